Context: an optimization exercise on an open-source flow, tuned for small area, a short achievable clock period and few clock cycles. The choices shown serve that exercise and are no tape-out recipe.
Function was checked by simulation only, so behaviour that the tests miss may differ from the original.
The runs stand in the order in which they began. Some may have run side by side, so a run need not build on the results above it, and the first need not be the original design.
The series may have gaps, and a smaller design here may also do less where the tests do not look.
No activity file was given, so power comes from the tool's default toggle rates.

## design/flow/run.sh

```bash
#!/bin/bash
# synth_recipe.tcl (not shown) runs the flow's synth.tcl, then flattens the netlist and writes it again
# the make line also repeats each setting of config.mk as NAME=value (left out here)
make -C /OpenROAD-flow-scripts/flow DESIGN_CONFIG=/design/flow/config.mk WORK_HOME=/design/flow/orfs CLKGATE_MAP_FILE= SYNTH_SCRIPT=/design/flow/synth_recipe.tcl finish
```

## design/flow/config.mk

```make
export PLATFORM = sky130hd
export DESIGN_NAME = viterbi_dec
export DESIGN_NICKNAME = viterbi_dec
export VERILOG_FILES = /design/flow/design.v
export SDC_FILE = /design/flow/constraint.sdc
export NUM_CORES = 4
export LEC_CHECK = 0
export CAP_MARGIN = 20
export CORE_MARGIN = 2
export CORE_UTILIZATION = 40
export SLEW_MARGIN = 20
```

## design/flow/constraint.sdc

```tcl
create_clock -name core_clock -period 20.0 [get_ports {clk}]
set_input_delay 4.0000 -clock core_clock [delete_from_list [all_inputs] [get_ports {clk}]]
set_output_delay 4.0000 -clock core_clock [all_outputs]
set_load 0.01 [all_outputs]
```

## design/flow/design.v

```verilog
module viterbi_dec (
    input  wire       clk,
    input  wire       rst,         
    input  wire       in_valid,
    output wire       in_ready,
    input  wire [1:0] in_sym,      
    input  wire       in_last,     
    output reg        out_valid,
    output reg        out_bit,
    output reg        out_last
);
    localparam K        = 5;
    localparam NS       = 32;       
    localparam W        = 16;       
    localparam POLY0    = 5'h13;
    localparam POLY1    = 5'h1D;
    localparam MIN_TB   = 20;
    localparam TB_GROUP = 12;
    localparam CAP      = 32;       
    localparam RENORM_I = 122;
    localparam S_RUN    = 2'd0;     
    localparam S_SEARCH = 2'd1;     
    localparam S_TB     = 2'd2;     
    localparam S_EMIT   = 2'd3;     
    reg  [1:0]    state;
    reg  [W-1:0]  pm [0:NS-1];      
    reg  [NS-1:0] hist [0:CAP-1];   
    reg  [4:0]    h_cursor;
    reg  [5:0]    h_len;
    reg  [6:0]    rn_count;
    reg  [2:0]    warm;             
    reg           renorm_due;
    reg           tb_due;
    reg           last_seen;        
    reg           flushing;         
    reg  [4:0]    tb_state;
    reg  [4:0]    tb_idx;
    reg  [5:0]    tb_j;
    reg  [5:0]    tb_skip;
    reg  [5:0]    tb_n;
    reg  [31:0]   fetched;
    reg  [5:0]    emit_i;
    assign in_ready = (state == S_RUN);
    function [1:0] table_out(input [4:0] st);
        table_out = {^(st & POLY1), ^(st & POLY0)};
    endfunction
    function [1:0] bm_hard(input [4:0] st, input [1:0] y);
        reg [1:0] x;
        begin
            x = table_out(st) ^ y;
            bm_hard = {1'b0, x[0]} + {1'b0, x[1]};
        end
    endfunction
    reg [W-1:0]  acs_m  [0:NS-1];
    reg [W-1:0]  warm_m [0:NS-1];
    reg [NS-1:0] acs_d;
    reg [W-1:0]  m0, m1;
    reg [1:0]    bm;
    integer s;
    always @(*) begin
        for (s = 0; s < NS; s = s + 1) begin
            bm = bm_hard(s[4:0], in_sym);
            m0 = pm[s >> 1] + {{(W-2){1'b0}}, bm};
            m1 = pm[(s >> 1) | (NS / 2)] + {{(W-2){1'b0}}, bm};
            warm_m[s] = m0;
            if (m0 <= m1) begin
                acs_m[s] = m0;
                acs_d[s] = 1'b0;
            end else begin
                acs_m[s] = m1;
                acs_d[s] = 1'b1;
            end
        end
    end
    reg [W-1:0] lvl_m [0:2*NS-2];
    reg [4:0]   lvl_s [0:2*NS-2];
    wire [W-1:0] best_m = lvl_m[2*NS-2];
    wire [4:0]   best_s = lvl_s[2*NS-2];
    integer q;
    always @(*) begin
        for (q = 0; q < NS; q = q + 1) begin
            lvl_m[q] = pm[q];
            lvl_s[q] = q[4:0];
        end
        for (q = 0; q < NS - 1; q = q + 1) begin
            if (lvl_m[2*q+1] < lvl_m[2*q]) begin
                lvl_m[NS+q] = lvl_m[2*q+1];
                lvl_s[NS+q] = lvl_s[2*q+1];
            end else begin
                lvl_m[NS+q] = lvl_m[2*q];
                lvl_s[NS+q] = lvl_s[2*q];
            end
        end
    end
    wire          take    = in_valid && in_ready;
    wire          rn_hit  = (rn_count + 7'd1 == RENORM_I);
    wire          cap_hit = (h_len + 6'd1 == CAP);
    wire [4:0]    rd_idx  = tb_idx - 5'd1;
    wire [NS-1:0] rd_row  = hist[rd_idx];
    wire          tb_d    = rd_row[tb_state];
    integer i;
    always @(posedge clk) begin
        out_valid <= 1'b0;
        out_last  <= 1'b0;
        if (rst) begin
            state      <= S_RUN;
            h_cursor   <= 5'd0;
            h_len      <= 6'd0;
            rn_count   <= 7'd0;
            warm       <= 3'd0;
            renorm_due <= 1'b0;
            tb_due     <= 1'b0;
            last_seen  <= 1'b0;
            flushing   <= 1'b0;
            out_bit    <= 1'b0;
            for (i = 0; i < NS; i = i + 1)
                pm[i] <= {W{1'b0}};
        end else begin
            case (state)
            S_RUN: begin
                if (take) begin
                    last_seen <= in_last;
                    if (warm < K) begin
                        for (i = 0; i < NS; i = i + 1)
                            pm[i] <= warm_m[i];
                        warm <= warm + 3'd1;
                        if (in_last)
                            state <= S_SEARCH;
                    end else begin
                        for (i = 0; i < NS; i = i + 1)
                            pm[i] <= acs_m[i];
                        hist[h_cursor] <= acs_d;
                        h_cursor   <= h_cursor + 5'd1;
                        h_len      <= h_len + 6'd1;
                        rn_count   <= rn_hit ? 7'd0 : rn_count + 7'd1;
                        renorm_due <= rn_hit;
                        tb_due     <= cap_hit;
                        if (rn_hit || cap_hit || in_last)
                            state <= S_SEARCH;
                    end
                end
            end
            S_SEARCH: begin
                renorm_due <= 1'b0;
                tb_due     <= 1'b0;
                if (renorm_due)
                    for (i = 0; i < NS; i = i + 1)
                        pm[i] <= pm[i] - best_m;
                if (tb_due) begin
                    tb_state <= best_s;
                    tb_idx   <= h_cursor;
                    tb_j     <= 6'd0;
                    tb_skip  <= MIN_TB;
                    tb_n     <= (h_len > MIN_TB) ? h_len - MIN_TB : 6'd0;
                    flushing <= 1'b0;
                    state    <= S_TB;
                end else if (last_seen) begin
                    tb_state <= 5'd0;
                    tb_idx   <= h_cursor;
                    tb_j     <= 6'd0;
                    tb_skip  <= 6'd0;
                    tb_n     <= h_len;
                    flushing <= 1'b1;
                    state    <= S_TB;
                end else begin
                    state <= S_RUN;
                end
            end
            S_TB: begin
                if (tb_j == h_len) begin
                    emit_i <= tb_n;
                    state  <= S_EMIT;
                end else begin
                    if (tb_j >= tb_skip)
                        fetched[tb_j - tb_skip] <= tb_d;
                    tb_state <= {tb_d, tb_state[4:1]};
                    tb_idx   <= rd_idx;
                    tb_j     <= tb_j + 6'd1;
                end
            end
            S_EMIT: begin
                if (emit_i == 6'd0) begin
                    h_len <= h_len - tb_n;
                    if (flushing) begin
                        flushing  <= 1'b0;
                        last_seen <= 1'b0;
                        h_cursor  <= 5'd0;
                        h_len     <= 6'd0;
                        rn_count  <= 7'd0;
                        warm      <= 3'd0;
                        for (i = 0; i < NS; i = i + 1)
                            pm[i] <= {W{1'b0}};
                        state <= S_RUN;
                    end else if (last_seen) begin
                        state <= S_SEARCH;
                    end else begin
                        state <= S_RUN;
                    end
                end else begin
                    out_valid <= 1'b1;
                    out_bit   <= fetched[emit_i - 6'd1];
                    out_last  <= flushing && (emit_i == 6'd1);
                    emit_i    <= emit_i - 6'd1;
                end
            end
            endcase
        end
    end
endmodule
```

==> out/metrics.yaml, run 1 <==
path_delay_family: "compound AO/OA/AOI/OAI gates"
via_per_inst: 6.443
wl_per_cell_um: 30.79
fp-row-count: 218
grt_pass1_vias: 117200
cts-root-buf: "clkbuf_16"
dieArea_um2: 357400
yosys_warnings: 6
hold_path_class: "flop to flop"
core-area_um2: 351900
dr_total_vias: 129600
drt_wl_total_um: 619300
drcViolationCount: 0
setup_viol: 0
cts_buffers: 195
fin_skew_ps: 61.64
drive_gt1_share_pct: 9.313
num_io_pins: 10
drtIter0Drc: 18170
ys.flop_type: "edfxtp_1"
worstSetupEndpointType: "flop"
worstPathMaxFanout: 35
portBuffers: 9
crit_type: "flop to flop"
synth-seq-cells: 1627
cts.clk_slew.worst_paths_ps: 70
grt_setup_unrepaired: "false"
synth_area_per_cell_um2: 8.992
async_flop_share_pct: 0
cp_slowest_cell: "nor3_1"
fin_tns_setup_ps: 0
first_pass_iters: 8
die_h_um: 597.9
synth-edff-count: 1085
antenna_left: 0
cts_max_level: 4
overflow: 0
synth_area_um2: 141100
grt_max_degree: 145
grt_usage_pct: 33.50
grt_antenna_before_repair: 43
outcome: "finished clean"
die_w_um: 597.9
max_stage_delay_ps: 810
clockBufferDepth: 4
timing.slew.headroom_pct: 8.428
worst_setup_path_start_kind: "flop"
post_cts_resize_count: 0
cts_tree: "built"
grt_pass1_wl_um: 869500
hold_viol: 0
min_period_ps: 18600
synth_top_area_share_pct: 23.10
final_common_cell: "nor2_1"
min_period_over_period_pct: 92.98
syn-num-nets: 17130
layout.nets: 16750
fmax_mhz: 53.78
num-fill-cells: 33970
crit_cells: 74
slew_violations: 0
place_congestion: 1.096
postCtsHoldBufs: 0
layout_common_cells: "nor2_1, ha_1, a21oi_1, edfxtp_1, nand2_1"
cts_setup_buffers: 0
cts.sinks: 1627
area_growth_syn_to_layout_pct: 9.246
synth-seq-area-share_pct: 30.79
netlist_instances: 15690
worstRegToRegCells: 74
initial_core_util_pct: 40.09
synth_area_leaders: "edfxtp_1, ha_1, dfxtp_1"
worstHoldPathCells: 1
arrival_ps: 19330
cap_violations: 0
synth.distinct_cells: 119
crit_top_cell: "a21o_1"
required_ps: 20730
clk_latency_ps: 900
critPathBufInv: 7
yosysTopAreaCell: "edfxtp_1"
place_hpwl_um: 454600
worst_pin_slew_ps: 1371
-- worst reg2reg max path, delay by kind of cell, from the launching register on --
family	cells	cell delay, ps
compound gates	38	8530
xor+xnor	1	110
fa+ha+maj	7	2390
buf+inv	7	1540
flops	1	450
mux	2	830
simple gates	19	4570
-- metal layers --
metal  GRT usage [%]  vias to the layer above  routed length (um)
met4           17.19                       34               37440
met1           45.88                    62980              253300
met3           9.929                     1499               77460
li1                -                    57440                   -
met5               0                        -                 281
met2           47.43                     7629              250800
-- final cells by class --
class                           instances  area (um2)  share of cell area [%]
Antenna cell                           29       72.57                 0.04709
Clock buffer                          250        5258                   3.412
Clock inverter                         99       988.4                  0.6414
Inverter                              690        2595                   1.684
Multi-Input combinational cell      12370       92340                   59.92
Sequential cell                      1627       43440                   28.19
Tap cell                             4620        5781                   3.751
Timing Repair Buffer                  430        3637                   2.360
-- logic make-up (layout without fill, tap and decap cells) --
group,after synthesis,in the layout,share of synthesized area (%)
other cells,0,29,0
xor+xnor,1327,1327,8.239
fa+ha+maj,1586,1586,14.16
simple gates,4722,4722,15.47
compound gates,4022,4022,18.50
flops,1627,1627,30.79
buf+inv,1694,1469,4.620
mux,710,710,8.223
-- sequential cells by signal (all words and copies together) (netlist names), 3 cells and up, named ones only --
register  count
rn_count      7
h_cursor      5
fetched      32
tb_state      5
hist       1024
emit_i        6
warm          3
tb_n          6
pm          512
tb_idx        5
tb_j          6
h_len         6
-- metrics by stage --
step	setup slack [ps]	util [%]	instances	instance area (um2)	hold slack, ps
global placement	1937	41.96	19730	147600	461.8
CTS	1803	43.75	20080	154000	481.3
finish	1404	43.80	20110	154100	488.3
global route	395.8	43.78	20090	154100	513.1
detailed placement	1851	41.98	19730	147700	466.9
floorplan	1010	-	15690	141100	434.1
-- synth_stat cells (91+ instances only) --
cell type	number
nand2b_1	137
nand2_1	1086
o21ai_0	842
o211ai_1	101
o32ai_1	116
nor2_1	1729
nand3_1	451
and2_1	91
a211oi_1	166
mux2i_1	281
xor2_1	282
buf_1	120
clkbuf_1	802
inv_1	659
o221ai_1	150
nor3_1	322
nand4_1	233
o31ai_1	108
a21oi_1	1304
mux4_2	351
xnor2_1	1045
ha_1	1369
a221oi_1	133
a21o_1	235
dfxtp_1	542
maj3_1	136
a31oi_1	99
edfxtp_1	1085
and3_1	155
nor2b_1	162
nor4_1	99
-- final timing paths --
path	start	endpoint	slack, ps
worst max-delay path	pm[28][7]	pm[9][13]	1400
worst min-delay path	renorm_due	renorm_due	490
worst max register to register	pm[28][7]	pm[9][13]	1400
worst min register to register	renorm_due	renorm_due	490
Testbench counts, summed over its fixed seeds: cycles 256,078.
Power of run 1 is not shown: default switching activity piles up to over one toggle a cycle in this logic, so the estimate is an artifact.
==> run 2, diff against run 1 <==
==> design/flow/design.v (replaced) <==
module viterbi_dec (
    input  wire       clk,
    input  wire       rst,         
    input  wire       in_valid,
    output wire       in_ready,
    input  wire [1:0] in_sym,      
    input  wire       in_last,     
    output reg        out_valid,
    output reg        out_bit,
    output reg        out_last
);
    localparam K        = 5;
    localparam NP       = 16;       
    localparam W        = 4;        
    localparam POLY0    = 5'h13;
    localparam POLY1    = 5'h1D;
    localparam MIN_TB   = 20;
    localparam TB_GROUP = 12;
    localparam CAP      = 32;       
    function [1:0] bm_hard(input [4:0] st, input [1:0] y);
        reg [1:0] x;
        begin
            x = {^(st & POLY1), ^(st & POLY0)} ^ y;
            bm_hard = {1'b0, x[0]} + {1'b0, x[1]};
        end
    endfunction
    reg        rdy;                 
    reg        v_r, rdy_r, last_r;
    reg  [1:0] sym_r;
    assign in_ready = rdy;
    always @(posedge clk) begin
        v_r    <= in_valid;
        rdy_r  <= rdy & ~rst;
        sym_r  <= in_sym;
        last_r <= in_last;
    end
    wire tk = v_r & rdy_r;          
    reg  [W-1:0]   ms [0:NP-1];     
    reg  [1:0]     ylast;
    reg  [CAP-1:0] path [0:NP-1];   
    reg  [2:0]     wc;              
    reg  [4:0]     h_len;           
    reg            tb_due;          
    reg            fin_due;         
    reg  [4:0]     fin_n;           
    wire warm  = (wc != K);
    wire first = (wc == 3'd0);
    reg  [W-1:0] acs_m [0:NP-1];
    reg  [NP-1:0] acs_d;
    reg  [W-1:0] wrm_m [0:NP-1];
    reg  [W-1:0] ma, mb, df;
    integer q;
    always @(*) begin
        for (q = 0; q < NP; q = q + 1) begin
            ma = ms[q >> 1]       + {2'b00, bm_hard(q[4:0], ylast)};
            mb = ms[(q >> 1) | 8] + {2'b00, bm_hard(q[4:0] | 5'd16, ylast)};
            df = mb - ma;
            acs_d[q] = df[W-1];             
            acs_m[q] = df[W-1] ? mb : ma;
            wrm_m[q] = first ? {W{1'b0}} : ma;
        end
    end
    reg [W-1:0] lv_m [0:2*NP-2];
    reg [3:0]   lv_s [0:2*NP-2];
    reg [W-1:0] cmp;
    reg [1:0]   b2;
    always @(*) begin
        for (q = 0; q < NP; q = q + 1) begin
            b2 = bm_hard({q[3:0], 1'b0}, ylast);
            lv_m[q] = ms[q] + {{(W-1){1'b0}}, (b2 == 2'd1)};
            lv_s[q] = q[3:0];
        end
        for (q = 0; q < NP - 1; q = q + 1) begin
            cmp = lv_m[2*q+1] - lv_m[2*q];
            if (cmp[W-1]) begin
                lv_m[NP+q] = lv_m[2*q+1];
                lv_s[NP+q] = lv_s[2*q+1];
            end else begin
                lv_m[NP+q] = lv_m[2*q];
                lv_s[NP+q] = lv_s[2*q];
            end
        end
    end
    wire [3:0]     best   = lv_s[2*NP-2];
    wire [CAP-1:0] best_p = path[best];
    reg  [TB_GROUP-1:0] sbuf;       
    reg  [3:0]          s_cnt;
    reg  [CAP-1:0]      fbuf;       
    reg  [5:0]          f_cnt;
    wire f_free = (f_cnt == 6'd0) || (f_cnt == 6'd1 && s_cnt == 4'd0);
    wire fin_go = fin_due && f_free;
    reg  [2:0] wc_n;
    reg  [4:0] h_len_n;
    reg        fin_due_n;
    always @(*) begin
        wc_n      = wc;
        h_len_n   = h_len;
        fin_due_n = fin_due && !f_free;
        if (tk) begin
            if (warm) begin
                wc_n = wc + 3'd1;
            end else begin
                h_len_n = (h_len == 5'd31) ? MIN_TB : h_len + 5'd1;
            end
            if (last_r) begin
                wc_n    = 3'd0;
                h_len_n = 5'd0;
                if (!warm) fin_due_n = 1'b1;
            end
        end
    end
    integer i;
    always @(posedge clk) begin
        if (tk) begin
            ylast <= sym_r;
            for (i = 0; i < NP; i = i + 1)
                ms[i] <= warm ? wrm_m[i] : acs_m[i];
            if (!warm)
                for (i = 0; i < NP; i = i + 1)
                    path[i] <= {path[(i >> 1) | (acs_d[i] ? 8 : 0)][CAP-2:0], acs_d[i]};
        end
        if (tb_due)
            sbuf <= best_p[CAP-1:MIN_TB];
        else
            sbuf <= {sbuf[TB_GROUP-2:0], 1'b0};
        if (fin_go)
            fbuf <= path[0];
        if (tk && last_r && !warm)
            fin_n <= (h_len == 5'd31) ? MIN_TB : h_len + 5'd1;
        if (rst) begin
            rdy       <= 1'b1;
            wc        <= 3'd0;
            h_len     <= 5'd0;
            tb_due    <= 1'b0;
            fin_due   <= 1'b0;
            s_cnt     <= 4'd0;
            f_cnt     <= 6'd0;
            out_valid <= 1'b0;
            out_bit   <= 1'b0;
            out_last  <= 1'b0;
        end else begin
            wc      <= wc_n;
            h_len   <= h_len_n;
            tb_due  <= tk && !warm && (h_len == 5'd31);
            fin_due <= fin_due_n;
            rdy     <= !(fin_due_n && wc_n >= 3'd4);
            out_valid <= 1'b0;
            out_last  <= 1'b0;
            if (s_cnt != 4'd0) begin
                out_valid <= 1'b1;
                out_bit   <= sbuf[TB_GROUP-1];
                s_cnt     <= s_cnt - 4'd1;
            end else if (f_cnt != 6'd0) begin
                out_valid <= 1'b1;
                out_bit   <= fbuf[f_cnt - 6'd1];
                out_last  <= (f_cnt == 6'd1);
                f_cnt     <= f_cnt - 6'd1;
            end
            if (tb_due)
                s_cnt <= TB_GROUP;
            if (fin_go)
                f_cnt <= {1'b0, fin_n};
        end
    end
endmodule
==> out/metrics.yaml, run 2 <==
peakVddDrop_v: 0.0001405
power_uw: 5066
cts_max_level: 3  # -1
grt_usage_pct: 19.82  # -14 points
grt_setup_unrepaired: "false"
seq_area_um2: 19290  # -56%
largest_reg_flops: 512  # -50%
hold_viol: 0  # unchanged
crit_type: "flop to flop"
area_growth_syn_to_layout_pct: 11.82
grt_max_degree: 179  # +23%
fin_ws_ps: 9957  # +8553 ps
die_w_um: 303.9  # -49%
synth_area_leaders: "edfxtp_1, mux2_2, ha_1"
synth_area_per_cell_um2: 13.55  # +51%
synth_most_common_cell: "edfxtp_1"
rr_startpoint: "ylast[0]"
utilization_pct: 45.31  # +1.5 points
grt_antenna_before_repair: 2  # -95%
min_period_ps: 10040  # -8553 ps
num_io_pins: 10  # unchanged
fin_tns_setup_ps: 0  # unchanged
cts.sinks: 656  # -60%
timing.slew.headroom_pct: 25.17  # +17 points
yosys_warnings: 7  # +1
die_h_um: 303.9  # -49%
cap_violations: 0  # unchanged
initial_core_util_pct: 40.52  # +0.43 points
fp-row-count: 109  # -50%
synth-seq-cells: 656  # -60%
worst_setup_path_start_kind: "flop"
antenna_left: 0  # unchanged
overflow: 0  # unchanged
grt_pass1_wl_um: 141200  # -84%
max_stage_delay_ps: 730  # -80 ps
hold_path_class: "flop to flop"
multiInputGateArea_um2: 16250  # -82%
yosysTopAreaCell: "edfxtp_1"
slew_violations: 0  # unchanged
p_leak_uw: 0.01401
cts_tree: "built"
place_congestion: 0.9163  # -16%
drtIter0Drc: 2289  # -87%
num_antenna_cells: 0  # -100%
synth_area_um2: 35980  # -74%
outcome: "finished clean"
arrival_ps: 10560  # -8770 ps
cts-root-buf: "clkbuf_16"
dieArea_um2: 92360  # -74%
synth_top_area_share_pct: 51.33  # +28 points
layout_common_cells: "edfxtp_1, mux2_2, nand2_1, ha_1, a21oi_1"
min_from: "sym_r[1]"
worstRegToRegCells: 34  # -54%
layout.nets: 2849  # -83%
required_ps: 20520  # -210 ps
synth.area.mux_share_pct: 18.55  # +10 points
final_common_cell: "edfxtp_1"
dr_total_vias: 22310  # -83%
portBuffers: 9  # unchanged
postCtsHoldBufs: 0  # unchanged
worstHoldPathCells: 0  # -1
min_period_over_period_pct: 50.21  # -43 points
fmax_mhz: 99.57  # +85%
grt_pass1_vias: 22750  # -81%
cts.clk_slew.worst_paths_ps: 60  # about the same
post_cts_resize_count: 0  # unchanged
crit_top_cell: "ha_1"
synth-edff-count: 615  # -43%
synth_comb_area_leader: "multiplexers"
async_flop_share_pct: 0  # unchanged
regMostFlops: "path"
netlist_instances: 2655  # -83%
ys.flop_type: "edfxtp_1"
clk_latency_ps: 640  # -260 ps
core-area_um2: 88780  # -75%
synth.distinct_cells: 91  # -24%
drive_gt1_share_pct: 28.57  # +19 points
synth_top_cells_by_count: "edfxtp_1, mux2_2, nand2_1"
power_density_nw_per_um2: 125.9
synth-seq-area-share_pct: 53.62  # +23 points
path_delay_family: "adder cells"
first_pass_iters: 7  # -1
drcViolationCount: 0  # unchanged
r2r_slack_ps: 9960  # +8550 ps
syn-num-nets: 2830  # -83%
place_hpwl_um: 62180  # -86%
whs_endpoint: "ylast[1]"
cp_slowest_cell: "xor2_2"
synth_compound_area_share_pct: 7.568  # -11 points
synthXorXnorAreaFrac_pct: 5.186  # -3.1 points
pre_cts_ws_ps: 9653  # +7802 ps
worstSetupEndpointType: "flop"
yosys.area_share.simple_pct: 5.919  # -9.5 points
critPathBufInv: 6  # -1
via_per_inst: 5.722  # -11%
reg.largest.list: "path x512, ms x64, fbuf x32"
clockBufferDepth: 3  # -1
fin_skew_ps: 35.77  # -25.87 ps
worst_pin_slew_ps: 1122  # -248.6 ps
drt_wl_total_um: 92710  # -85%
r2r_end: "sbuf[11]"
hold_ws_ps: 419.6  # -68.72 ps
worstPathMaxFanout: 18  # -49%
cts_setup_buffers: 0  # unchanged
num-fill-cells: 7803  # -77%
wl_per_cell_um: 23.78  # -23%
setup_viol: 0  # unchanged
cts_buffers: 73  # -63%
yosys.area_share.adder_pct: 7.067  # -7.1 points
run 2: worst max path at each step:
stage | slack, ps | to | cells past startpoint | startpoint
2_1_floorplan | 4920 | h_len[1] | 5 | flop
3_3_place_gp | 10160 | sbuf[11] | 34 | ylast[0]
3_5_place_dp | 9650 | sbuf[11] | 34 | ylast[0]
4_1_cts | 9640 | sbuf[11] | 34 | ylast[0]
5_1_grt | 9210 | sbuf[11] | 34 | ylast[0]
6_report | 9960 | sbuf[11] | 34 | ylast[0]
run 2: through the flow:
stage,std cells,cell area [um2]
finish,3899,40230
global route,3899,40230
CTS,3899,40200
detailed placement,3764,37680
global placement,3764,37680
floorplan,2655,35980
run 2: cells by family (layout without fill, tap and decap cells):
group,Yosys count,after routing
fa+ha+maj,187,187
simple gates,445,445
compound gates,413,413
buf+inv,185,264
flops,656,656
mux,586,586
xor+xnor,183,183
run 2: cell type report:
cell class                      count  area share, %
Sequential cell                   656          47.95
Multi-Input combinational cell   1814          40.40
Clock buffer                       95          4.998
Tap cell                         1165          3.624
Clock inverter                     40          1.263
Inverter                           78         0.7278
Timing Repair Buffer               51          1.039
run 2: power by group:
part / internal [uW] / switching [uW] / total, uW
Sequential: 1570 / 20.6 / 1590
Clock: 814 / 590 / 1400
Combinational: 840 / 1240 / 2080
run 2: worst register-to-register path: cells and delay by family (launching register included):
family                     cells  cell delay [ps]
and+or+nand+nor                8             2250
AOI/OAI and AO/OA              9             1860
buffers and inverters          6             1160
xor gates and xnor gates       3             1540
adders and majority gates      7             2250
DFF                            1              380
muxes                          1              520
run 2: per-layer routing:
metal  routed length (um)  share of wire [%]  track usage, %
met1                40110                 43           27.01
met2                43670                 47           32.32
met5                   15              0.016               0
met4                 2406                2.6           5.878
met3                 6515                7.0           3.517
Testbench counts for the RTL of run 2, summed over its fixed seeds: cycles 56,598.
==> run 3, diff against run 2 <==
==> design/flow/design.v (replaced) <==
module viterbi_dec (
    input  wire       clk,
    input  wire       rst,         
    input  wire       in_valid,
    output wire       in_ready,
    input  wire [1:0] in_sym,      
    input  wire       in_last,     
    output reg        out_valid,
    output reg        out_bit,
    output reg        out_last
);
    localparam K        = 5;
    localparam NP       = 16;       
    localparam W        = 4;        
    localparam POLY0    = 5'h13;
    localparam POLY1    = 5'h1D;
    localparam MIN_TB   = 20;
    localparam TB_GROUP = 12;
    localparam CAP      = 32;       
    function [1:0] bm_hard(input [4:0] st, input [1:0] y);
        reg [1:0] x;
        begin
            x = {^(st & POLY1), ^(st & POLY0)} ^ y;
            bm_hard = {1'b0, x[0]} + {1'b0, x[1]};
        end
    endfunction
    function e2(input [4:0] st, input [1:0] y);
        e2 = (bm_hard(st, y) == 2'd2);
    endfunction
    function c1(input [3:0] x, input [1:0] y);
        c1 = (bm_hard({x, 1'b0}, y) == 2'd1);
    endfunction
    reg        rdy;                 
    reg        v_r, rdy_r, last_r;
    reg  [1:0] sym_r;
    assign in_ready = rdy;
    always @(posedge clk) begin
        v_r    <= in_valid;
        rdy_r  <= rdy & ~rst;
        sym_r  <= in_sym;
        last_r <= in_last;
    end
    wire tk = v_r & rdy_r;          
    reg  [W-1:0]   vm [0:NP-1];     
    reg  [1:0]     ylast;
    reg  [2:0]     wc;              
    reg  [4:0]     h_len;           
    wire warm  = (wc != K);
    wire first = (wc == 3'd0);
    reg  [W-1:0]  nvm [0:NP-1];
    reg  [NP-1:0] acs_d;
    reg  [W-1:0]  dx [0:NP/2-1];
    reg  [W-1:0]  ra, rb;
    reg  [W+1:0]  dd;
    reg           sub8;
    integer q;
    always @(*) begin
        sub8 = 1'b1;
        for (q = 0; q < NP; q = q + 1)
            sub8 = sub8 & vm[q][W-1];
        for (q = 0; q < NP / 2; q = q + 1)
            dx[q] = vm[q] - vm[q | 8];
        for (q = 0; q < NP; q = q + 1) begin
            ra = vm[q >> 1]       + {2'b00, e2(q[4:0], ylast), 1'b0};
            rb = vm[(q >> 1) | 8] + {2'b00, e2(q[4:0] | 5'd16, ylast), 1'b0};
            dd = {{2{dx[q >> 1][W-1]}}, dx[q >> 1]}
               + {3'b000, e2(q[4:0], ylast), 1'b0}
               - {3'b000, e2(q[4:0] | 5'd16, ylast), 1'b0};
            acs_d[q] = !dd[W+1] && (dd != 0);
            if (warm)
                nvm[q] = (first ? {W{1'b0}} : ra) + {3'b000, c1(q[3:0], sym_r)};
            else
                nvm[q] = (acs_d[q] ? rb : ra) + {3'b000, c1(q[3:0], sym_r)};
            nvm[q][W-1] = nvm[q][W-1] ^ (sub8 & !first);
        end
    end
    reg  [NP-1:0]  d_r;             
    reg            upd_r;           
    reg            tbq_r;           
    reg            lst_r;           
    reg  [4:0]     n_r;             
    reg  [CAP-1:0] path [0:NP-1];
    reg  [3:0]     best_r;
    reg            cap_r;           
    reg            fin_due;         
    reg  [4:0]     fin_n;
    reg [NP-1:0] cand;
    reg          any0;
    reg [3:0]    best;
    integer b;
    always @(*) begin
        cand = {NP{1'b1}};
        for (b = W - 1; b >= 0; b = b - 1) begin
            any0 = 1'b0;
            for (q = 0; q < NP; q = q + 1)
                any0 = any0 | (cand[q] & ~vm[q][b]);
            for (q = 0; q < NP; q = q + 1)
                cand[q] = cand[q] & ~(any0 & vm[q][b]);
        end
        best = 4'd0;
        for (q = NP - 1; q >= 0; q = q - 1)
            if (cand[q]) best = q[3:0];
    end
    wire [CAP-1:0] best_p = path[best_r];
    reg  [TB_GROUP-1:0] sbuf;       
    reg  [3:0]          s_cnt;
    reg  [CAP-1:0]      fbuf;       
    reg  [5:0]          f_cnt;
    wire f_free = (f_cnt == 6'd0) || (f_cnt == 6'd1 && s_cnt == 4'd0);
    wire fin_go = fin_due && f_free;
    reg  [2:0] wc_n;
    reg  [4:0] h_len_n;
    reg        lst_n;
    reg        fin_due_n;
    always @(*) begin
        wc_n    = wc;
        h_len_n = h_len;
        lst_n   = 1'b0;
        if (tk) begin
            if (warm) begin
                wc_n = wc + 3'd1;
            end else begin
                h_len_n = (h_len == 5'd31) ? MIN_TB : h_len + 5'd1;
            end
            if (last_r) begin
                wc_n    = 3'd0;
                h_len_n = 5'd0;
                lst_n   = !warm;
            end
        end
        fin_due_n = (fin_due && !f_free) || lst_r;
    end
    integer i;
    always @(posedge clk) begin
        if (tk) begin
            ylast <= sym_r;
            for (i = 0; i < NP; i = i + 1)
                vm[i] <= nvm[i];
        end
        d_r <= acs_d;
        n_r <= (h_len == 5'd31) ? MIN_TB : h_len + 5'd1;
        if (upd_r)
            for (i = 0; i < NP; i = i + 1)
                path[i] <= {~path[(i >> 1) | (d_r[i] ? 8 : 0)][CAP-2:0], d_r[i]};
        if (tbq_r)
            best_r <= best;
        if (lst_r)
            fin_n <= n_r;
        if (cap_r)
            sbuf <= best_p[CAP-1:MIN_TB];
        else
            sbuf <= {sbuf[TB_GROUP-2:0], 1'b0};
        if (fin_go)
            fbuf <= path[0];
        if (rst) begin
            rdy       <= 1'b1;
            wc        <= 3'd0;
            h_len     <= 5'd0;
            upd_r     <= 1'b0;
            tbq_r     <= 1'b0;
            lst_r     <= 1'b0;
            cap_r     <= 1'b0;
            fin_due   <= 1'b0;
            s_cnt     <= 4'd0;
            f_cnt     <= 6'd0;
            out_valid <= 1'b0;
            out_bit   <= 1'b0;
            out_last  <= 1'b0;
        end else begin
            wc      <= wc_n;
            h_len   <= h_len_n;
            upd_r   <= tk && !warm;
            tbq_r   <= tk && !warm && (h_len == 5'd31);
            lst_r   <= lst_n;
            cap_r   <= tbq_r;
            fin_due <= fin_due_n;
            rdy     <= !((fin_due_n || lst_n) && wc_n >= 3'd4);
            out_valid <= 1'b0;
            out_last  <= 1'b0;
            if (s_cnt != 4'd0) begin
                out_valid <= 1'b1;
                out_bit   <= sbuf[TB_GROUP-1] ^ ~s_cnt[0];
                s_cnt     <= s_cnt - 4'd1;
            end else if (f_cnt != 6'd0) begin
                out_valid <= 1'b1;
                out_bit   <= fbuf[f_cnt - 6'd1] ^ ~f_cnt[0];
                out_last  <= (f_cnt == 6'd1);
                f_cnt     <= f_cnt - 6'd1;
            end
            if (cap_r)
                s_cnt <= TB_GROUP;
            if (fin_go)
                f_cnt <= {1'b0, fin_n};
        end
    end
endmodule
==> out/metrics.yaml, run 3 <==
grt_pass1_wl_um: 135500  # -4.0%
r2r_end: "best_r[2]"
worst_setup_path_start_kind: "flop"
arrival_ps: 6080  # -4480 ps
post_cts_resize_count: 0  # unchanged
fmax_mhz: 176.4  # +77%
final_common_cell: "edfxtp_1"
grt_setup_unrepaired: "false"
largest_reg_flops: 512  # unchanged
p_leak_uw: 0.01499  # +7.0%
synth_top_cells_by_count: "edfxtp_1, mux2i_1, nor2_1"
crit_top_cell: "nor4_2"
synth-edff-count: 619  # +0.65%
grt_pass1_vias: 21770  # -4.3%
drtIter0Drc: 1746  # -24%
placed_cells: 3531  # -6.2%
grt_max_degree: 88  # -51%
num_io_pins: 10  # unchanged
ys.flop_type: "edfxtp_1"
yosys_warnings: 5  # -2
cp_slowest_cell: "edfxtp_1"
die_w_um: 297.8  # -2.0%
required_ps: 20410  # -110 ps
setup_viol: 0  # unchanged
via_per_inst: 5.640  # -1.4%
min_period_ps: 5669  # -4374 ps
synth-seq-cells: 684  # +4.3%
synth-seq-area-share_pct: 57.60  # +4.0 points
clockBufferDepth: 3  # unchanged
overflow: 0  # unchanged
crit_type: "flop to flop"
layout.nets: 2679  # -6.0%
worstHoldPathCells: 0  # unchanged
worstRegToRegCells: 16  # -53%
power_density_nw_per_um2: 101.8  # -19%
dr_total_vias: 20720  # -7.1%
synth_area_leaders: "edfxtp_1, mux2i_1, ha_1"
syn-num-nets: 2671  # -5.6%
layout_common_cells: "edfxtp_1, mux2i_1, nor2_1, ha_1, inv_1"
first_pass_iters: 5  # -2
max_stage_delay_ps: 610  # -120 ps
path_delay_family: "simple AND/OR/NAND/NOR gates"
cts-root-buf: "clkbuf_16"
fp-row-count: 107  # -1.8%
crit_cells: 16  # -53%
grt_antenna_before_repair: 1  # -1
fin_tns_setup_ps: 0  # unchanged
critPathBufInv: 1  # -5
netlist_instances: 2458  # -7.4%
dieArea_um2: 88690  # -4.0%
worst_pin_slew_ps: 1091  # -31.72 ps
outcome: "finished clean"
min_period_over_period_pct: 28.34  # -22 points
cts_max_level: 3  # unchanged
postCtsHoldBufs: 0  # unchanged
min_from: "n_r[4]"
synth_area_um2: 34530  # -4.0%
yosysTopAreaCell: "edfxtp_1"
peakVddDrop_v: 0.00007553  # -46%
drive_gt1_share_pct: 8.465  # -20 points
r2r_slack_ps: 14330  # +4370 ps
initial_core_util_pct: 40.43  # -0.095 points
antenna_left: 0  # unchanged
worstSetupEndpointType: "flop"
reg.largest.list: "path x512, vm x64, fbuf x32"
regMostFlops: "path"
cts_tree: "built"
cts.clk_slew.worst_paths_ps: 60  # about the same
hold_path_class: "flop to flop"
crit_chain: "o22ai_2, nor4_2, o311ai_1, nor4_2, o211ai_2, buf_4, o21ai_0, or4b_1, o21bai_4, a211oi_1, or4_1, nor4_2, nand2_4, a221oi_1, nor4_1, a2111oi_2"
worstPathMaxFanout: 23  # +5
synth.distinct_cells: 71  # -22%
cts_setup_buffers: 0  # unchanged
die_h_um: 297.8  # -2.0%
synth_most_common_cell: "edfxtp_1"
cts_buffers: 77  # +5.5%
drt_wl_total_um: 88980  # -4.0%
cap_violations: 0  # unchanged
slew_violations: 0  # unchanged
place_hpwl_um: 57950  # -6.8%
cts.sinks: 684  # +4.3%
synth_top_area_share_pct: 53.83  # +2.5 points
drcViolationCount: 0  # unchanged
area_growth_syn_to_layout_pct: 11.23
whs_endpoint: "fin_n[4]"
fin_skew_ps: 30.53  # -5.244 ps
grt_usage_pct: 20.07  # +0.25 points
wl_per_cell_um: 24.23  # +1.9%
layout.cells.non_filler: 3673  # -5.8%
place_congestion: 0.9091  # -0.79%
async_flop_share_pct: 0  # unchanged
rr_startpoint: "vm[2][3]"
synth_area_per_cell_um2: 14.05  # +3.7%
clk_latency_ps: 630  # about the same
timing.slew.headroom_pct: 27.29  # +2.1 points
core-area_um2: 85410  # -3.8%
hold_viol: 0  # unchanged
portBuffers: 9  # unchanged
run 3: changes by cell type after synthesis, sizes merged, moves of 25 or more:
cell / delta
a21oi: -32
nand2: -109
inv: +25
nor2: +48
xor2: -32
mux2: -515
mux2i: +485
o21ai: -72
xnor2: -38
nand4: +34
a22oi: +62
nand3: -27
run 3: cell families after synthesis:
family	count (synthesis)	share of synthesized area (%)
AOI/OAI and AO/OA	328	6.754
DFF	684	57.60
muxes	555	16.45
xor gates and xnor gates	113	2.866
buffers and inverters	230	2.707
adders and majority gates	207	8.718
and+or+nand+nor	341	4.903
run 3: metal layers:
layer / up-vias / routed length, um / global-route usage [%]
met1: 10570 / 39740 / 27.49
li1: 9362 / - / -
met2: 635 / 42040 / 32.66
met3: 153 / 4711 / 3.464
met5: - / 0 / 0
met4: 0 / 2496 / 6.018
run 3: worst max path at each step:
stage	start	end	slack (ps)
after global placement	rst	lst_r	14380
after CTS	out_bit	out_bit	14290
after floorplan	upd_r	path[0][0]	7570
after global routing	vm[2][3]	best_r[2]	13860
after detailed placement	vm[2][3]	best_r[2]	14350
final	vm[2][3]	best_r[2]	14330
run 3: cell type report:
cell class | count | area, um2
inverter | 105 | 394.1
sequential | 684 | 19920
clock inverter | 40 | 434.2
antenna | 1 | 2.502
timing repair buffer | 54 | 431.7
tap | 1144 | 1431
clock buffer | 101 | 2078
multi-input combinational | 1544 | 13720
fill | 7717 | 47010
run 3: where the power goes:
part / switching (uW) / total [uW] / internal (uW) / leakage, uW
logic: 468 / 807 / 339 / 0.00763
registers: 62.8 / 1690 / 1630 / 0.00614
clock network: 589 / 1410 / 819 / 0.00122
total: 1120 / 3910 / 2790 / 0.0150
run 3: metrics by stage:
stage	worst slack [ps]	utilization (%)	total power, uW	hold WS (ps)	area [um2]
finish	14330	44.97	3908	402.8	38410
detailed placement	14350	42.01	2533	389.5	35890
global placement	14380	42.01	2504	388.6	35890
CTS	14290	44.96	3945	403.6	38400
global route	13860	44.96	4068	409.8	38400
floorplan	7566	-	2274	385.5	34530
Testbench counts for the RTL of run 3, summed over its fixed seeds: cycles 56,611.
==> run 4, diff against run 3 <==
--- a/design/flow/design.v
+++ b/design/flow/design.v
@@ -51,7 +51,6 @@
     reg  [NP-1:0] acs_d;
-    reg  [W-1:0]  dx [0:NP/2-1];
-    reg  [W-1:0]  ra, rb;
-    reg  [W+1:0]  dd;
+    reg  [W-1:0]  va, vb, dv, base;
+    reg           le_m2, le_0, le_2, hi, lo, ehi, elo, dsel, off2;
     reg           sub8;
-    integer q;
+    integer q, x;
     always @(*) begin
@@ -60,16 +59,21 @@
             sub8 = sub8 & vm[q][W-1];
-        for (q = 0; q < NP / 2; q = q + 1)
-            dx[q] = vm[q] - vm[q | 8];
-        for (q = 0; q < NP; q = q + 1) begin
-            ra = vm[q >> 1]       + {2'b00, e2(q[4:0], ylast), 1'b0};
-            rb = vm[(q >> 1) | 8] + {2'b00, e2(q[4:0] | 5'd16, ylast), 1'b0};
-            dd = {{2{dx[q >> 1][W-1]}}, dx[q >> 1]}
-               + {3'b000, e2(q[4:0], ylast), 1'b0}
-               - {3'b000, e2(q[4:0] | 5'd16, ylast), 1'b0};
-            acs_d[q] = !dd[W+1] && (dd != 0);
-            if (warm)
-                nvm[q] = (first ? {W{1'b0}} : ra) + {3'b000, c1(q[3:0], sym_r)};
-            else
-                nvm[q] = (acs_d[q] ? rb : ra) + {3'b000, c1(q[3:0], sym_r)};
-            nvm[q][W-1] = nvm[q][W-1] ^ (sub8 & !first);
+        for (x = 0; x < NP / 2; x = x + 1) begin
+            va  = vm[x];
+            vb  = vm[x | 8];
+            dv  = va - vb;                  
+            le_m2 = dv[3] && (dv[2:0] != 3'd7);             
+            le_0  = dv[3] || (dv == 4'd0);                  
+            le_2  = dv[3] || (!dv[2] && !(dv[1] && dv[0]));  
+            hi = e2({x[3:0], 1'b0}, ylast);    
+            lo = e2({x[3:0], 1'b1}, ylast);    
+            for (q = 2 * x; q <= 2 * x + 1; q = q + 1) begin
+                ehi = (q == 2 * x) ? hi : lo;
+                elo = (q == 2 * x) ? lo : hi;
+                acs_d[q] = ehi ? !le_m2 : elo ? !le_2 : !le_0;
+                dsel = acs_d[q] && !warm;
+                base = first ? 4'd0 : dsel ? vb : va;
+                off2 = !first && (dsel ? elo : ehi);
+                nvm[q] = base + {2'b00, off2, c1(q[3:0], sym_r)};
+                nvm[q][W-1] = nvm[q][W-1] ^ (sub8 & !first);
+            end
         end
==> out/metrics.yaml, run 4 <==
portBuffers: 9  # unchanged
worst_pin_slew_ps: 1177  # +86.04 ps
syn-num-nets: 2435  # -8.8%
setup_viol: 0  # unchanged
path_delay_family: "simple AND/OR/NAND/NOR gates"
cts_max_level: 3  # unchanged
overflow: 0  # unchanged
cts-root-buf: "clkbuf_16"
layout.nets: 2415  # -9.9%
worst_setup_path_start_kind: "flop"
synth-seq-cells: 684  # unchanged
synth_area_um2: 32690  # -5.3%
cts_setup_buffers: 0  # unchanged
place_congestion: 0.8797  # -3.2%
dr_total_vias: 20170  # -2.7%
synth_top_cells_by_count: "edfxtp_1, mux2i_1, nor2_1"
synth-seq-area-share_pct: 60.84  # +3.2 points
crit_type: "flop to flop"
multiInputGateArea_um2: 12030  # -12%
peakVddDrop_v: 0.00005532  # -27%
fp-row-count: 104  # -2.8%
num-fill-cells: 7183  # -6.9%
first_pass_iters: 6  # +1
required_ps: 20350  # -60 ps
grt_pass1_vias: 20360  # -6.5%
antenna_left: 0  # unchanged
grt_usage_pct: 20.63  # +0.57 points
regMostFlops: "path"
worstPathMaxFanout: 30  # +30%
yosysTopAreaCell: "edfxtp_1"
post_cts_resize_count: 0  # unchanged
cap_violations: 0  # unchanged
drcViolationCount: 0  # unchanged
clk_latency_ps: 610  # -20 ps
cts.clk_slew.worst_paths_ps: 60  # about the same
num_io_pins: 10  # unchanged
hold_viol: 0  # unchanged
power_uw: 3527  # -9.8%
clockBufferDepth: 3  # unchanged
synth-edff-count: 619  # unchanged
p_leak_uw: 0.01291  # -14%
fmax_mhz: 161.4  # -8.5%
cts_buffers: 76  # -1.3%
num_antenna_cells: 0  # -1
min_period_ps: 6195  # +526.7 ps
ys.flop_type: "edfxtp_1"
outcome: "finished clean"
final_common_cell: "edfxtp_1"
slew_violations: 0  # unchanged
max_stage_delay_ps: 860  # +250 ps
via_per_inst: 5.864  # +4.0%
synth_area_leaders: "edfxtp_1, mux2i_1, dfxtp_1"
wl_per_cell_um: 25.55  # +5.5%
grt_max_degree: 99  # +13%
area_growth_syn_to_layout_pct: 10.76
cts.sinks: 684  # unchanged
crit_chain: "nand4_1, or4_1, a21oi_1, a2111o_1, or4_1, or2_4, a221oi_1, or4_4, nor4_4, nand2_4, a222oi_1, a2111o_1, nor2_1, a211o_1, o311ai_1, a21oi_1"
core-area_um2: 80680  # -5.5%
critPathBufInv: 0  # -1
cts_tree: "built"
largest_reg_flops: 512  # unchanged
drt_wl_total_um: 87860  # -1.3%
synth.distinct_cells: 70  # -1.4%
min_period_over_period_pct: 30.98  # +2.6 points
postCtsHoldBufs: 0  # unchanged
netlist_instances: 2342  # -4.7%
hold_path_class: "flop to flop"
yosys_warnings: 4  # -1
synth_most_common_cell: "edfxtp_1"
seq_area_um2: 19920  # about the same
synth_area_per_cell_um2: 13.96  # -0.63%
drtIter0Drc: 1929  # +10%
place_hpwl_um: 55510  # -4.2%
drive_gt1_share_pct: 8.029  # -0.44 points
cp_slowest_cell: "or4_1"
grt_pass1_wl_um: 131800  # -2.7%
grt_setup_unrepaired: "false"
layout_common_cells: "edfxtp_1, mux2i_1, nor2_1, a21oi_1, clkbuf_16"
fin_tns_setup_ps: 0  # unchanged
async_flop_share_pct: 0  # unchanged
fin_skew_ps: 24.79  # -5.742 ps
reg.largest.list: "path x512, vm x64, fbuf x32"
grt_antenna_before_repair: 0  # -1
worstSetupEndpointType: "flop"
die_w_um: 289.9  # -2.7%
timing.slew.headroom_pct: 21.47  # -5.8 points
arrival_ps: 6540  # +460 ps
initial_core_util_pct: 40.52  # +0.095 points
die_h_um: 289.9  # -2.7%
synth_top_area_share_pct: 56.86  # +3.0 points
dieArea_um2: 84030  # -5.3%
power_density_nw_per_um2: 97.40  # -4.3%
[run 4: cell types whose count changed in the layout (fill, tap and decap cells not counted), moves of 18 or more]
cell and change:
inv_1 -43, nor3_1 +22, nor2_1 -19, a21oi_1 +32, a21o_1 -18, fa_1 -32
ha_1 -88, xnor2_1 -44
[run 4: worst register-to-register path: cells and delay by family, from the launching register on]
family / cells / cell delay [ps]
AO/OA/AOI/OAI: 8 / 2440
flip-flops: 1 / 520
AND/OR/NAND/NOR: 8 / 2960
[run 4: kinds of logic after synthesis]
group,share of synthesized area (%)
XOR/XNOR,1.741
multiplexers,17.90
adder cells (fa/ha/maj),3.973
AND/OR/NAND/NOR,4.918
AO/OA/AOI/OAI,8.129
buffers and inverters,2.503
flip-flops,60.84
[run 4: per-stage QoR]
stage	util, %	setup slack [ps]	hold WS [ps]	cell area (um2)	std cells
after global routing	44.88	13540	425.9	36210	3439
after detailed placement	42.02	13950	391.8	33900	3304
final	44.88	13800	406.8	36210	3439
after floorplan	-	7566	385.5	32690	2342
after CTS	44.88	13910	407.2	36210	3439
after global placement	42.02	14000	391.3	33900	3304
[run 4: worst paths after layout]
check	from	end	slack [ps]	depth (start not counted)
max	vm[3][3]	best_r[2]	13800	16
max reg2reg	vm[3][3]	best_r[2]	13800	16
min	n_r[0]	fin_n[0]	410	0
min reg2reg	n_r[0]	fin_n[0]	410	0
[run 4: area by class of cell]
class / count / area share [%]
Tap cell: 1060 / 3.663
Clock buffer: 97 / 5.701
Multi-Input combinational cell: 1449 / 33.22
Timing Repair Buffer: 49 / 1.088
Sequential cell: 684 / 55.01
Inverter: 62 / 0.6427
Clock inverter: 38 / 0.6738
[run 4: per-layer routing]
metal | vias up | global-route usage (%) | share of wire, %
li1 | 9009 | - | -
met2 | 791 | 33.18 | 47
met4 | 0 | 6.186 | 2.7
met1 | 10200 | 28.63 | 44
met3 | 168 | 3.600 | 6.7
met5 | - | 0 | 0
[run 4: power breakdown]
part	internal, uW	total (uW)	switching, uW
registers	1610	1660	55.4
logic	233	551	318
clock network	744	1310	570
Testbench counts for the RTL of run 4, summed over its fixed seeds: cycles 56,611.
==> run 5, diff against run 4 <==
--- a/design/flow/design.v
+++ b/design/flow/design.v
@@ -52,3 +52,4 @@
     reg  [W-1:0]  va, vb, dv, base;
-    reg           le_m2, le_0, le_2, hi, lo, ehi, elo, dsel, off2;
+    reg           le_m2, le_0, le_2, ehi, elo, dsel, off2, cc, k0, k1, k2;
+    reg  [3:0]    yeq;              
     reg           sub8;
@@ -56,5 +57,7 @@
     always @(*) begin
-        sub8 = 1'b1;
+        sub8 = !first;
         for (q = 0; q < NP; q = q + 1)
             sub8 = sub8 & vm[q][W-1];
+        for (q = 0; q < 4; q = q + 1)
+            yeq[q] = (ylast == q[1:0]) && !first;
         for (x = 0; x < NP / 2; x = x + 1) begin
@@ -63,10 +66,8 @@
             dv  = va - vb;                  
-            le_m2 = dv[3] && (dv[2:0] != 3'd7);             
-            le_0  = dv[3] || (dv == 4'd0);                  
+            le_m2 = dv[3] && !(dv[2] && dv[1] && dv[0]);     
+            le_0  = dv[3] || (dv == 4'd0);                   
             le_2  = dv[3] || (!dv[2] && !(dv[1] && dv[0]));  
-            hi = e2({x[3:0], 1'b0}, ylast);    
-            lo = e2({x[3:0], 1'b1}, ylast);    
             for (q = 2 * x; q <= 2 * x + 1; q = q + 1) begin
-                ehi = (q == 2 * x) ? hi : lo;
-                elo = (q == 2 * x) ? lo : hi;
+                ehi = yeq[3 - {^(q[4:0] & POLY1), ^(q[4:0] & POLY0)}];
+                elo = yeq[{^(q[4:0] & POLY1), ^(q[4:0] & POLY0)}];
                 acs_d[q] = ehi ? !le_m2 : elo ? !le_2 : !le_0;
@@ -74,5 +75,8 @@
                 base = first ? 4'd0 : dsel ? vb : va;
-                off2 = !first && (dsel ? elo : ehi);
-                nvm[q] = base + {2'b00, off2, c1(q[3:0], sym_r)};
-                nvm[q][W-1] = nvm[q][W-1] ^ (sub8 & !first);
+                off2 = dsel ? elo : ehi;
+                cc   = c1(q[3:0], sym_r);
+                k0 = base[0] & cc;
+                k1 = (base[1] & off2) | (base[1] & k0) | (off2 & k0);
+                k2 = base[2] & k1;
+                nvm[q] = {base[3] ^ k2 ^ sub8, base[2] ^ k1, base[1] ^ off2 ^ k0, base[0] ^ cc};
             end
@@ -86,3 +90,3 @@
     reg  [CAP-1:0] path [0:NP-1];
-    reg  [3:0]     best_r;
+    reg  [NP-1:0]  cand_r;          
     reg            cap_r;           
@@ -90,20 +94,40 @@
     reg  [4:0]     fin_n;
-    reg [NP-1:0] cand;
-    reg          any0;
-    reg [3:0]    best;
+    reg [NP-1:0] cand, cand_h;
     integer b;
-    always @(*) begin
-        cand = {NP{1'b1}};
-        for (b = W - 1; b >= 0; b = b - 1) begin
-            any0 = 1'b0;
+    reg [2:0]    anyh, anyl;
+    always @(*) begin
+        for (b = 0; b < 3; b = b + 1) begin
+            anyh[b] = 1'b0;
             for (q = 0; q < NP; q = q + 1)
-                any0 = any0 | (cand[q] & ~vm[q][b]);
+                anyh[b] = anyh[b] | (vm[q][3:2] == b[1:0]);
+        end
+        for (q = 0; q < NP; q = q + 1)
+            cand_h[q] = (vm[q][3:2] == 2'd0)
+                      | (vm[q][3:2] == 2'd1 & !anyh[0])
+                      | (vm[q][3:2] == 2'd2 & !anyh[0] & !anyh[1])
+                      | (vm[q][3:2] == 2'd3 & !anyh[0] & !anyh[1] & !anyh[2]);
+        for (b = 0; b < 3; b = b + 1) begin
+            anyl[b] = 1'b0;
             for (q = 0; q < NP; q = q + 1)
-                cand[q] = cand[q] & ~(any0 & vm[q][b]);
-        end
-        best = 4'd0;
-        for (q = NP - 1; q >= 0; q = q - 1)
-            if (cand[q]) best = q[3:0];
-    end
-    wire [CAP-1:0] best_p = path[best_r];
+                anyl[b] = anyl[b] | (cand_h[q] & (vm[q][1:0] == b[1:0]));
+        end
+        for (q = 0; q < NP; q = q + 1)
+            cand[q] = cand_h[q] & ((vm[q][1:0] == 2'd0)
+                      | (vm[q][1:0] == 2'd1 & !anyl[0])
+                      | (vm[q][1:0] == 2'd2 & !anyl[0] & !anyl[1])
+                      | (vm[q][1:0] == 2'd3 & !anyl[0] & !anyl[1] & !anyl[2]));
+    end
+    reg [NP-1:0]  first_c;
+    reg           seen;
+    reg [CAP-1:0] best_p;
+    always @(*) begin
+        seen = 1'b0;
+        for (q = 0; q < NP; q = q + 1) begin
+            first_c[q] = cand_r[q] & ~seen;
+            seen = seen | cand_r[q];
+        end
+        best_p = {CAP{1'b0}};
+        for (q = 0; q < NP; q = q + 1)
+            best_p = best_p | (path[q] & {CAP{first_c[q]}});
+    end
     reg  [TB_GROUP-1:0] sbuf;       
@@ -148,4 +172,3 @@
                 path[i] <= {~path[(i >> 1) | (d_r[i] ? 8 : 0)][CAP-2:0], d_r[i]};
-        if (tbq_r)
-            best_r <= best;
+        cand_r <= cand;                 
         if (lst_r)
==> out/metrics.yaml, run 5 <==
outcome: "finished clean"
r2r_slack_ps: 15410  # +1610 ps
num-fill-cells: 7332  # +2.1%
synth-seq-area-share_pct: 60.76  # -0.083 points
largest_reg_flops: 512  # unchanged
crit_start: "out_bit"
whs_endpoint: "fin_n[4]"
layout.cells.non_filler: 3500  # +1.8%
slew_violations: 0  # unchanged
worst_pin_slew_ps: 1066  # -110.9 ps
cts_max_level: 3  # unchanged
postCtsHoldBufs: 0  # unchanged
pwr-share-seq_pct: 46.8  # -0.3 points
hold_ws_ps: 404.5  # -2.290 ps
synth_area_per_cell_um2: 13.85  # -0.76%
synth-seq-cells: 696  # +1.8%
grt_pass1_vias: 20260  # -0.52%
die_w_um: 291.5  # +0.56%
core-area_um2: 81980  # +1.6%
placed_cells: 3360  # +1.7%
worstSetupEndpointType: "output pin"
netSwitchingFraction_pct: 26.42  # -0.31 points
final_common_cell: "edfxtp_1"
reg.largest.list: "path x512, vm x64, fbuf x32"
p_clk_share_pct: 38.5  # +1.3 points
grt_pass1_wl_um: 126200  # -4.2%
cts_buffers: 77  # +1.3%
layout_common_cells: "edfxtp_1, mux2i_1, nor2_1, nand2_1, inv_1"
grt_antenna_before_repair: 1  # +1
cts_tree: "built"
cap_violations: 0  # unchanged
synth_area_um2: 33070  # +1.1%
async_flop_share_pct: 0  # unchanged
antenna_left: 0  # unchanged
path_delay_family: "buffers and inverters"
fp-row-count: 105  # +0.96%
initial_core_util_pct: 40.33  # -0.19 points
grt_max_degree: 217  # +120%
synth_most_common_cell: "edfxtp_1"
portBuffers: 9  # unchanged
layout.nets: 2463  # +2.0%
fmax_mhz: 179.7  # +11%
wl_per_cell_um: 23.84  # -6.7%
min_period_ps: 5564  # -631.2 ps
worstHoldPathCells: 0  # unchanged
critPathBufInv: 1  # +1
crit_type: "flop to output pin"
hold_viol: 0  # unchanged
drtIter0Drc: 2109  # +9.3%
crit_chain: "clkdlybuf4s50_1"
syn-num-nets: 2480  # +1.8%
synth_area_leaders: "edfxtp_1, mux2i_1, dfxtp_1"
p_switching_uw: 969.7  # +2.8%
min_from: "n_r[4]"
setup_viol: 0  # unchanged
dr_total_vias: 20150  # -0.079%
cts_setup_buffers: 0  # unchanged
synth_top_cells_by_count: "edfxtp_1, mux2i_1, nor2_1"
post_cts_resize_count: 0  # unchanged
grt_usage_pct: 19.46  # -1.2 points
dieArea_um2: 84980  # +1.1%
netlist_instances: 2387  # +1.9%
synth-edff-count: 615  # -0.65%
arrival_ps: 1560  # -4980 ps
clk_latency_ps: 640  # +30 ps
timing.slew.headroom_pct: 28.94  # +7.5 points
grt_setup_unrepaired: "false"
r2r_end: "vm[5][3]"
die_h_um: 291.5  # +0.56%
yosys_warnings: 4  # unchanged
regMostFlops: "path"
ys.flop_type: "edfxtp_1"
cts-root-buf: "clkbuf_16"
clockBufferDepth: 3  # unchanged
utilization_pct: 44.76  # -0.13 points
min_period_over_period_pct: 27.82  # -3.2 points
yosysTopAreaCell: "edfxtp_1"
p_int_uw: 2701  # +4.5%
synth.distinct_cells: 76  # +8.6%
pwr-share-comb_pct: 14.7  # -0.9 points
num_io_pins: 10  # unchanged
cp_slowest_cell: "clkdlybuf4s50_1"
worst_setup_path_start_kind: "flop"
synth_top_area_share_pct: 55.85  # -1.0 points
drcViolationCount: 0  # unchanged
required_ps: 16000  # -4350 ps
area_growth_syn_to_layout_pct: 10.96
fin_tns_setup_ps: 0  # unchanged
peakVddDrop_v: 0.00008968  # +62%
crit_cells: 1  # -15
power_density_nw_per_um2: 100.0  # +2.7%
seq_area_um2: 20120  # +1.0%
overflow: 0  # unchanged
cts.clk_slew.worst_paths_ps: 60  # about the same
worstRegToRegCells: 19  # +3
max_stage_delay_ps: 570  # -290 ps
worstPathMaxFanout: 2  # -93%
hold_path_class: "flop to flop"
place_hpwl_um: 52600  # -5.2%
num_antenna_cells: 0  # unchanged
drive_gt1_share_pct: 9.835  # +1.8 points
place_congestion: 0.9124  # +3.7%
multiInputGateArea_um2: 11920  # -0.92%
drt_wl_total_um: 83440  # -5.0%
p_leak_uw: 0.01342  # +4.0%
cts.sinks: 696  # +1.8%
via_per_inst: 5.757  # -1.8%
fin_skew_ps: 35.53  # +10.74 ps
first_pass_iters: 8  # +2
[run 5: cell types whose count changed after synthesis, moves of 21 or more]
| cell | previous run | this run |
|---|---|---|
| mux2i_1 | 562 | 527 |
| inv_1 | 61 | 94 |
| a222oi_1 | 1 | 22 |
| a22oi_1 | 73 | 18 |
| nand2_1 | 39 | 115 |
| clkbuf_1 | 112 | 81 |
| a21oi_1 | 117 | 92 |
| nor3_1 | 46 | 24 |
[run 5: cells by family (layout without fill, tap and decap cells)]
kind of cell,count (synthesis),after routing,share of synthesized area (%)
and+or+nand+nor,431,431,6.138
adders and majority gates,87,87,3.837
AOI/OAI and AO/OA,327,327,7.447
buffers and inverters,240,283,3.338
muxes,540,540,16.74
DFF,696,696,60.76
xor gates and xnor gates,66,66,1.748
[run 5: how the worst max path moves through the flow]
stage	to	slack, ps
after global routing	out_bit	14380
after detailed placement	f_cnt[5]	14780
final	out_bit	14440
after CTS	out_bit	14360
after floorplan	path[0][0]	7570
after global placement	f_cnt[5]	14780
[run 5: metrics by stage]
stage	cell area (um2)	worst slack, ps	total power [uW]
after floorplan	33070	7566	2114
after global placement	34150	14780	2276
after detailed placement	34150	14780	2287
after CTS	36660	14360	3699
after global routing	36690	14380	3795
final	36690	14440	3670
[run 5: layout make-up]
| cell class | count | share of cell area (%) |
|---|---|---|
| flip-flops and latches | 696 | 54.84 |
| multi-input cells | 1451 | 32.49 |
| clock buffers | 106 | 5.879 |
| well taps | 1070 | 3.649 |
| repair buffers | 50 | 1.207 |
| clock inverters | 33 | 0.9753 |
| inverters | 94 | 0.9617 |
[run 5: per-layer routing]
layer	vias to the layer above	track usage (%)	share of wire, %
li1	9041	-	-
met1	10200	27.59	44
met2	750	30.64	46
met3	155	2.863	6.7
met4	0	6.563	3.1
met5	-	0	0
[run 5: power by group through the flow]
stage,Combinational (uW),Sequential [uW],Clock (uW)
2_1_floorplan,438,1680,0
3_3_place_gp,527,1750,0
3_5_place_dp,537,1750,0
4_1_cts,540,1720,1440
5_1_grt,580,1720,1490
6_report,538,1720,1410
Testbench counts for the RTL of run 5, summed over its fixed seeds: cycles 56,611.
==> run 6, diff against run 5 <==
==> design/flow/flow/run.sh (new file) <==
#!/bin/bash
# The standard layout (standard.sh: ORFS synthesis through finish),
# made with two changes to how it is built, none to what it is built for:
# - the ports are buffered with buf_4 cells instead of the default buffer;
# - the resizer's setup repair aims for 15 ns of slack at the design's
#   20 ns clock, so it speeds up the slowest paths it can.
# The clock, its period, the constraints and every other setting are the standard flow's.
# make's full output goes to flow_make.log here; ORFS keeps each tool's log
# under orfs/logs.
set -euo pipefail
here="$(cd "$(dirname "${BASH_SOURCE[0]}")/.." && pwd)"
cd "$here"
bash standard.sh \
    "BUFFER_PORTS_ARGS=-buffer_cell sky130_fd_sc_hd__buf_4" \
    "SETUP_SLACK_MARGIN=15" \
    finish > flow_make.log 2>&1
test -s out/final.def
==> design/flow/standard.sh (new file) <==
#!/bin/bash
# synth_recipe.tcl (not shown) runs the flow's synth.tcl, then flattens the netlist and writes it again
# the make line also repeats each setting of config.mk as NAME=value (left out here)
make -C /OpenROAD-flow-scripts/flow DESIGN_CONFIG=/design/flow/config.mk WORK_HOME=/design/flow/orfs CLKGATE_MAP_FILE= SYNTH_SCRIPT=/design/flow/synth_recipe.tcl "${@:-finish}"
removed: design/flow/run.sh
==> out/metrics.yaml, run 6 <==
outcome: "finished clean"
hold_path_class: "flop to flop"
overflow: 0  # unchanged
cts_max_level: 3  # unchanged
p_int_uw: 2667  # -1.2%
grt_pass1_wl_um: 128400  # +1.8%
pwr-share-seq_pct: 47.5  # +0.7 points
yosys_warnings: 4  # unchanged
synth_area_leaders: "edfxtp_1, mux2i_1, dfxtp_1"
peakVddDrop_v: 0.00006404  # -29%
synth-seq-area-share_pct: 60.76  # unchanged
timing.slew.headroom_pct: 31.99  # +3.0 points
wirelength_met1_um: 37480  # +0.99%
hold_ws_ps: 405.8  # +1.348 ps
utilization_pct: 44.57  # -0.19 points
multiInputGateArea_um2: 11920  # about the same
place_congestion: 0.9413  # +3.2%
ys.flop_type: "edfxtp_1"
first_pass_iters: 8  # unchanged
drcViolationCount: 0  # unchanged
portBuffers: 9  # unchanged
largest_reg_flops: 512  # unchanged
antenna_left: 0  # unchanged
regMostFlops: "path"
required_ps: 16000  # about the same
grt_usage_pct: 19.77  # +0.30 points
min_period_over_period_pct: 25.37  # -2.5 points
fmax_mhz: 197.1  # +9.7%
cp_slowest_cell: "dfxtp_4"
fin_skew_ps: 36.99  # +1.456 ps
netSwitchingFraction_pct: 26.46  # +0.035 points
worst_setup_path_start_kind: "flop"
via_per_inst: 5.738  # -0.33%
reg.largest.list: "path x512, vm x64, fbuf x32"
synth_top_cells_by_count: "edfxtp_1, mux2i_1, nor2_1"
drtIter0Drc: 1921  # -8.9%
dieArea_um2: 84980  # unchanged
layout.nets: 2461  # -0.081%
cts.sinks: 696  # unchanged
slew_violations: 0  # unchanged
cts_buffers: 77  # unchanged
wl_per_cell_um: 24.02  # +0.74%
drt_wl_total_um: 84080  # +0.77%
fp-row-count: 105  # unchanged
seq_area_um2: 20130  # about the same
worstPathMaxFanout: 2  # unchanged
final_common_cell: "edfxtp_1"
cts-root-buf: "clkbuf_16"
die_w_um: 291.5  # unchanged
power_density_nw_per_um2: 99.26  # -0.77%
pwr-share-comb_pct: 14.9  # +0.2 points
clk_latency_ps: 630  # about the same
yosysTopAreaCell: "edfxtp_1"
cts.clk_slew.worst_paths_ps: 60  # about the same
synth_most_common_cell: "edfxtp_1"
dr_total_vias: 20090  # -0.30%
grt_antenna_before_repair: 0  # -1
dr_wl_met2_um: 38910  # +1.9%
cap_violations: 0  # unchanged
p_leak_uw: 0.01337  # -0.39%
clockBufferDepth: 3  # unchanged
min_period_ps: 5073  # -490.6 ps
grt_setup_unrepaired: "true"
syn-num-nets: 2480  # unchanged
synth.distinct_cells: 76  # unchanged
crit_chain: "buf_6"
critPathBufInv: 1  # unchanged
crit_type: "flop to output pin"
synth-seq-cells: 696  # unchanged
p_clk_share_pct: 37.6  # -0.9 points
worst_pin_slew_ps: 1018  # -47.87 ps
initial_core_util_pct: 40.33  # unchanged
synth-edff-count: 615  # unchanged
grt_pass1_vias: 20570  # +1.5%
synth_area_per_cell_um2: 13.85  # unchanged
path_delay_family: "flip-flops"
grt_max_degree: 91  # -58%
worstSetupEndpointType: "output pin"
wl_met3_um: 5535  # -0.75%
layout_common_cells: "edfxtp_1, mux2i_1, nor2_1, nand2_1, inv_1"
fin_tns_setup_ps: 0  # unchanged
async_flop_share_pct: 0  # unchanged
p_switching_uw: 959.5  # -1.1%
hold_viol: 0  # unchanged
synth_top_area_share_pct: 55.85  # unchanged
setup_viol: 0  # unchanged
place_hpwl_um: 53670  # +2.0%
netlist_instances: 2387  # unchanged
area_growth_syn_to_layout_pct: 10.50
core-area_um2: 81980  # unchanged
drive_gt1_share_pct: 10.16  # +0.33 points
synth_area_um2: 33070  # unchanged
max_stage_delay_ps: 360  # -210 ps
postCtsHoldBufs: 0  # unchanged
cts_tree: "built"
die_h_um: 291.5  # unchanged
arrival_ps: 1070  # -490 ps
top_layer: "met4"
num_io_pins: 10  # unchanged
num-fill-cells: 7384  # +0.71%
[run 6: cell counts after synthesis]
No cell type changed its count.
[run 6: area by class of cell]
type	count	share of cell area, %
Multi-Input combinational cell	1451	32.64
Inverter	94	0.9657
Sequential cell	696	55.10
Antenna cell	1	0.006849
Tap cell	1070	3.664
Clock buffer	113	5.921
Timing Repair Buffer	48	1.038
Clock inverter	28	0.6644
[run 6: metal layers]
| layer | vias to the layer above | global-route usage, % |
|---|---|---|
| met5 | - | 0 |
| met2 | 659 | 31.21 |
| met1 | 10230 | 27.78 |
| met4 | 0 | 5.834 |
| li1 | 9048 | - |
| met3 | 151 | 3.657 |
[run 6: final timing paths]
path	depth (start not counted)	from	end	slack, ps
hold reg to reg	0	n_r[1]	fin_n[1]	410
hold / removal	0	n_r[1]	fin_n[1]	410
setup reg to reg	20	flop	vm[12][3]	15480
setup / recovery	1	out_bit	out_bit	14930
[run 6: through the flow]
stage                     area, um2  power (uW)  setup slack (ps)  std cells
after floorplan               33070        2114             15270       2387
after global placement        34090        2279             15260       3359
after detailed placement      34100        2287             15260       3359
after CTS                     36530        3656             14890       3500
after global routing          36530        3759             14890       3500
final                         36540        3627             14930       3501
[run 6: timing repair]
action	4_1_cts	5_1_grt
gates resized for setup	10	1
setup endpoints to repair	4	5
setup buffers	0	0
[run 6: power groups by stage]
stage	Combinational [uW]	Sequential, uW	Clock [uW]
floorplan	438	1680	0
global placement	528	1750	0
detailed placement	535	1750	0
CTS	540	1720	1390
global route	580	1730	1450
finish	540	1720	1370
[run 6: cell families after synthesis]
| group | Yosys count | share of synthesized area, % |
|---|---|---|
| AO/OA/AOI/OAI | 327 | 7.447 |
| XOR/XNOR | 66 | 1.748 |
| adder cells (fa/ha/maj) | 87 | 3.837 |
| buffers and inverters | 240 | 3.338 |
| flip-flops | 696 | 60.76 |
| multiplexers | 540 | 16.74 |
| AND/OR/NAND/NOR | 431 | 6.138 |
==> run 7, diff against run 6 <==
--- a/design/flow/design.v
+++ b/design/flow/design.v
@@ -94,26 +94,24 @@
     reg  [4:0]     fin_n;
-    reg [NP-1:0] cand, cand_h;
-    integer b;
-    reg [2:0]    anyh, anyl;
-    always @(*) begin
-        for (b = 0; b < 3; b = b + 1) begin
-            anyh[b] = 1'b0;
-            for (q = 0; q < NP; q = q + 1)
-                anyh[b] = anyh[b] | (vm[q][3:2] == b[1:0]);
-        end
-        for (q = 0; q < NP; q = q + 1)
-            cand_h[q] = (vm[q][3:2] == 2'd0)
-                      | (vm[q][3:2] == 2'd1 & !anyh[0])
-                      | (vm[q][3:2] == 2'd2 & !anyh[0] & !anyh[1])
-                      | (vm[q][3:2] == 2'd3 & !anyh[0] & !anyh[1] & !anyh[2]);
-        for (b = 0; b < 3; b = b + 1) begin
-            anyl[b] = 1'b0;
-            for (q = 0; q < NP; q = q + 1)
-                anyl[b] = anyl[b] | (cand_h[q] & (vm[q][1:0] == b[1:0]));
-        end
-        for (q = 0; q < NP; q = q + 1)
-            cand[q] = cand_h[q] & ((vm[q][1:0] == 2'd0)
-                      | (vm[q][1:0] == 2'd1 & !anyl[0])
-                      | (vm[q][1:0] == 2'd2 & !anyl[0] & !anyl[1])
-                      | (vm[q][1:0] == 2'd3 & !anyl[0] & !anyl[1] & !anyl[2]));
+    reg [NP-1:0] cand, c2, c1v;
+    reg          a3, a2x, a2y, a2, a1, a0;
+    always @(*) begin
+        a3 = 1'b0; a2x = 1'b0; a2y = 1'b0;
+        for (q = 0; q < NP; q = q + 1) begin
+            a3  = a3  | ~vm[q][3];
+            a2x = a2x | (~vm[q][3] & ~vm[q][2]);
+            a2y = a2y | ~vm[q][2];
+        end
+        a2 = a3 ? a2x : a2y;
+        for (q = 0; q < NP; q = q + 1)
+            c2[q] = ~(a3 & vm[q][3]) & ~(a2 & vm[q][2]);
+        a1 = 1'b0;
+        for (q = 0; q < NP; q = q + 1)
+            a1 = a1 | (c2[q] & ~vm[q][1]);
+        for (q = 0; q < NP; q = q + 1)
+            c1v[q] = c2[q] & ~(a1 & vm[q][1]);
+        a0 = 1'b0;
+        for (q = 0; q < NP; q = q + 1)
+            a0 = a0 | (c1v[q] & ~vm[q][0]);
+        for (q = 0; q < NP; q = q + 1)
+            cand[q] = c1v[q] & ~(a0 & vm[q][0]);
     end
--- a/design/flow/config.mk
+++ b/design/flow/config.mk
@@ -10,2 +10,4 @@
 export CORE_UTILIZATION = 40
+export CTS_CLUSTER_DIAMETER = 100
+export CTS_CLUSTER_SIZE = 20
 export SLEW_MARGIN = 20
==> out/metrics.yaml, run 7 <==
outcome: "finished clean"
cts-root-buf: "clkbuf_16"
crit_type: "flop to output pin"
via_per_inst: 5.638  # -1.7%
ys.flop_type: "edfxtp_1"
r2r_slack_ps: 15290  # -190 ps
hold_viol: 0  # unchanged
reg.largest.list: "path x512, vm x64, fbuf x32"
worst_setup_path_start_kind: "flop"
die_h_um: 287.4  # -1.4%
cts.sinks: 696  # unchanged
place_hpwl_um: 49720  # -7.4%
max_stage_delay_ps: 330  # -30 ps
synth_area_leaders: "edfxtp_1, mux2i_1, dfxtp_1"
pwr-share-comb_pct: 17.6  # +2.7 points
final_common_cell: "edfxtp_1"
cts_max_level: 2  # -1
clockBufferDepth: 3  # unchanged
worstRegToRegCells: 11  # -45%
synth-seq-cells: 696  # unchanged
num_io_pins: 10  # unchanged
grt_usage_pct: 18.39  # -1.4 points
min_from: "n_r[0]"
fin_ws_ps: 14980  # +48.60 ps
slew_violations: 0  # unchanged
worstSetupEndpointType: "output pin"
overflow: 0  # unchanged
grt_pass1_wl_um: 116400  # -9.4%
worst_pin_slew_ps: 1035  # +17.07 ps
critPathBufInv: 1  # unchanged
yosysTopAreaCell: "edfxtp_1"
async_flop_share_pct: 0  # unchanged
largest_reg_flops: 512  # unchanged
synth_area_per_cell_um2: 14.04  # +1.4%
cts_tree: "built"
regMostFlops: "path"
worstHoldPathCells: 0  # unchanged
cap_violations: 0  # unchanged
timing.slew.headroom_pct: 31.00  # -0.99 points
worstPathMaxFanout: 2  # unchanged
netlist_instances: 2288  # -4.1%
synth_area_um2: 32130  # -2.8%
r2r_end: "cand_r[8]"
drtIter0Drc: 1657  # -14%
required_ps: 16000  # about the same
fp-row-count: 103  # -1.9%
drcViolationCount: 0  # unchanged
p_leak_uw: 0.01252  # -6.3%
num-fill-cells: 7100  # -3.8%
hold_ws_ps: 406.9  # +1.039 ps
initial_core_util_pct: 40.54  # +0.21 points
grt_antenna_before_repair: 1  # +1
die_w_um: 287.4  # -1.4%
synth-seq-area-share_pct: 62.52  # +1.8 points
grt_max_degree: 92  # +1.1%
min_period_over_period_pct: 25.12  # -0.24 points
drive_gt1_share_pct: 6.514  # -3.7 points
layout.nets: 2335  # -5.1%
yosys_warnings: 4  # unchanged
fin_tns_setup_ps: 0  # unchanged
fmax_mhz: 199.0  # +0.97%
cts.clk_slew.worst_paths_ps: 80  # +20 ps
synth.distinct_cells: 57  # -25%
cp_slowest_cell: "dfxtp_2"
dieArea_um2: 82620  # -2.8%
power_density_nw_per_um2: 89.04  # -10%
rr_startpoint: "vm[11][3]"
netSwitchingFraction_pct: 26.94  # +0.49 points
postCtsHoldBufs: 0  # unchanged
min_period_ps: 5025  # -48.60 ps
setup_viol: 0  # unchanged
peakVddDrop_v: 0.00005942  # -7.2%
synth-edff-count: 615  # unchanged
first_pass_iters: 8  # unchanged
arrival_ps: 1020  # -50 ps
antenna_left: 0  # unchanged
cts_buffers: 40  # -48%
hold_path_class: "flop to flop"
layout_common_cells: "edfxtp_1, mux2i_1, nor2_1, inv_1, nand2_1"
crit_chain: "buf_6"
dr_total_vias: 18740  # -6.7%
core-area_um2: 79260  # -3.3%
path_delay_family: "flip-flops"
grt_pass1_vias: 19110  # -7.1%
fin_skew_ps: 29.35  # -7.632 ps
clk_latency_ps: 600  # -30 ps
place_congestion: 0.8744  # -7.1%
area_growth_syn_to_layout_pct: 7.406
synth_most_common_cell: "edfxtp_1"
p_switching_uw: 827.9  # -14%
p_int_uw: 2245  # -16%
synth_top_cells_by_count: "edfxtp_1, mux2i_1, nor2_1"
grt_setup_unrepaired: "true"
pre_cts_ws_ps: 15130  # -130.1 ps
drt_wl_total_um: 75660  # -10%
synth_top_area_share_pct: 57.47  # +1.6 points
syn-num-nets: 2381  # -4.0%
pwr-share-seq_pct: 54.7  # +7.2 points
wl_per_cell_um: 22.77  # -5.2%
p_clk_share_pct: 27.7  # -9.9 points
portBuffers: 9  # unchanged
whs_endpoint: "fin_n[0]"
run 7: per-stage QoR:
stage	total power [uW]	utilization [%]	cells	area, um2
after CTS	3108	43.51	3321	34490
after detailed placement	2260	42.05	3249	33330
after global placement	2249	42.05	3249	33330
after floorplan	2093	-	2288	32140
final	3073	43.55	3323	34510
after global routing	3192	43.54	3322	34510
run 7: logic make-up (layout without fill, tap and decap cells):
kind of cell | Yosys count | after routing | synth area share (%)
fa+ha+maj | 87 | 87 | 3.948
xor+xnor | 49 | 49 | 1.336
other cells | 0 | 1 | 0
flops | 696 | 696 | 62.52
simple gates | 372 | 372 | 5.257
mux | 538 | 538 | 17.17
compound gates | 314 | 314 | 6.931
buf+inv | 232 | 216 | 2.839
run 7: worst max-delay path by stage:
stage	start	end	slack (ps)	cells after the start
2_1_floorplan	rst	h_len[4]	15270	3
3_3_place_gp	rst	rdy	15080	4
3_5_place_dp	rst	rdy	15130	4
4_1_cts	out_bit	out_bit	14930	1
5_1_grt	rdy	in_ready	14930	1
6_report	out_bit	out_bit	14980	1
run 7: area by class of cell:
| type | count | area (um2) | area share [%] |
|---|---|---|---|
| Timing Repair Buffer | 48 | 379.1 | 1.098 |
| Tap cell | 1050 | 1314 | 3.807 |
| Clock buffer | 69 | 1110 | 3.216 |
| Antenna cell | 1 | 2.502 | 0.007251 |
| Sequential cell | 696 | 20120 | 58.31 |
| Clock inverter | 3 | 30.03 | 0.08701 |
| Multi-Input combinational cell | 1360 | 11190 | 32.44 |
| Inverter | 96 | 360.3 | 1.044 |
run 7: what timing repair did:
item,CTS,global route
resized for setup,7,1
setup buffers,0,1
endpoints found under the setup margin,4,4
run 7: layer usage:
layer  GRT usage, %  part of all wire, %  vias up
met5              0                    0        -
met4          4.909                  2.1        0
met3          2.103                  4.5      108
met2          31.70                   50      489
met1          24.60                   44     9564
li1               -                    -     8575
run 7: power by group through the flow:
stage | clock [uW] | combinational (uW) | sequential, uW
after global routing | 921 | 585 | 1690
after floorplan | 0 | 420 | 1670
after CTS | 877 | 550 | 1680
after global placement | 0 | 537 | 1710
final | 850 | 541 | 1680
after detailed placement | 0 | 546 | 1710
Testbench counts for the RTL of run 7, summed over its fixed seeds: cycles 56,611.
==> run 8, diff against run 7 <==
==> design/flow/run.sh (new file) <==
#!/bin/bash
# synth_recipe.tcl (not shown) runs the flow's synth.tcl, then flattens the netlist and writes it again
# the make line also repeats each setting of config.mk as NAME=value (left out here)
make -C /OpenROAD-flow-scripts/flow DESIGN_CONFIG=/design/flow/config.mk WORK_HOME=/design/flow/orfs CLKGATE_MAP_FILE= SYNTH_SCRIPT=/design/flow/synth_recipe.tcl finish
removed: design/flow/flow/run.sh
removed: design/flow/standard.sh
==> out/metrics.yaml, run 8 <==
slew_violations: 0  # unchanged
initial_core_util_pct: 40.54  # unchanged
first_pass_iters: 8  # unchanged
arrival_ps: 1470  # +450 ps
cap_violations: 0  # unchanged
overflow: 0  # unchanged
min_period_over_period_pct: 27.33  # +2.2 points
clockBufferDepth: 3  # unchanged
syn-num-nets: 2381  # unchanged
grt_max_degree: 207  # +130%
netlist_instances: 2288  # unchanged
grt_antenna_before_repair: 0  # -1
num-fill-cells: 7129  # +0.41%
drtIter0Drc: 1827  # +10%
layout_common_cells: "edfxtp_1, mux2i_1, nor2_1, inv_1, nand2_1"
core-area_um2: 79260  # unchanged
fin_skew_ps: 35.89  # +6.533 ps
die_w_um: 287.4  # unchanged
synth-seq-cells: 696  # unchanged
largest_reg_flops: 512  # unchanged
postCtsHoldBufs: 0  # unchanged
grt_usage_pct: 18.35  # -0.041 points
synth_top_area_share_pct: 57.47  # unchanged
grt_pass1_vias: 19380  # +1.4%
synth_area_per_cell_um2: 14.04  # unchanged
reg.largest.list: "path x512, vm x64, fbuf x32"
worst_pin_slew_ps: 1111  # +75.48 ps
fin_tns_setup_ps: 0  # unchanged
outcome: "finished clean"
synth-seq-area-share_pct: 62.52  # unchanged
timing.slew.headroom_pct: 25.96  # -5.0 points
layout.cells.non_filler: 3327  # +0.12%
cp_slowest_cell: "clkdlybuf4s50_1"
multiInputGateArea_um2: 11190  # about the same
final_common_cell: "edfxtp_1"
hold_viol: 0  # unchanged
cts_tree: "built"
cts_setup_buffers: 0  # unchanged
antenna_left: 0  # unchanged
synth.distinct_cells: 57  # unchanged
dr_total_vias: 18820  # +0.42%
fmax_mhz: 182.9  # -8.1%
synth_area_leaders: "edfxtp_1, mux2i_1, dfxtp_1"
min_period_ps: 5467  # +442.0 ps
placed_cells: 3250  # +0.031%
fin_ws_ps: 14530  # -442.0 ps
grt_pass1_wl_um: 116000  # -0.36%
rr_startpoint: "vm[5][3]"
cts.sinks: 696  # unchanged
regMostFlops: "path"
cts-root-buf: "clkbuf_16"
min_from: "n_r[2]"
drive_gt1_share_pct: 6.019  # -0.49 points
crit_chain: "clkdlybuf4s50_1"
die_h_um: 287.4  # unchanged
pre_cts_ws_ps: 14320  # -811.1 ps
path_delay_family: "buffers and inverters"
worstPathMaxFanout: 2  # unchanged
synth_area_um2: 32130  # unchanged
fp-row-count: 103  # unchanged
worst_setup_path_start_kind: "flop"
via_per_inst: 5.655  # +0.30%
wl_per_cell_um: 22.81  # +0.17%
area_growth_syn_to_layout_pct: 7.749
required_ps: 16000  # about the same
hold_path_class: "flop to flop"
cts.clk_slew.worst_paths_ps: 80  # about the same
power_density_nw_per_um2: 89.26  # +0.25%
post_cts_resize_count: 0  # -7
layout.nets: 2337  # +0.086%
dieArea_um2: 82620  # unchanged
yosys_warnings: 4  # unchanged
crit_type: "flop to output pin"
grt_setup_unrepaired: "false"
yosysTopAreaCell: "edfxtp_1"
max_stage_delay_ps: 540  # +210 ps
synth_top_cells_by_count: "edfxtp_1, mux2i_1, nor2_1"
drt_wl_total_um: 75880  # +0.29%
setup_viol: 0  # unchanged
cts_buffers: 40  # unchanged
worstSetupEndpointType: "output pin"
num_io_pins: 10  # unchanged
seq_area_um2: 20120  # about the same
ys.flop_type: "edfxtp_1"
critPathBufInv: 1  # unchanged
place_hpwl_um: 49840  # +0.25%
drcViolationCount: 0  # unchanged
synth_most_common_cell: "edfxtp_1"
crit_start: "rdy"
clk_latency_ps: 600  # about the same
portBuffers: 9  # unchanged
cts_max_level: 2  # unchanged
p_leak_uw: 0.01256  # +0.25%
synth-edff-count: 615  # unchanged
peakVddDrop_v: 0.00007557  # +27%
async_flop_share_pct: 0  # unchanged
place_congestion: 0.8921  # +2.0%
## run 8: cell types whose count changed in the layout (fill, tap and decap cells not counted), moves of 2 or more
cell and change:
clkbuf_16 +2, dfxtp_1 +4, buf_4 -6, clkdlybuf4s50_1 +9, buf_16 +2, buf_6 -4, dfxtp_2 -3
## run 8: logic make-up after synthesis
group	count (synthesis)	synth area share, %
fa+ha+maj	87	3.948
flops	696	62.52
simple gates	372	5.257
xor+xnor	49	1.336
mux	538	17.17
compound gates	314	6.931
buf+inv	232	2.839
## run 8: layout make-up
type | instances | area share (%)
tap | 1050 | 3.794
timing repair buffer | 50 | 1.312
sequential | 696 | 58.10
clock buffer | 72 | 3.361
multi-input combinational | 1360 | 32.33
clock inverter | 2 | 0.06143
inverter | 96 | 1.041
antenna | 1 | 0.007228
## run 8: worst paths after layout
path	cells past startpoint	slack [ps]	to
worst min-delay path	0	410	fin_n[2]
worst max register to register	11	15360	cand_r[12]
worst max-delay path	1	14530	in_ready
worst min register to register	0	410	fin_n[2]
## run 8: routing by layer
metal / up-vias / routed length [um] / global-route usage, %
li1: 8580 / - / -
met5: - / 0 / 0
met4: 0 / 2085 / 5.247
met1: 9573 / 32710 / 24.52
met2: 524 / 36970 / 31.16
met3: 138 / 4112 / 2.524
## run 8: through the flow
stage	total power [uW]	instance area (um2)	hold slack [ps]	util (%)
2_1_floorplan	2093	32130	385.5	-
3_3_place_gp	2253	33370	390.0	42.10
3_5_place_dp	2265	33370	388.7	42.10
4_1_cts	3122	34550	408.4	43.60
5_1_grt	3212	34620	419.7	43.68
6_report	3090	34620	408.2	43.68
## run 8: where the power goes
part	internal (uW)	switching, uW
clock network	399	465
logic	239	315
registers	1620	47.6
total	2260	828
==> run 9, diff against run 8 <==
--- a/design/flow/design.v
+++ b/design/flow/design.v
@@ -89,3 +89,6 @@
     reg  [4:0]     n_r;             
-    reg  [CAP-1:0] path [0:NP-1];
+    reg  [NP-1:0]  d_r2;
+    reg            upd_r2;
+    reg            lst_r2;
+    reg  [CAP-2:0] path [0:NP-1];
     reg  [NP-1:0]  cand_r;          
@@ -117,5 +120,5 @@
     end
-    reg [NP-1:0]  first_c;
+    reg [NP-1:0]  first_c, src_c;
     reg           seen;
-    reg [CAP-1:0] best_p;
+    reg [CAP-2:0] best_p;
     always @(*) begin
@@ -126,5 +129,8 @@
         end
-        best_p = {CAP{1'b0}};
-        for (q = 0; q < NP; q = q + 1)
-            best_p = best_p | (path[q] & {CAP{first_c[q]}});
+        for (q = 0; q < NP; q = q + 1)
+            src_c[q] = (first_c[2 * (q & 7)]     & (d_r2[2 * (q & 7)]     == q[3]))
+                     | (first_c[2 * (q & 7) + 1] & (d_r2[2 * (q & 7) + 1] == q[3]));
+        best_p = {(CAP-1){1'b0}};
+        for (q = 0; q < NP; q = q + 1)
+            best_p = best_p | (path[q] & {(CAP-1){src_c[q]}});
     end
@@ -132,3 +138,3 @@
     reg  [3:0]          s_cnt;
-    reg  [CAP-1:0]      fbuf;       
+    reg  [CAP-2:0]      fbuf;       
     reg  [5:0]          f_cnt;
@@ -156,3 +162,3 @@
         end
-        fin_due_n = (fin_due && !f_free) || lst_r;
+        fin_due_n = (fin_due && !f_free) || lst_r2;
     end
@@ -167,5 +173,6 @@
         n_r <= (h_len == 5'd31) ? MIN_TB : h_len + 5'd1;
-        if (upd_r)
+        d_r2 <= d_r;
+        if (upd_r2)
             for (i = 0; i < NP; i = i + 1)
-                path[i] <= {~path[(i >> 1) | (d_r[i] ? 8 : 0)][CAP-2:0], d_r[i]};
+                path[i] <= {~path[(i >> 1) | (d_r2[i] ? 8 : 0)][CAP-3:0], d_r2[i]};
         cand_r <= cand;                 
@@ -174,3 +181,3 @@
         if (cap_r)
-            sbuf <= best_p[CAP-1:MIN_TB];
+            sbuf <= best_p[CAP-2:MIN_TB-1];
         else
@@ -184,2 +191,4 @@
             upd_r     <= 1'b0;
+            upd_r2    <= 1'b0;
+            lst_r2    <= 1'b0;
             tbq_r     <= 1'b0;
@@ -197,2 +206,4 @@
             upd_r   <= tk && !warm;
+            upd_r2  <= upd_r;
+            lst_r2  <= lst_r;
             tbq_r   <= tk && !warm && (h_len == 5'd31);
@@ -201,3 +212,3 @@
             fin_due <= fin_due_n;
-            rdy     <= !((fin_due_n || lst_n) && wc_n >= 3'd4);
+            rdy     <= !((fin_due_n || lst_n || lst_r) && wc_n >= 3'd4);
             out_valid <= 1'b0;
@@ -206,3 +217,3 @@
                 out_valid <= 1'b1;
-                out_bit   <= sbuf[TB_GROUP-1] ^ ~s_cnt[0];
+                out_bit   <= sbuf[TB_GROUP-1] ^ s_cnt[0];
                 s_cnt     <= s_cnt - 4'd1;
==> design/flow/flow/run.sh (new file) <==
#!/bin/bash
# The standard layout (standard.sh: ORFS synthesis through finish),
# made with two changes to how it is built, none to what it is built for:
# - the ports are buffered with buf_4 cells instead of the default buffer;
# - the resizer's setup repair aims for 15 ns of slack at the design's
#   20 ns clock, so it speeds up the slowest paths it can.
# The clock, its period, the constraints and every other setting are the standard flow's.
# make's full output goes to flow_make.log here; ORFS keeps each tool's log
# under orfs/logs.
set -euo pipefail
here="$(cd "$(dirname "${BASH_SOURCE[0]}")/.." && pwd)"
cd "$here"
bash standard.sh \
    "BUFFER_PORTS_ARGS=-buffer_cell sky130_fd_sc_hd__buf_4" \
    "SETUP_SLACK_MARGIN=15" \
    finish > flow_make.log 2>&1
test -s out/final.def
==> design/flow/standard.sh (new file) <==
#!/bin/bash
# synth_recipe.tcl (not shown) runs the flow's synth.tcl, then flattens the netlist and writes it again
# the make line also repeats each setting of config.mk as NAME=value (left out here)
make -C /OpenROAD-flow-scripts/flow DESIGN_CONFIG=/design/flow/config.mk WORK_HOME=/design/flow/orfs CLKGATE_MAP_FILE= SYNTH_SCRIPT=/design/flow/synth_recipe.tcl "${@:-finish}"
removed: design/flow/run.sh
==> out/metrics.yaml, run 9 <==
fin_tns_setup_ps: 0  # unchanged
grt_setup_unrepaired: "true"
clockBufferDepth: 3  # unchanged
crit_type: "flop to output pin"
finalInstanceArea_um2: 34430  # -0.56%
async_flop_share_pct: 0  # unchanged
ys.flop_type: "edfxtp_1"
postPlaceCellArea_um2: 33160  # -0.63%
cap_violations: 0  # unchanged
hold_path_class: "flop to flop"
layout.nets: 2313  # -1.0%
hold_ws_ps: 299.1  # -109.1 ps
grt_antenna_before_repair: 0  # unchanged
initial_core_util_pct: 40.43  # -0.12 points
power_uw: 3153  # +2.0%
die_h_um: 286.6  # -0.30%
power_density_nw_per_um2: 91.56  # +2.6%
peakVddDrop_v: 0.00005358  # -29%
synth-seq-area-share_pct: 62.43  # -0.086 points
area_growth_syn_to_layout_pct: 7.808  # about the same
worst_pin_slew_ps: 1213  # +102.2 ps
worst_setup_path_start_kind: "flop"
max_stage_delay_ps: 340  # -200 ps
dr_total_vias: 18610  # -1.1%
first_pass_iters: 8  # unchanged
crit_cells: 1  # unchanged
worstRegToRegCells: 11  # unchanged
cts_tree: "built"
synth_top_area_share_pct: 56.23  # -1.2 points
utilization_pct: 43.58  # -0.10 points
grt_usage_pct: 17.78  # -0.57 points
place_hpwl_um: 46820  # -6.1%
drcViolationCount: 0  # unchanged
layout_common_cells: "edfxtp_1, mux2i_1, nor2_1, nand2_1, a21oi_1"
synth-seq-cells: 697  # +0.14%
cts_setup_buffers: 0  # unchanged
drtIter0Drc: 1832  # +0.27%
synth_area_per_cell_um2: 14.15  # +0.75%
via_per_inst: 5.639  # -0.29%
syn-num-nets: 2350  # -1.3%
arrival_ps: 1040  # -430 ps
dieArea_um2: 82120  # -0.60%
portBuffers: 9  # unchanged
core-area_um2: 79000  # -0.33%
worstHoldPathCells: 0  # unchanged
fp-row-count: 103  # unchanged
synth_area_leaders: "edfxtp_1, mux2i_1, dfxtp_1"
min_period_over_period_pct: 25.19  # -2.1 points
synth_top_cells_by_count: "edfxtp_1, mux2i_1, nor2_1"
postCtsHoldBufs: 0  # unchanged
slew_violations: 0  # unchanged
outcome: "finished clean"
fin_skew_ps: 35.43  # -0.4593 ps
crit_chain: "buf_6"
cts.sinks: 697  # +0.14%
path_delay_family: "flip-flops"
final_common_cell: "edfxtp_1"
yosysTopAreaCell: "edfxtp_1"
cts_buffers: 41  # +2.5%
required_ps: 16000  # about the same
synth_most_common_cell: "edfxtp_1"
post_cts_resize_count: 7  # +7
reg.largest.list: "path x496, vm x64, fbuf x31"
netlist_instances: 2257  # -1.4%
drive_gt1_share_pct: 7.597  # +1.6 points
largest_reg_flops: 496  # -3.1%
p_leak_uw: 0.01258  # +0.17%
worstSetupEndpointType: "output pin"
grt_pass1_wl_um: 113800  # -1.9%
antenna_left: 0  # unchanged
synth_area_um2: 31940  # -0.61%
regMostFlops: "path"
synth-edff-count: 598  # -2.8%
setup_viol: 0  # unchanged
grt_pass1_vias: 18770  # -3.2%
min_period_ps: 5039  # -428.4 ps
place_congestion: 0.9552  # +7.1%
overflow: 0  # unchanged
yosys_warnings: 4  # unchanged
cts-root-buf: "clkbuf_16"
num_io_pins: 10  # unchanged
grt_max_degree: 179  # -14%
critPathBufInv: 1  # unchanged
drt_wl_total_um: 73520  # -3.1%
fmax_mhz: 198.5  # +8.5%
die_w_um: 286.6  # -0.30%
cts_max_level: 2  # unchanged
synth.distinct_cells: 64  # +12%
cts.clk_slew.worst_paths_ps: 90  # about the same
hold_viol: 0  # unchanged
worstPathMaxFanout: 2  # unchanged
multiInputGateArea_um2: 11240  # +0.42%
num_antenna_cells: 0  # -1
clk_latency_ps: 590  # about the same
timing.slew.headroom_pct: 18.85  # -7.1 points
num-fill-cells: 6982  # -2.1%
seq_area_um2: 19970  # -0.72%
wl_per_cell_um: 22.27  # -2.3%
cp_slowest_cell: "dfxtp_2"
run 9: through the flow:
step	worst slack, ps	std cells
floorplan	15240	2257
global placement	15330	3226
detailed placement	15310	3226
CTS	14930	3300
global route	14920	3301
finish	14960	3301
run 9: layout make-up:
type	count	area share (%)
Clock buffer	70	3.387
Clock inverter	4	0.1599
Inverter	78	0.8504
Multi-Input combinational cell	1356	32.64
Sequential cell	697	58.00
Tap cell	1050	3.816
Timing Repair Buffer	46	1.141
run 9: final timing paths:
check                               start         end  slack [ps]
worst min register to register     d_r[3]     d_r2[3]         300
worst max-delay path              out_bit     out_bit       14960
worst max register to register  vm[11][3]  cand_r[11]       15520
worst min-delay path               d_r[3]     d_r2[3]         300
run 9: cell families after synthesis:
logic type               synth area share, %
XOR/XNOR                               1.371
multiplexers                           17.11
AND/OR/NAND/NOR                        5.113
flip-flops                             62.43
buffers and inverters                  2.562
AO/OA/AOI/OAI                          7.436
adder cells (fa/ha/maj)                3.973
run 9: routing by layer:
layer | track usage (%) | part of all wire (%) | wire length [um] | vias up
met5 | 0 | 0 | 0 | -
met4 | 4.699 | 2.5 | 1851 | 0
met3 | 3.211 | 6.3 | 4653 | 122
met2 | 28.71 | 46 | 34040 | 608
met1 | 24.74 | 45 | 32970 | 9374
li1 | - | - | - | 8510
run 9: report_power, final:
part,total (uW),internal [uW],switching [uW]
Clock,887,410,477
Combinational,581,249,332
Sequential,1680,1630,55.8
Total,3150,2290,865
Testbench counts for the RTL of run 9, summed over its fixed seeds: cycles 56,611.
==> run 10, diff against run 9 <==
--- a/design/flow/config.mk
+++ b/design/flow/config.mk
@@ -10,4 +10,5 @@
 export CORE_UTILIZATION = 40
-export CTS_CLUSTER_DIAMETER = 100
-export CTS_CLUSTER_SIZE = 20
+export CTS_BUF_LIST = sky130_fd_sc_hd__clkbuf_8
+export CTS_CLUSTER_DIAMETER = 80
+export CTS_CLUSTER_SIZE = 14
 export SLEW_MARGIN = 20
==> out/metrics.yaml, run 10 <==
portBuffers: 9  # unchanged
cp_slowest_cell: "dfxtp_2"
slew_violations: 0  # unchanged
multiInputGateArea_um2: 11240  # unchanged
outcome: "finished clean"
dr_total_vias: 18680  # +0.34%
num_io_pins: 10  # unchanged
critPathBufInv: 1  # unchanged
syn-num-nets: 2350  # unchanged
first_pass_iters: 5  # -3
via_per_inst: 5.602  # -0.65%
num-fill-cells: 7024  # +0.60%
required_ps: 16000  # about the same
synth-edff-count: 598  # unchanged
grt_max_degree: 179  # unchanged
reg.largest.list: "path x496, vm x64, fbuf x31"
worstSetupEndpointType: "output pin"
initial_core_util_pct: 40.43  # unchanged
drtIter0Drc: 1770  # -3.4%
layout.nets: 2328  # +0.65%
clockBufferDepth: 3  # unchanged
synth_top_area_share_pct: 56.23  # unchanged
synth-seq-area-share_pct: 62.43  # unchanged
min_period_ps: 5135  # +96.20 ps
grt_usage_pct: 17.91  # +0.13 points
async_flop_share_pct: 0  # unchanged
p_leak_uw: 0.01264  # +0.53%
fin_skew_ps: 38.36  # +2.936 ps
synth.distinct_cells: 64  # unchanged
post_cts_resize_count: 7  # unchanged
place_congestion: 0.9552  # unchanged
netlist_instances: 2257  # unchanged
drcViolationCount: 0  # unchanged
yosysTopAreaCell: "edfxtp_1"
path_delay_family: "flip-flops"
layout.cells.non_filler: 3334  # +1.0%
setup_viol: 0  # unchanged
worstPathMaxFanout: 2  # unchanged
place_hpwl_um: 46820  # unchanged
placed_cells: 3226  # unchanged
grt_pass1_wl_um: 114500  # +0.67%
grt_pass1_vias: 18870  # +0.52%
regMostFlops: "path"
ys.flop_type: "edfxtp_1"
min_period_over_period_pct: 25.67  # +0.48 points
clk_latency_ps: 690  # +100 ps
cts-root-buf: "clkbuf_8"
grt_setup_unrepaired: "true"
cts_max_level: 2  # unchanged
die_w_um: 286.6  # unchanged
hold_path_class: "flop to flop"
fmax_mhz: 194.8  # -1.9%
overflow: 0  # unchanged
die_h_um: 286.6  # unchanged
wl_per_cell_um: 22.20  # -0.33%
layout_common_cells: "edfxtp_1, mux2i_1, nor2_1, inv_1, nand2_1"
crit_chain: "buf_6"
cts_setup_buffers: 0  # unchanged
cts_tree: "built"
cts_buffers: 56  # +37%
grt_antenna_before_repair: 1  # +1
peakVddDrop_v: 0.00005548  # +3.6%
drt_wl_total_um: 74010  # +0.67%
crit_type: "flop to output pin"
fin_tns_setup_ps: 0  # unchanged
max_stage_delay_ps: 340  # about the same
synth-seq-cells: 697  # unchanged
yosys_warnings: 4  # unchanged
worst_pin_slew_ps: 1206  # -6.444 ps
synth_most_common_cell: "edfxtp_1"
hold_viol: 0  # unchanged
cts.sinks: 697  # unchanged
drive_gt1_share_pct: 8.107  # +0.51 points
synth_area_per_cell_um2: 14.15  # unchanged
timing.slew.headroom_pct: 19.29  # +0.43 points
power_density_nw_per_um2: 87.95  # -3.9%
cap_violations: 0  # unchanged
fp-row-count: 103  # unchanged
antenna_left: 0  # unchanged
postCtsHoldBufs: 0  # unchanged
dieArea_um2: 82120  # unchanged
synth_area_um2: 31940  # unchanged
synth_area_leaders: "edfxtp_1, mux2i_1, dfxtp_1"
worst_setup_path_start_kind: "flop"
final_common_cell: "edfxtp_1"
core-area_um2: 79000  # unchanged
area_growth_syn_to_layout_pct: 7.044
synth_top_cells_by_count: "edfxtp_1, mux2i_1, nor2_1"
arrival_ps: 1130  # +90 ps
largest_reg_flops: 496  # unchanged
cts.clk_slew.worst_paths_ps: 90  # about the same
seq_area_um2: 19970  # unchanged
run 10: cell types whose count changed in the layout (fill, tap and decap cells not counted), sizes merged:
cell | before | now
clkinv | 2 | 1
diode | 0 | 2
inv | 79 | 125
clkbuf | 70 | 56
bufinv | 1 | 0
clkinvlp | 0 | 1
run 10: logic make-up (layout without fill, tap and decap cells):
| logic type | Yosys count | in the layout | share of synthesized area, % |
|---|---|---|---|
| buf+inv | 204 | 229 | 2.562 |
| compound gates | 330 | 330 | 7.436 |
| fa+ha+maj | 87 | 87 | 3.973 |
| flops | 697 | 697 | 62.43 |
| mux | 535 | 535 | 17.11 |
| simple gates | 354 | 354 | 5.113 |
| other cells | 0 | 2 | 0 |
| xor+xnor | 50 | 50 | 1.371 |
run 10: area by class of cell:
| cell class | instances | share of cell area (%) |
|---|---|---|
| multi-input combinational | 1356 | 32.88 |
| timing repair buffer | 46 | 1.149 |
| clock buffer | 56 | 2.255 |
| inverter | 78 | 0.8564 |
| antenna | 2 | 0.01464 |
| sequential | 697 | 58.42 |
| clock inverter | 49 | 0.5892 |
| tap | 1050 | 3.843 |
run 10: routing by layer:
metal  global-route usage, %  share of wire [%]
met1                   24.84                 45
met2                   28.66                 46
met3                   3.521                6.5
met4                   5.039                2.6
met5                       0                  0
run 10: final timing paths:
kind                  start         end  slack, ps  depth (start not counted)
hold reg to reg      d_r[9]     d_r2[9]        320                          0
setup reg to reg  vm[12][3]  cand_r[11]      15490                         11
hold / removal       d_r[9]     d_r2[9]        320                          0
setup / recovery    out_bit     out_bit      14870                          1
run 10: stage by stage:
step                      hold slack, ps  util [%]  cell area [um2]  setup WS (ps)  power (uW)
after global routing               318.4     43.27            34190          14800        3138
after floorplan                    309.6         -            31940          15240        2111
after CTS                          318.9     43.23            34150          14790        3043
final                              320.7     43.27            34190          14870        3007
after global placement             311.5     41.96            33150          15330        2291
after detailed placement           312.0     41.97            33160          15310        2303
run 10: power breakdown:
group          total (uW)  internal, uW  switching [uW]
Clock                 740           265             475
Sequential           1680          1630            55.9
Combinational         583           249             334

separate check: timing with driven ports:
In the flow no input, the clock included, has a driving cell. The finished layouts below were timed again as built, in two steps. Step 1 assumes that a clkbuf_16 drives the clock port and a buf_2 every other input. Step 2 also shifts input and output timing later by t, the mid clock arrival at the registers, as if the neighbouring blocks saw the same clock. a / b / c = ideal ports / drivers / drivers and shift; a / b = the first two.
run | t, ns | setup WS [ns] | worst setup path at the end | slew at the worst register clock pin (ns)
run 1 | 0.983 | 1.404 / 1.404 / 1.404 | register to register | 0.08 / 0.08
run 2 | 0.677 | 9.957 / 9.957 / 9.957 | register to register | 0.07 / 0.07
run 3 | 0.692 | 14.331 / 14.282 / 14.331 | register to register | 0.06 / 0.06
run 4 | 0.661 | 13.805 / 13.805 / 13.805 | register to register | 0.06 / 0.06
run 5 | 0.683 | 14.436 / 14.373 / 14.757 | input to register | 0.07 / 0.07
run 6 | 0.668 | 14.926 / 14.865 / 15.216 | input to register | 0.06 / 0.06
run 7 | 0.647 | 14.975 / 14.909 / 15.130 | input to register | 0.09 / 0.09
run 8 | 0.649 | 14.533 / 14.470 / 14.304 | input to register | 0.09 / 0.09
run 9 | 0.639 | 14.962 / 14.899 / 15.310 | input to register | 0.09 / 0.09
run 10 | 0.736 | 14.865 / 14.804 / 15.316 | input to register | 0.11 / 0.11
After both steps setup and hold are still met in every run listed. The setup slack of run 8, which loses most, moves by -0.063 ns with the drivers and by -0.229 ns with both steps.
